Context: an optimization exercise on an open-source flow, tuned for small area, a short achievable clock period and few clock cycles. The choices shown serve that exercise and are no tape-out recipe.
At most, simulation tests tie the RTL to the original design; equivalence was not proved.
The runs stand in the order in which they began. Some may have run side by side, so a run need not build on the results above it, and the first need not be the original design.
Some runs may be left out. An edit can pass the tests and still lose a function that they never use.
No functional check of the RTL was part of run 2.
Power is estimated from default activity; no workload was simulated.

$ cat design.v
module vpk_runcodec (
    input  wire        clk,
    input  wire        rst,
    input  wire        cmd_valid,
    output wire        cmd_ready,
    input  wire        cmd_op,       
    input  wire        cmd_codec,    
    input  wire [6:0]  cmd_w,
    input  wire [7:0]  cmd_n,
    input  wire        in_valid,
    output wire        in_ready,
    input  wire [63:0] in_data,
    output wire        out_valid,
    input  wire        out_ready,
    output wire [63:0] out_data,
    output wire        out_last,
    output wire        rsp_valid,
    output wire [3:0]  rsp_err,
    output wire [10:0] rsp_result
);
    localparam S_IDLE = 2'd0;
    localparam S_RUN  = 2'd1;
    localparam S_RESP = 2'd2;
    localparam OP_PACK   = 1'b0;
    localparam OP_UNPACK = 1'b1;
    localparam [3:0] E_OK  = 4'd0;
    localparam [3:0] E_ARG = 4'd2;
    reg  [1:0]   state;
    reg          op;
    reg  [6:0]   w;
    reg  [7:0]   n_rem;       
    reg  [7:0]   words_rem;   
    reg  [127:0] acc;         
    reg  [7:0]   cnt;         
    reg  [3:0]   err_q;
    reg  [10:0]  result_q;
    wire        n_ok      = (cmd_n != 8'd0) && (cmd_n <= 8'd128);
    wire        w_le_elem = cmd_codec ? (cmd_w <= 7'd64) : (cmd_w <= 7'd32);
    wire        w_in_set  = (cmd_w <= 7'd12) || (cmd_w == 7'd16) || (cmd_w == 7'd32) ||
                            (cmd_codec && (cmd_w == 7'd64));
    wire        cmd_ok    = n_ok && ((cmd_op == OP_PACK) ? w_le_elem : w_in_set);
    wire [14:0] run_bits  = cmd_n * cmd_w;
    wire [10:0] run_bytes = (run_bits[13:0] + 14'd7) >> 3;   
    wire [7:0]  run_words = (run_bytes + 11'd7) >> 3;
    wire cmd_fire = cmd_valid && cmd_ready;
    wire running = (state == S_RUN);
    wire is_pack = running && (op == OP_PACK);
    wire is_unp  = running && (op == OP_UNPACK);
    wire pk_out_valid = is_pack && (words_rem != 8'd0) && ((cnt >= 8'd64) || (n_rem == 8'd0));
    wire pk_in_ready  = is_pack && (n_rem != 8'd0) && (cnt <= 8'd64);
    wire up_out_valid = is_unp && (n_rem != 8'd0) && (cnt >= {1'b0, w});
    wire up_in_ready  = is_unp && (words_rem != 8'd0) && (cnt <= 8'd64);
    assign out_valid = pk_out_valid || up_out_valid;
    assign in_ready  = pk_in_ready || up_in_ready;
    assign cmd_ready = (state == S_IDLE);
    wire out_fire = out_valid && out_ready;
    wire in_fire  = in_valid && in_ready;
    wire [127:0] up_field = acc >> (8'd128 - {1'b0, w});
    assign out_data = (op == OP_PACK) ? acc[127:64] : up_field[63:0];
    assign out_last = (op == OP_PACK) ? (words_rem == 8'd1) : (n_rem == 8'd1);
    reg  [127:0] acc_e;
    reg  [7:0]   cnt_e;
    always @(*) begin
        acc_e = acc;
        cnt_e = cnt;
        if (out_fire) begin
            if (op == OP_PACK) begin
                acc_e = acc << 64;
                cnt_e = (cnt >= 8'd64) ? (cnt - 8'd64) : 8'd0;
            end else begin
                acc_e = acc << w;
                cnt_e = cnt - {1'b0, w};
            end
        end
    end
    wire [63:0]  w_mask   = (w >= 7'd64) ? {64{1'b1}} : ((64'd1 << w) - 64'd1);
    wire [127:0] pk_ins   = {64'd0, in_data & w_mask} << (8'd128 - cnt_e - {1'b0, w});
    wire [127:0] up_ins   = {in_data, 64'd0} >> cnt_e;
    wire [127:0] acc_ins  = (op == OP_PACK) ? pk_ins : up_ins;
    wire [7:0]   cnt_ins  = (op == OP_PACK) ? {1'b0, w} : 8'd64;
    always @(posedge clk) begin
        if (rst) begin
            state     <= S_IDLE;
            op        <= OP_PACK;
            w         <= 7'd0;
            n_rem     <= 8'd0;
            words_rem <= 8'd0;
            acc       <= 128'd0;
            cnt       <= 8'd0;
            err_q     <= E_OK;
            result_q  <= 11'd0;
        end else begin
            case (state)
                S_IDLE: begin
                    if (cmd_fire) begin
                        op        <= cmd_op;
                        w         <= cmd_w;
                        n_rem     <= cmd_n;
                        words_rem <= run_words;
                        acc       <= 128'd0;
                        cnt       <= 8'd0;
                        if (cmd_ok) begin
                            err_q    <= E_OK;
                            result_q <= run_bytes;
                            state    <= S_RUN;
                        end else begin
                            err_q    <= E_ARG;
                            result_q <= 11'd0;
                            state    <= S_RESP;
                        end
                    end
                end
                S_RUN: begin
                    if (in_fire) begin
                        acc <= acc_e | acc_ins;
                        cnt <= cnt_e + cnt_ins;
                    end else begin
                        acc <= acc_e;
                        cnt <= cnt_e;
                    end
                    if (op == OP_PACK) begin
                        if (in_fire)  n_rem     <= n_rem - 8'd1;
                        if (out_fire) words_rem <= words_rem - 8'd1;
                    end else begin
                        if (in_fire)  words_rem <= words_rem - 8'd1;
                        if (out_fire) n_rem     <= n_rem - 8'd1;
                    end
                    if ((n_rem == 8'd0) && (words_rem == 8'd0))
                        state <= S_RESP;
                end
                S_RESP: begin
                    state <= S_IDLE;
                end
                default: state <= S_IDLE;
            endcase
        end
    end
    assign rsp_valid  = (state == S_RESP);
    assign rsp_err    = err_q;
    assign rsp_result = result_q;
endmodule
$ cat config.mk
export PLATFORM = sky130hd
export DESIGN_NAME = vpk_runcodec
export DESIGN_NICKNAME = vpk_runcodec
export VERILOG_FILES = /design/flow/design.v
export SDC_FILE = /design/flow/constraint.sdc
export NUM_CORES = 4
export LEC_CHECK = 0
export CAP_MARGIN = 20
export CORE_MARGIN = 2
export CORE_UTILIZATION = 25
export PLACE_DENSITY = 0.45
export SLEW_MARGIN = 20
$ cat constraint.sdc
create_clock -name core_clock -period 8.0 [get_ports {clk}]
set_input_delay 1.6000 -clock core_clock [delete_from_list [all_inputs] [get_ports {clk}]]
set_output_delay 1.6000 -clock core_clock [all_outputs]
set_load 0.01 [all_outputs]
$ cat run.sh
#!/bin/bash
# synth_recipe.tcl (not shown) runs the flow's synth.tcl, then flattens the netlist and writes it again
# the make line also repeats each setting of config.mk as NAME=value (left out here)
make -C /OpenROAD-flow-scripts/flow DESIGN_CONFIG=/design/flow/config.mk WORK_HOME=/design/flow/orfs CLKGATE_MAP_FILE= SYNTH_SCRIPT=/design/flow/synth_recipe.tcl finish
==> results_dict.tcl, run 1 <==
set metrics [dict create \
    synth_top_area_cell "mux4_2" \
    rr_endpoint "acc[125]" \
    die-height_um 447 \
    setup_slack_ps 495 \
    port_buffers 166 \
    ys_ff_latch 174 \
    grt_pass1_wl_um 546000 \
    yosys.area_share.simple 0.222 \
    yosysMostFrequentCell "nand2_1" \
    final_util 0.287 \
    path_clk_slew_ps 100 \
    hold_end "words_rem[1]" \
    cp_num_buf_inv 3 \
    arrival_ps 7930 \
    finalSetupViolations 0 \
    clock-root-buffer "clkbuf_16" \
    cts-buffers-inserted 17 \
    gp_congestion 1.15 \
    synth_compound_area_frac 0.341 \
    row_count 162 \
    final_cells 9380 \
    slowest_delay_ps 970 \
    r2r_start "w[0]" \
    yosys-top-cells-count "nand2_1 (818), nor2_1 (714), clkbuf_1 (501), o21ai_0 (467), a21oi_1 (440)" \
    ys_warn_count 1 \
    status "finished clean" \
    cts_buffer_depth 2 \
    synth_ff_type "dfxtp_1" \
    overflow 0 \
    fin_crit_sh 0.938 \
    io_pins 170 \
    synth_area_per_cell_um2 7.22 \
    min_period_ps 7500 \
    synth_comb_area_leader "compound AO/OA/AOI/OAI gates" \
    cp.required_ps 8430 \
    grt_max_degree 152 \
    worstMarginPinSlew_ps 1350 \
    rsz0062_at_grt "no" \
    slowest_stage "a21oi_1" \
    first_pass_iters 8 \
    synth_fa_ha_area_frac 0.0322 \
    vias 66499 \
    synth_xor_area_frac 0.00927 \
    start_kind "flop" \
    crit_fanout 14 \
    crit_family "compound AO/OA/AOI/OAI gates" \
    fin_skew_ps 36.1 \
    pwr_density_cell_mw_per_mm2 168 \
    hp-start "words_rem[1]" \
    drive_gt1_frac 0.168 \
    synth_cell_types 115 \
    wire_per_inst_um 43.5 \
    core-area_mm2 0.195 \
    track_usage 0.392 \
    async_flop_share 0 \
    die_w_um 447 \
    grt_pass1_vias 60222 \
    die_area_mm2 0.200 \
    viasPerCell 7.09 \
    nets 6913 \
    timing.reg2reg.setup_slack_ps 500 \
    worstSetupPathType "flop to flop" \
    grt_antenna_before_repair 32 \
    initial_core_util 0.252 \
    dp.cells 9325 \
    yosys-top-cells-area "mux4_2 (15%), mux2i_1 (7.6%), dfxtp_1 (7.1%), nand2_1 (6.3%), nor2_1 (5.5%)" \
    ant_nets 0 \
    crit_chain "clkinv_1 -> ha_4 -> ha_1 -> nor3b_2 -> nand2_1 -> ha_1 -> inv_1 -> a221o_1 -> nor4_4 -> buf_4 -> a221oi_1 -> nor3_1 -> nor2_1 -> mux4_2 -> a21oi_1 -> a2bb2oi_1 -> o221ai_1 -> o31ai_1" \
    post_cts_buffers 0 \
    dp_hpwl_um 318000 \
    yosysSeqAreaShare 0.0709 \
    final.setup.tns_ps 0 \
    hold_path.class "flop to flop" \
    cts_resized 0 \
    synth-edff-count 0 \
    clock_sinks 174 \
    area_delta_synth_final_pct 14.0 \
    hold_depth 2 \
    ir_drop_mv 0.137 \
    max-slew-margin-rel 0.102 \
    fmax_mhz 133 \
    finalMaxSlewViolations 0 \
    path_common_cell "ha_1" \
    drtIter0Drc 11841 \
    cap_violations 0 \
    critPathCaptureType "flop" \
    post-synth-top-area-fraction 0.146 \
    syn_inst 6806 \
    dp_slack_ps 294 \
    cts_tree "done" \
    clk_latency_ps 550 \
    drt_wl_total_um 408000 \
    r2r_cells 18 \
    p_leak_nw 19.8 \
    hold_buffers 0 \
    cts_htree_levels 4 \
    drc 0 \
    synthMuxAreaShare 0.257 \
    netlist_area_mm2 0.0491 \
    hold_viol 0 \
]
how the worst max path moves through the flow:
| stage | startpoint | to | slack, ps | cells after the start |
|---|---|---|---|---|
| 3_3_place_gp | out_ready | acc[79] | 130 | 13 |
| 4_1_cts | w[0] | out_data[25] | 630 | 12 |
| 5_1_grt | w[0] | out_data[25] | 400 | 12 |
| 2_1_floorplan | w[5] | acc[113] | 40 | 34 |
| 6_report | w[0] | acc[125] | 500 | 18 |
| 3_5_place_dp | out_ready | acc[93] | 290 | 13 |
per-stage QoR:
step | hold slack (ps) | total power [mW] | cell area, um2
final | 484 | 9.39 | 56000
after global routing | 506 | 9.47 | 56000
after CTS | 488 | 8.93 | 55900
after detailed placement | 474 | 7.90 | 55300
after global placement | 456 | 7.96 | 55300
after floorplan | 446 | 4.69 | 49100
layer usage:
layer,share of wire,GRT usage
met5,0.00039,0
met3,0.12,0.121
met4,0.084,0.267
met1,0.40,0.513
met2,0.40,0.547
final cells by class:
type / instances / area [um2]
antenna: 22 / 55.1
clock buffer: 18 / 429
clock inverter: 14 / 210
fill: 21412 / 139000
inverter: 100 / 390
multi-input combinational: 5808 / 42800
sequential: 174 / 3520
tap: 2624 / 3280
timing repair buffer: 620 / 5370
power by group:
part / internal, mW / total [mW] / switching (mW) / leakage, nW
clock: 0.487 / 1.02 / 0.537 / 0.312
sequential: 0.892 / 0.930 / 0.0380 / 1.41
combinational: 2.09 / 7.44 / 5.35 / 18.1
total: 3.47 / 9.39 / 5.92 / 19.8
cells by family (layout without fill, tap and decap cells):
kind of cell	Yosys count	after routing
AOI/OAI and AO/OA	2420	2420
adders and majority gates	106	106
other	1	25
buffers and inverters	826	752
DFF	174	174
muxes	845	845
and+or+nand+nor	2382	2382
xor gates and xnor gates	52	52
layout by cell type (no fill, tap or decap), types with 165 or more instances in the layout:
cell             instances
a21oi_1                440
nand2_1                817
o21ai_0                464
nand3_1                193
buf_4                  430
clkdlybuf4s50_1        165
nor2_1                 712
mux2i_1                371
mux4_2                 319
o211ai_1               188
state kept, by name, summed over array words and instances, names as in the netlist:
register   cells
n_rem          8
err_q          1
w              7
result_q      11
op             1
cnt            8
state          2
acc          128
words_rem      8
tightest hold or removal path, cell delays in order, from the launching register on:
cell	delay (ps)
dfxtp_1	320
nand2b_1	70
a21oi_1	50
Testbench counts, summed over its fixed seeds: cycles 78,691.
==> run 2, diff against run 1 <==
==> design.v (replaced) <==
module vpk_runcodec (
    input  wire        clk,
    input  wire        rst,
    input  wire        cmd_valid,
    output wire        cmd_ready,
    input  wire        cmd_op,       
    input  wire        cmd_codec,    
    input  wire [6:0]  cmd_w,
    input  wire [7:0]  cmd_n,
    input  wire        in_valid,
    output wire        in_ready,
    input  wire [63:0] in_data,
    output wire        out_valid,
    input  wire        out_ready,
    output wire [63:0] out_data,
    output wire        out_last,
    output wire        rsp_valid,
    output wire [3:0]  rsp_err,
    output wire [10:0] rsp_result
);
    reg        qv, qnew, qop, qcodec;
    reg [6:0]  qw;
    reg [7:0]  qn;
    wire        q_n_ok  = (qn != 8'd0) && (qn <= 8'd128);
    wire        q_w_le  = qcodec ? (qw <= 7'd64) : (qw <= 7'd32);
    wire        q_w_set = (qw <= 7'd12) || (qw == 7'd16) || (qw == 7'd32) ||
                          (qcodec && (qw == 7'd64));
    wire        q_ok    = q_n_ok && (qop ? q_w_set : q_w_le);
    wire [11:0] q_sbits = qn * qw[3:0];
    reg  [7:0]  q_uw;
    always @(*) begin
        case (qw[6:4])
            3'b100:  q_uw = qn;
            3'b010:  q_uw = 8'((qn + 8'd1) >> 1);
            3'b001:  q_uw = 8'((qn + 8'd3) >> 2);
            default: q_uw = 8'((q_sbits + 12'd63) >> 6);
        endcase
    end
    wire [7:0]  q_words = !q_ok ? 8'd0 : (qop ? q_uw : qn);
    reg  [8:0]  in_cnt;    
    reg        ev, eop, eerr, eflush;
    reg [6:0]  ew;
    reg [7:0]  en;        
    reg [6:0]  pos;       
    reg [7:0]  s;         
    reg [5:0]  ramt;      
    reg [7:0]  k;         
    reg        bv;
    reg [63:0] b;         
    reg [63:0] a;         
    reg        ov, olast, orsp, oerr;
    reg [10:0] ores;
    reg [63:0] od;
    reg        o2v, o2last, o2rsp, o2err;
    reg [10:0] o2res;
    reg [63:0] o2d;
    reg        rv, rerr;
    reg [10:0] rres;
    wire o_take = ov ? out_ready : orsp;           
    wire o_free = !(ov || orsp) || o_take;
    wire o2_occ = o2v || o2rsp;
    wire e_last   = (en == 8'd1);
    wire pk_wrap  = s[7] | s[6];             
    wire up_useb  = (s > 8'd64);
    wire pk_step  = !eop && !eerr && !eflush;
    wire up_step  = eop && !eerr;
    wire need_b   = pk_step || (up_step && up_useb);
    wire writes_o = !pk_step || pk_wrap || e_last;
    wire fire      = ev && (!need_b || bv) && (!writes_o || !o2_occ);
    wire e_final   = eerr || eflush || (e_last && !(pk_step && (s > 8'd64)));
    wire e_done    = fire && e_final;
    wire consume_b = fire && need_b;
    wire promote   = qv && (!ev || e_done);
    assign cmd_ready = !qv || promote;
    wire cmd_fire = cmd_valid && cmd_ready;
    wire bfree = !bv || consume_b;
    assign in_ready = bfree && (in_cnt != 9'd0);
    wire in_fire = in_valid && in_ready;
    wire [63:0] ones = {64{1'b1}};
    wire [63:0] hmp  = ones >> pos;                           
    wire [6:0]  w_eff = eflush ? 7'd0 : ew;
    wire [63:0] lmw  = ~(ones << w_eff);                      
    wire [63:0] rot_in  = eop ? ((a & hmp) | (b & ~hmp)) : (b & lmw);
    wire [127:0] rot2   = {rot_in, rot_in} << ramt;
    wire [63:0] rot     = rot2[127:64];
    wire [63:0] word0   = (a & ~hmp) | (rot & hmp);
    wire [63:0] elem    = rot & lmw;
    wire [63:0] oword   = eop ? elem : word0;
    wire [63:0] a_pk    = pk_wrap ? rot : word0;
    wire        wrapd   = eop ? up_useb : pk_wrap;
    wire [6:0]  pos_n   = wrapd ? 7'(s - 8'd64) : s[6:0];
    wire [7:0]  s_n     = {1'b0, pos_n} + {1'b0, ew};
    wire [5:0]  ramt_n  = eop ? (ramt + ew[5:0]) : (ramt - ew[5:0]);
    wire        k_inc   = (pk_step && pk_wrap) || (up_step && up_useb);
    wire [7:0]  k_n     = k + {7'd0, k_inc};
    wire        o_dv    = !eerr && !(pk_step && e_last && (s == 8'd0));
    wire [6:0]  b_fin   = eflush ? pos : (eop ? pos_n : s[6:0]);
    wire [7:0]  k_r     = eop ? k_n : k;
    wire [10:0] res_fin = eerr ? 11'd0 : ({k_r, 3'b000} + {7'd0, 4'((b_fin + 7'd7) >> 3)});
    always @(posedge clk) begin
        if (rst) begin
            qv <= 1'b0; qnew <= 1'b0;
            in_cnt <= 9'd0;
            ev <= 1'b0; eflush <= 1'b0;
            bv <= 1'b0;
            ov <= 1'b0; orsp <= 1'b0;
            o2v <= 1'b0; o2rsp <= 1'b0;
            rv <= 1'b0;
        end else begin
            if (promote) qv <= cmd_fire;
            else if (cmd_fire) qv <= 1'b1;
            qnew <= cmd_fire;
            in_cnt <= in_cnt + (qnew ? {1'b0, q_words} : 9'd0) - {8'd0, in_fire};
            if (in_fire) bv <= 1'b1;
            else if (consume_b) bv <= 1'b0;
            if (promote) begin
                ev     <= 1'b1;
                eop    <= qop;
                eerr   <= !q_ok;
                eflush <= 1'b0;
                ew     <= qw;
                en     <= qn;
                pos    <= qop ? 7'd64 : 7'd0;
                s      <= qop ? (8'd64 + {1'b0, qw}) : {1'b0, qw};
                ramt   <= qop ? qw[5:0] : (6'd0 - qw[5:0]);
                k      <= qop ? 8'hFF : 8'd0;
            end else if (fire) begin
                if (e_final) ev <= 1'b0;
                k <= k_n;
                if (pk_step && e_last) begin
                    eflush <= 1'b1;
                    pos    <= pos_n;
                    s      <= {1'b0, pos_n};
                end else begin
                    en   <= en - 8'd1;
                    pos  <= pos_n;
                    s    <= s_n;
                    ramt <= ramt_n;
                end
            end
            if (o_free) begin
                if (o2_occ) begin
                    ov <= o2v; olast <= o2last; orsp <= o2rsp; oerr <= o2err; ores <= o2res;
                    o2v <= 1'b0; o2rsp <= 1'b0;
                end else if (fire && writes_o) begin
                    ov <= o_dv; olast <= e_final; orsp <= e_final; oerr <= eerr; ores <= res_fin;
                end else begin
                    ov <= 1'b0; orsp <= 1'b0;
                end
            end else if (fire && writes_o) begin
                o2v <= o_dv; o2last <= e_final; o2rsp <= e_final; o2err <= eerr; o2res <= res_fin;
            end
            rv <= orsp && o_take;
        end
        if (cmd_fire) begin
            qop <= cmd_op; qcodec <= cmd_codec; qw <= cmd_w; qn <= cmd_n;
        end
        if (in_fire) b <= in_data;
        if (fire && need_b)
            a <= pk_step ? a_pk : b;
        if (o_free && (o2_occ || (fire && writes_o))) od <= o2_occ ? o2d : oword;
        if (!o_free && fire && writes_o) o2d <= oword;
        if (orsp && o_take) begin
            rres <= ores;
            rerr <= oerr;
        end
    end
    assign out_valid  = ov;
    assign out_data   = od;
    assign out_last   = olast;
    assign rsp_valid  = rv;
    assign rsp_err    = {2'b00, rerr, 1'b0};
    assign rsp_result = rres;
endmodule
==> run 2 against run 1 <==
Effect of this change: critical path depth decreased by 5; final cell count decreased by 41%; synthesized cell count decreased by 46%; critical path type unchanged; clock power increased by 110%; setup slack improved by 1000 ps; highest routed layer unchanged; via count decreased by 45%; maximum frequency increased by 16%; largest power group unchanged; design area decreased by 33%; count of clock-buffer cells in the layout increased by 38.
==> results_dict.tcl, run 2 <==
set metrics [dict create \
    status "finished clean" \
    die-height_um 360 \
    grt_max_degree 91 \
    cp.required_ps 8380 \
    cp-endpoint "od[28]" \
    worstSetupPathType "flop to flop" \
    core-area_mm2 0.126 \
    hold-worst-slack_ps 418 \
    cts_htree_levels 2 \
    combPwrFrac 0.404 \
    p_leak_nw 13.4 \
    critPathCaptureType "flop" \
    nets 3990 \
    wire_per_inst_um 42.1 \
    r2r_start "ew[2]" \
    yosysSeqAreaShare 0.350 \
    switching_power_mw 3.47 \
    vias 36343 \
    crit_fanout 22 \
    cp.depth 13 \
    syn_inst 3696 \
    grt_antenna_before_repair 19 \
    overflow 0 \
    viasPerCell 6.58 \
    first_pass_iters 10 \
    cts_resized 0 \
    die_area_mm2 0.130 \
    row_count 130 \
    post_cts_buffers 0 \
    p_clk_frac 0.270 \
    yosys-top-cells-count "nand2_1 (386), edfxtp_1 (357), nor2_1 (338), a21oi_1 (217), clkbuf_1 (196)" \
    synth_ff_type "edfxtp_1" \
    yosys-top-cells-area "edfxtp_1 (34%), nand2_1 (4.6%), nor2_1 (4.0%), a21oi_1 (3.4%), mux2i_1 (2.9%)" \
    yosysMostFrequentCell "nand2_1" \
    fin_skew_ps 46.1 \
    cp-startpoint "ew[2]" \
    synth_area_per_cell_um2 8.59 \
    p_seq_frac 0.326 \
    synth_top_area_cell "edfxtp_1" \
    initial_core_util 0.252 \
    port_buffers 166 \
    final_cell_mix "nand2_1 (386), edfxtp_1 (357), nor2_1 (318), buf_4 (224), a21oi_1 (215)" \
    intPower_mw 4.53 \
    crit_family "compound AO/OA/AOI/OAI gates" \
    clk_latency_ps 630 \
    cts-buffers-inserted 45 \
    pwr_density_cell_mw_per_mm2 212 \
    ant_nets 0 \
    r2r_cells 13 \
    hp-start "ores[4]" \
    timing.reg2reg.setup_slack_ps 1540 \
    grt_pass1_vias 33111 \
    start_kind "flop" \
    worstMarginPinSlew_ps 1310 \
    clock-root-buffer "clkbuf_16" \
    finalSetupViolations 0 \
    finalMaxSlewViolations 0 \
    crit_chain "buf_4 -> buf_4 -> o21ai_0 -> o32ai_2 -> buf_4 -> a21oi_1 -> o21a_1 -> a2111oi_0 -> o211ai_1 -> and4bb_2 -> o21ai_0 -> mux2i_1 -> o21ai_0" \
    hold_viol 0 \
    slowest_stage "o21ai_0" \
    ys_warn_count 1 \
    ys_ff_latch 376 \
    clock_sinks 376 \
    async_flop_share 0 \
    io_pins 170 \
    netlist_area_mm2 0.0317 \
    final_common_cell "nand2_1" \
    cts_buffer_depth 3 \
    cap_violations 0 \
    arrival_ps 6840 \
    track_usage 0.344 \
    grt_pass1_wl_um 308000 \
    switching_share 0.434 \
    drive_gt1_frac 0.129 \
    drtIter0Drc 6625 \
    gp_congestion 1.11 \
    hold_path.class "flop to flop" \
    area_delta_synth_final_pct 18.7 \
    path_clk_slew_ps 70 \
    drt_wl_total_um 233000 \
    min_period_ps 6460 \
    synth_cell_types 112 \
    synth-edff-count 357 \
    final.setup.tns_ps 0 \
    max-slew-margin-rel 0.122 \
    rsz0062_at_grt "no" \
    die_w_um 360 \
    dp_hpwl_um 181000 \
    fmax_mhz 155 \
    rr_endpoint "od[28]" \
    slowest_delay_ps 900 \
    fin_crit_sh 0.808 \
    cts_tree "done" \
    post-synth-top-area-fraction 0.338 \
    drc 0 \
    cp_num_buf_inv 3 \
    ir_drop_mv 0.157 \
    hold_buffers 0 \
]
## run 2: worst min-delay path by stage
stage,to,slack [ps],cells past startpoint
2_1_floorplan,rerr,400,0
3_3_place_gp,rres[4],400,0
3_5_place_dp,rres[1],400,0
4_1_cts,rres[5],420,0
5_1_grt,rres[5],420,0
6_report,rres[4],420,0
## run 2: routing by layer
layer | global-route usage | share of wire | vias up
met5 | 0 | 0.00069 | -
met4 | 0.213 | 0.078 | 24
met3 | 0.116 | 0.13 | 743
met2 | 0.469 | 0.39 | 3010
met1 | 0.462 | 0.40 | 17940
li1 | - | - | 14626
## run 2: final cells by class
type                       count  area (um2)
antenna                        6        15.0
clock buffer                  56        1200
clock inverter                27         285
fill                       13324       88000
inverter                      95         359
multi-input combinational   2914       19200
sequential                   376       11100
tap                         1650        2060
timing repair buffer         396        3440
## run 2: logic make-up after synthesis
group | synth area share
AND/OR/NAND/NOR | 0.208
AO/OA/AOI/OAI | 0.284
multiplexers | 0.0511
adder cells (fa/ha/maj) | 0.0337
buffers and inverters | 0.0542
other | 0.000118
flip-flops | 0.350
XOR/XNOR | 0.0196
## run 2: power by group through the flow
| stage | combinational (mW) | sequential [mW] | clock, mW |
|---|---|---|---|
| finish | 3.23 | 2.60 | 2.16 |
| global route | 3.27 | 2.60 | 2.26 |
| CTS | 3.07 | 2.58 | 2.21 |
| detailed placement | 3.06 | 2.62 | 0 |
| global placement | 3.09 | 2.63 | 0 |
| floorplan | 1.58 | 2.48 | 0 |
## run 2: per-stage QoR
step | worst slack [ps] | power, mW | util | instances | area, um2
3_5_place_dp | 2030 | 5.68 | 0.288 | 5430 | 36200
4_1_cts | 2010 | 7.86 | 0.299 | 5513 | 37600
3_3_place_gp | 1790 | 5.72 | 0.287 | 5428 | 36100
6_report | 1540 | 7.99 | 0.300 | 5520 | 37700
2_1_floorplan | 39.1 | 4.06 | - | 3698 | 31800
5_1_grt | 1650 | 8.14 | 0.300 | 5515 | 37700
==> run 3, diff against run 2 <==
==> design.v (replaced) <==
module vpk_runcodec (
    input  wire        clk,
    input  wire        rst,
    input  wire        cmd_valid,
    output wire        cmd_ready,
    input  wire        cmd_op,       
    input  wire        cmd_codec,    
    input  wire [6:0]  cmd_w,
    input  wire [7:0]  cmd_n,
    input  wire        in_valid,
    output wire        in_ready,
    input  wire [63:0] in_data,
    output wire        out_valid,
    input  wire        out_ready,
    output wire [63:0] out_data,
    output wire        out_last,
    output wire        rsp_valid,
    output wire [3:0]  rsp_err,
    output wire [10:0] rsp_result
);
    function automatic cmd_ok_f(input op, input codec, input [6:0] w, input [7:0] n);
        reg n_ok, w_le, w_set;
        begin
            n_ok  = (n != 8'd0) && (n <= 8'd128);
            w_le  = codec ? (w <= 7'd64) : (w <= 7'd32);
            w_set = (w <= 7'd12) || (w == 7'd16) || (w == 7'd32) || (codec && (w == 7'd64));
            cmd_ok_f = n_ok && (op ? w_set : w_le);
        end
    endfunction
    function automatic [23:0] pdec(input [6:0] p);
        integer t;
        reg [7:0] gt, eq, ge;
        begin
            for (t = 0; t < 8; t = t + 1) begin
                gt[t] = (t > p[6:3]);
                eq[t] = (t == p[6:3]);
                ge[t] = (t >= p[2:0]);
            end
            pdec = {gt, eq, ge};
        end
    endfunction
    function automatic [5:0] stepf(input op, input err, input flush, input last,
                                   input s_ge64, input s_gt64);
        reg pk, up, useb, spill;
        begin
            pk    = !op && !err && !flush;
            up    = op && !err;
            useb  = up && s_gt64;
            spill = pk && last && s_gt64;
            stepf = {pk || useb, !pk || s_ge64 || last,
                     err || flush || (last && !spill), spill, useb, pk && s_ge64};
        end
    endfunction
    reg        q0v, q0op, q0codec;
    reg [6:0]  q0w;
    reg [7:0]  q0n;
    reg        q1v, q1op, q1codec;
    reg [6:0]  q1w;
    reg [7:0]  q1n;
    wire q0_ok = cmd_ok_f(q0op, q0codec, q0w, q0n);
    reg         csv, csop;
    reg  [6:0]  csw;
    reg  [7:0]  csn;
    wire [11:0] c_sbits = csn * csw[3:0];
    reg  [7:0]  c_uw;
    always @(*) begin
        case (csw[6:4])
            3'b100:  c_uw = csn;
            3'b010:  c_uw = 8'((csn + 8'd1) >> 1);
            3'b001:  c_uw = 8'((csn + 8'd3) >> 2);
            default: c_uw = 8'((c_sbits + 12'd63) >> 6);
        endcase
    end
    wire [7:0]  c_words = csv ? (csop ? c_uw : csn) : 8'd0;
    reg  [7:0]  cw;        
    reg  [8:0]  in_cnt;    
    reg         cnt_nz;
    reg        ev, eop, eerr, eflush, elast;
    reg [6:0]  ew;
    reg [7:0]  en;        
    reg [6:0]  pos;       
    reg [23:0] pd;        
    reg [7:0]  s;         
    reg [5:0]  ramt;      
    reg [7:0]  k;         
    reg        f_needb, f_wo, f_fin, f_spill, f_useb, f_pkfull;
    reg        bv, b2v;
    reg [63:0] b, b2;     
    reg [63:0] a;         
    reg        ov, olast, orsp, oerr;
    reg [10:0] ores;
    reg [63:0] od;
    reg        rv, rerr;
    reg [10:0] rres;
    wire o_free  = !ov || out_ready;
    wire fire    = ev && (!f_needb || bv) && (!f_wo || o_free);
    wire promote = q0v && (!ev || (fire && f_fin));
    wire q0_free = !q0v || promote;
    wire e_upd   = promote || fire;
    assign cmd_ready = !q1v;
    wire cmd_fire = cmd_valid && cmd_ready;
    wire cmd_to_q0 = q0_free && !q1v;
    assign in_ready = !b2v && cnt_nz;
    wire in_fire = in_valid && in_ready;
    wire bfree   = !bv || (fire && f_needb);
    wire [63:0] ones = {64{1'b1}};
    wire [63:0] hmu;                                          
    genvar gi;
    generate
        for (gi = 0; gi < 64; gi = gi + 1) begin : g_hm
            assign hmu[gi] = pd[16 + (63 - gi) / 8] | (pd[8 + (63 - gi) / 8] & pd[(63 - gi) % 8]);
        end
    endgenerate
    wire [63:0] hmp  = ones >> pos;                           
    wire [6:0]  smin = (s[7] | s[6]) ? 7'd64 : s[6:0];
    wire [63:0] hms  = ones >> smin;                          
    wire [63:0] lmw  = ~(ones << ew);                         
    wire [63:0] rot_in  = (a & hmu) | (b & ~hmu);
    wire [127:0] rot2   = {rot_in, rot_in} << ramt;
    wire [63:0] rot     = rot2[127:64];
    wire [63:0] m_rot   = eop ? lmw : (hmp & ~hms);
    wire [63:0] m_a     = eop ? 64'd0 : ~hmp;
    wire [63:0] oword   = (rot & m_rot) | (a & m_a);
    wire [63:0] sa      = eop ? 64'd0 : (hmp | {64{f_pkfull}});
    wire [63:0] sk      = eop ? 64'd0 : ~(hmp | {64{f_pkfull}});
    wire [63:0] a_n     = (rot & sa) | (a & sk) | (b & {64{eop}});
    wire        wrapd   = f_useb || f_pkfull;
    wire [6:0]  pos_n   = wrapd ? 7'(s - 8'd64) : s[6:0];
    wire [7:0]  t       = s + {1'b0, ew};
    wire [7:0]  s_n     = wrapd ? (t - 8'd64) : t;
    wire        sn_ge64 = wrapd ? t[7] : (t >= 8'd64);
    wire        sn_gt64 = wrapd ? (t > 8'd128) : (t > 8'd64);
    wire [5:0]  ramt_n  = eop ? (ramt + ew[5:0]) : (ramt - ew[5:0]);
    wire        k_inc   = f_pkfull || f_useb;
    wire [7:0]  k_n     = k + {7'd0, k_inc};
    wire        o_dv    = !eerr && !(!eop && !eflush && elast && (ew == 7'd0));
    wire [6:0]  b_fin   = eflush ? pos : (eop ? pos_n : s[6:0]);
    wire [7:0]  k_r     = eop ? k_n : k;
    wire [10:0] res_fin = eerr ? 11'd0 : ({k_r, 3'b000} + {7'd0, 4'((b_fin + 7'd7) >> 3)});
    wire [8:0]  in_tot   = in_cnt + {1'b0, cw};
    always @(posedge clk) begin
        if (rst) begin
            q0v <= 1'b0; q1v <= 1'b0; csv <= 1'b0;
            cw <= 8'd0; in_cnt <= 9'd0; cnt_nz <= 1'b0;
            ev <= 1'b0;
            bv <= 1'b0; b2v <= 1'b0;
            ov <= 1'b0; orsp <= 1'b0;
            rv <= 1'b0;
        end else begin
            csv <= cmd_fire && cmd_ok_f(cmd_op, cmd_codec, cmd_w, cmd_n);
            if (cmd_fire && cmd_to_q0) begin
                q0v <= 1'b1;
            end else if (q0_free) begin
                q0v <= q1v;
                q1v <= cmd_fire;
            end else if (cmd_fire) begin
                q1v <= 1'b1;
            end
            cw     <= c_words;
            in_cnt <= in_tot - {8'd0, in_fire};
            cnt_nz <= in_fire ? (in_tot > 9'd1) : (in_tot != 9'd0);
            if (bfree) bv <= b2v || in_fire;
            if (bfree) b2v <= 1'b0;
            else if (in_fire) b2v <= 1'b1;
            if (promote) ev <= 1'b1;
            else if (fire && f_fin) ev <= 1'b0;
            if (fire && f_wo) begin
                ov    <= o_dv;
                olast <= f_fin;
                orsp  <= f_fin;
                oerr  <= eerr;
                ores  <= res_fin;
            end else if (o_free) begin
                ov   <= 1'b0;
                orsp <= 1'b0;
            end
            rv <= orsp && o_free;
        end
        if (promote) begin
            eop    <= q0op;
            eerr   <= !q0_ok;
            eflush <= 1'b0;
            elast  <= (q0n == 8'd1);
            ew     <= q0w;
            en     <= q0n;
            pos    <= q0op ? 7'd64 : 7'd0;
            pd     <= pdec(7'd64);
            s      <= q0op ? (8'd64 + {1'b0, q0w}) : {1'b0, q0w};
            ramt   <= q0op ? q0w[5:0] : (6'd0 - q0w[5:0]);
            k      <= q0op ? 8'hFF : 8'd0;
            {f_needb, f_wo, f_fin, f_spill, f_useb, f_pkfull} <=
                stepf(q0op, !q0_ok, 1'b0, q0n == 8'd1, q0op || q0w[6], q0op ? (q0w != 7'd0) : 1'b0);
        end else if (fire) begin
            k   <= k_n;
            pos <= pos_n;
            pd  <= eop ? pdec(pos_n) : pdec(7'd64);
            if (f_spill) begin
                eflush <= 1'b1;
                s      <= {1'b0, pos_n};
                {f_needb, f_wo, f_fin, f_spill, f_useb, f_pkfull} <= 6'b011000;
            end else begin
                en    <= en - 8'd1;
                elast <= (en == 8'd2);
                s     <= s_n;
                ramt  <= ramt_n;
                {f_needb, f_wo, f_fin, f_spill, f_useb, f_pkfull} <=
                    stepf(eop, eerr, eflush, en == 8'd2, sn_ge64, sn_gt64);
            end
        end
        if (cmd_fire && cmd_to_q0) begin
            q0op <= cmd_op; q0codec <= cmd_codec; q0w <= cmd_w; q0n <= cmd_n;
        end else if (q0_free && q1v) begin
            q0op <= q1op; q0codec <= q1codec; q0w <= q1w; q0n <= q1n;
        end
        if (cmd_fire && !cmd_to_q0) begin
            q1op <= cmd_op; q1codec <= cmd_codec; q1w <= cmd_w; q1n <= cmd_n;
        end
        csop <= cmd_op; csw <= cmd_w; csn <= cmd_n;
        if (bfree) b <= b2v ? b2 : in_data;
        if (!bfree && in_fire) b2 <= in_data;
        if (fire && f_needb) a <= a_n;
        if (fire && f_wo) od <= oword;
        if (orsp && o_free) begin
            rres <= ores;
            rerr <= oerr;
        end
    end
    assign out_valid  = ov;
    assign out_data   = od;
    assign out_last   = olast;
    assign rsp_valid  = rv;
    assign rsp_err    = {2'b00, rerr, 1'b0};
    assign rsp_result = rres;
endmodule
--- a/config.mk
+++ b/config.mk
@@ -9,4 +9,5 @@
 export CORE_MARGIN = 2
-export CORE_UTILIZATION = 25
-export PLACE_DENSITY = 0.45
+export CORE_UTILIZATION = 40
+export PLACE_DENSITY = 0.55
+export SETUP_SLACK_MARGIN = 5
 export SLEW_MARGIN = 20
==> run 3 against run 2 <==
Effect of this change: still clean on timing, DRC and antenna; utilization increased by 26 points; critical path depth unchanged; worst hold slack about the same; critical endpoint is now cw[5]; largest power group unchanged; highest routed layer unchanged.
==> results_dict.tcl, run 3 <==
set metrics [dict create \
    status "finished clean" \
    initial_core_util 0.403 \
    clock_sinks 434 \
    cap_violations 0 \
    critPathCaptureType "flop" \
    yosysSeqAreaShare 0.431 \
    final_common_cell "edfxtp_1" \
    viasPerCell 6.66 \
    p_leak_nw 14.2 \
    nets 3290 \
    synth_area_per_cell_um2 10.4 \
    hold_viol 0 \
    synth-edff-count 368 \
    wire_per_inst_um 35.2 \
    finalSetupViolations 0 \
    post-synth-top-area-fraction 0.385 \
    ant_nets 0 \
    row_count 98 \
    clock-root-buffer "clkbuf_16" \
    port_buffers 166 \
    grt_max_degree 163 \
    place_area_mm2 0.0313 \
    grt_pass1_wl_um 197000 \
    yosys-top-cells-area "edfxtp_1 (39%), mux4_2 (6.7%), mux2i_1 (5.7%), mux2_2 (4.7%), dfxtp_1 (4.6%)" \
    dp.cells 3743 \
    drt_wl_total_um 145000 \
    hold-worst-slack_ps 418 \
    fin_skew_ps 62.7 \
    io_pins 170 \
    ys_warn_count 1 \
    area_delta_synth_final_pct 38.7 \
    layout.filler_cells 6047 \
    worstSetupPathType "flop to flop" \
    die_area_mm2 0.0739 \
    grt_antenna_before_repair 5 \
    fmax_mhz 289 \
    netlist_area_mm2 0.0287 \
    synth_cell_types 85 \
    slowest_delay_ps 490 \
    cts_tree "done" \
    setup_slack_ps 4540 \
    dp_hpwl_um 104000 \
    final.setup.tns_ps 0 \
    clk_latency_ps 660 \
    start_kind "flop" \
    hold_buffers 0 \
    pwr_density_cell_mw_per_mm2 278 \
    cts-buffers-inserted 50 \
    yosysMostFrequentCell "edfxtp_1" \
    gp_congestion 1.06 \
    finalMaxSlewViolations 0 \
    ir_drop_mv 0.165 \
    drive_gt1_frac 0.373 \
    vias 27414 \
    overflow 0 \
    syn_inst 2763 \
    ys_ff_latch 434 \
    hold_path.class "flop to flop" \
    slowest_stage "fa_1" \
    cts_htree_levels 2 \
    drc 0 \
    dp_slack_ps 2410 \
    crit_fanout 6 \
    final_cell_mix "edfxtp_1 (368), nand2_1 (233), buf_4 (231), nor2_1 (203), a21oi_1 (131)" \
    cts_buffer_depth 3 \
    yosys-top-cells-count "edfxtp_1 (368), nand2_1 (245), nor2_1 (232), a21oi_1 (211)" \
    drtIter0Drc 3925 \
    die_w_um 272 \
    synth_top_area_cell "edfxtp_1" \
    final_area_mm2 0.0398 \
    die-height_um 272 \
    synth_ff_type "edfxtp_1" \
    async_flop_share 0 \
    min_period_ps 3460 \
    worstMarginPinSlew_ps 1210 \
    core-area_mm2 0.0712 \
    crit_family "adder cells" \
    cp_num_buf_inv 1 \
    first_pass_iters 8 \
    cp.required_ps 8520 \
    rsz0062_at_grt "yes" \
    grt_pass1_vias 25407 \
    crit_chain "nand2_4 -> ha_4 -> fa_1 -> fa_1 -> inv_1 -> ha_1 -> a21o_1 -> a21o_1 -> a31o_4 -> a2111oi_4 -> o31ai_1 -> xor2_1 -> o22ai_1" \
    track_usage 0.377 \
    max-slew-margin-rel 0.183 \
    final_cells 4119 \
    fin_crit_sh 0.432 \
    arrival_ps 3980 \
    path_clk_slew_ps 60 \
]
## run 3: logic make-up after synthesis
logic type	synth area share
buffers and inverters	0.0442
DFF	0.431
muxes	0.175
other	0.000131
and+or+nand+nor	0.120
AOI/OAI and AO/OA	0.171
xor gates and xnor gates	0.0223
adders and majority gates	0.0364
## run 3: per-layer routing
metal  global-route usage  vias to the layer above  part of all wire
li1                     -                    11304                 -
met1                0.522                    13636              0.40
met2                0.521                     2080              0.40
met3                0.133                      388              0.14
met4                0.183                        6             0.063
met5                    0                        -           0.00072
## run 3: layout make-up
| cell class | instances | area, um2 | share of cell area |
|---|---|---|---|
| Clock inverter | 32 | 447 | 0.0112 |
| Sequential cell | 434 | 12500 | 0.314 |
| Timing Repair Buffer | 510 | 5130 | 0.129 |
| Inverter | 94 | 437 | 0.0110 |
| Multi-Input combinational cell | 2037 | 18800 | 0.473 |
| Tap cell | 950 | 1190 | 0.0299 |
| Antenna cell | 2 | 5.00 | 0.000126 |
| Clock buffer | 57 | 1280 | 0.0321 |
| Timing Repair inverter | 3 | 27.5 | 0.000692 |
## run 3: report_power, final
part	internal (mW)	total (mW)	switching [mW]	leakage, nW
combinational	2.37	5.55	3.18	9.40
sequential	2.75	3.06	0.309	4.02
clock	1.42	2.45	1.03	0.829
total	6.54	11.1	4.51	14.2
## run 3: per-stage QoR
stage                     total power, mW  utilization
after floorplan                      5.05            -
after global placement               6.63        0.439
after detailed placement             6.61        0.439
after CTS                            10.1        0.524
after global routing                 11.3        0.559
final                                11.1        0.559
## run 3: path summary, 6_finish.rpt
path | from | cells after the start | end | slack (ps)
setup / recovery | csw[2] | 13 | cw[5] | 4540
hold / removal | ores[6] | 0 | rres[6] | 420
setup reg to reg | csw[2] | 13 | cw[5] | 4540
hold reg to reg | ores[6] | 0 | rres[6] | 420
## run 3: what timing repair did
action / CTS / global route
gates resized for setup: 687 / 349
pin swaps: 85 / 136
setup buffers: 172 / 95
cloned: 14 / 4
endpoints found under the setup margin: 637 / 261
Testbench counts for the RTL of run 3, summed over its fixed seeds: cycles 62,757.
==> run 4, diff against run 3 <==
--- a/design.v
+++ b/design.v
@@ -63,14 +63,17 @@
     reg  [7:0]  csn;
-    wire [11:0] c_sbits = csn * csw[3:0];
-    reg  [7:0]  c_uw;
+    reg         psel;      
+    reg  [11:0] px;        
+    reg  [7:0]  palt;      
+    reg  [7:0]  c_alt;
     always @(*) begin
-        case (csw[6:4])
-            3'b100:  c_uw = csn;
-            3'b010:  c_uw = 8'((csn + 8'd1) >> 1);
-            3'b001:  c_uw = 8'((csn + 8'd3) >> 2);
-            default: c_uw = 8'((c_sbits + 12'd63) >> 6);
+        if (!csv) c_alt = 8'd0;
+        else if (!csop) c_alt = csn;
+        else case (csw[6:4])
+            3'b100:  c_alt = csn;
+            3'b010:  c_alt = 8'((csn + 8'd1) >> 1);
+            3'b001:  c_alt = 8'((csn + 8'd3) >> 2);
+            default: c_alt = 8'd0;
         endcase
     end
-    wire [7:0]  c_words = csv ? (csop ? c_uw : csn) : 8'd0;
-    reg  [7:0]  cw;        
+    wire [7:0]  c_words = psel ? 8'(px[11:6] + {5'd0, (px[5:0] != 6'd0)}) : palt;
     reg  [8:0]  in_cnt;    
@@ -80,3 +83,2 @@
     reg [7:0]  en;        
-    reg [6:0]  pos;       
     reg [23:0] pd;        
@@ -106,3 +108,5 @@
     wire [63:0] ones = {64{1'b1}};
-    wire [63:0] hmu;                                          
+    wire [7:0]  pgt = pd[23:16], peq = pd[15:8], pge = pd[7:0];
+    wire [7:0]  ugt = pgt & {8{eop}}, ueq = peq & {8{eop}};
+    wire [63:0] hmp, hmu;                                     
     genvar gi;
@@ -110,6 +114,6 @@
         for (gi = 0; gi < 64; gi = gi + 1) begin : g_hm
-            assign hmu[gi] = pd[16 + (63 - gi) / 8] | (pd[8 + (63 - gi) / 8] & pd[(63 - gi) % 8]);
+            assign hmp[gi] = pgt[(63 - gi) / 8] | (peq[(63 - gi) / 8] & pge[(63 - gi) % 8]);
+            assign hmu[gi] = ugt[(63 - gi) / 8] | (ueq[(63 - gi) / 8] & pge[(63 - gi) % 8]);
         end
     endgenerate
-    wire [63:0] hmp  = ones >> pos;                           
     wire [6:0]  smin = (s[7] | s[6]) ? 7'd64 : s[6:0];
@@ -136,10 +140,10 @@
     wire        o_dv    = !eerr && !(!eop && !eflush && elast && (ew == 7'd0));
-    wire [6:0]  b_fin   = eflush ? pos : (eop ? pos_n : s[6:0]);
+    wire [6:0]  b_fin   = eop ? pos_n : s[6:0];
     wire [7:0]  k_r     = eop ? k_n : k;
     wire [10:0] res_fin = eerr ? 11'd0 : ({k_r, 3'b000} + {7'd0, 4'((b_fin + 7'd7) >> 3)});
-    wire [8:0]  in_tot   = in_cnt + {1'b0, cw};
+    wire [8:0]  in_tot   = in_cnt + {1'b0, c_words};
     always @(posedge clk) begin
         if (rst) begin
-            q0v <= 1'b0; q1v <= 1'b0; csv <= 1'b0;
-            cw <= 8'd0; in_cnt <= 9'd0; cnt_nz <= 1'b0;
+            q0v <= 1'b0; q1v <= 1'b0; csv <= 1'b0; psel <= 1'b0; palt <= 8'd0;
+            in_cnt <= 9'd0; cnt_nz <= 1'b0;
             ev <= 1'b0;
@@ -149,3 +153,5 @@
         end else begin
-            csv <= cmd_fire && cmd_ok_f(cmd_op, cmd_codec, cmd_w, cmd_n);
+            csv  <= cmd_fire && cmd_ok_f(cmd_op, cmd_codec, cmd_w, cmd_n);
+            psel <= csv && csop && (csw[6:4] == 3'b000);
+            palt <= c_alt;
             if (cmd_fire && cmd_to_q0) begin
@@ -158,3 +164,2 @@
             end
-            cw     <= c_words;
             in_cnt <= in_tot - {8'd0, in_fire};
@@ -185,4 +190,3 @@
             en     <= q0n;
-            pos    <= q0op ? 7'd64 : 7'd0;
-            pd     <= pdec(7'd64);
+            pd     <= q0op ? pdec(7'd64) : pdec(7'd0);
             s      <= q0op ? (8'd64 + {1'b0, q0w}) : {1'b0, q0w};
@@ -194,4 +198,3 @@
             k   <= k_n;
-            pos <= pos_n;
-            pd  <= eop ? pdec(pos_n) : pdec(7'd64);
+            pd  <= pdec(pos_n);
             if (f_spill) begin
@@ -218,2 +221,3 @@
         csop <= cmd_op; csw <= cmd_w; csn <= cmd_n;
+        px <= csn * csw[3:0];
         if (bfree) b <= b2v ? b2 : in_data;
--- a/config.mk
+++ b/config.mk
@@ -7,6 +7,7 @@
 export LEC_CHECK = 0
+export ABC_AREA = 1
 export CAP_MARGIN = 20
 export CORE_MARGIN = 2
-export CORE_UTILIZATION = 40
-export PLACE_DENSITY = 0.55
+export CORE_UTILIZATION = 50
+export PLACE_DENSITY = 0.65
 export SETUP_SLACK_MARGIN = 5
==> run 4 against run 3 <==
Effect of this change: flip-flop and latch count grew 6; final cell count grew 16%; count of clock-buffer cells in the layout grew 2; combinational power shrank 41%; worst hold slack gained 1.6 ps; clock power shrank 4%; sequential power shrank 2%.
==> results_dict.tcl, run 4 <==
set metrics [dict create \
    status "finished clean" \
    synth_cell_types 46 \
    clock-root-buffer "clkbuf_16" \
    start_kind "flop" \
    p_leak_nw 15.2 \
    cts_htree_levels 2 \
    die-height_um 244 \
    viasPerCell 6.51 \
    ys_ff_latch 440 \
    syn_inst 3817 \
    core-area_mm2 0.0574 \
    yosysSeqAreaShare 0.438 \
    overflow 0 \
    cp.required_ps 8380 \
    layout.filler_cells 5154 \
    row_count 88 \
    post-synth-top-area-fraction 0.398 \
    rsz0062_at_grt "yes" \
    cts_tree "done" \
    final_common_cell "nand3_1" \
    area_delta_synth_final_pct 19.1 \
    grt_pass1_vias 27509 \
    worstSetupPathType "flop to flop" \
    yosys-top-cells-area "edfxtp_1 (40%), nand3_1 (20%), nand2_1 (9.4%), inv_1 (5.7%), dfxtp_1 (3.9%)" \
    min_period_ps 3060 \
    port_buffers 166 \
    ys_warn_count 1 \
    async_flop_share 0 \
    vias 31006 \
    first_pass_iters 11 \
    grt_max_degree 91 \
    path_common_cell "nand3_1" \
    drt_wl_total_um 137000 \
    critPathCaptureType "flop" \
    crit_fanout 8 \
    drc 0 \
    worstMarginPinSlew_ps 1050 \
    dp_hpwl_um 96600 \
    path_clk_slew_ps 60 \
    die_area_mm2 0.0597 \
    fin_skew_ps 38.2 \
    synth_ff_type "edfxtp_1" \
    netlist_area_mm2 0.0289 \
    gp_congestion 1.15 \
    crit_chain "clkinvlp_4 -> nand2_1 -> nand3_1 -> nand3_1 -> nand3_1 -> nand3_1 -> nand3_1 -> nand3_1 -> nand3_1 -> nand3_1 -> nand2_1" \
    pwr_density_cell_mw_per_mm2 251 \
    grt_antenna_before_repair 5 \
    hold_path.class "flop to flop" \
    initial_core_util 0.504 \
    grt_pass1_wl_um 189000 \
    track_usage 0.439 \
    fin_crit_sh 0.383 \
    io_pins 170 \
    slowest_delay_ps 550 \
    cts_buffer_depth 3 \
    clk_latency_ps 630 \
    die_w_um 244 \
    fmax_mhz 326 \
    cap_violations 0 \
    cp_num_buf_inv 1 \
    dp.cells 4585 \
    clock_sinks 440 \
    drtIter0Drc 5383 \
    final.setup.tns_ps 0 \
    cts-buffers-inserted 47 \
    hold-worst-slack_ps 420 \
    synth_top_area_cell "edfxtp_1" \
    arrival_ps 3440 \
    yosys-top-cells-count "nand3_1 (1,165), nand2_1 (720), inv_1 (439), edfxtp_1 (383), nor2_1 (203)" \
    ir_drop_mv 0.210 \
    final_cell_mix "nand3_1 (1,094), nand2_1 (698), inv_1 (423), edfxtp_1 (383), nor2_1 (186)" \
    max-slew-margin-rel 0.301 \
    nets 4115 \
    finalSetupViolations 0 \
    finalMaxSlewViolations 0 \
    final_util 0.600 \
    synth-edff-count 383 \
    final_area_mm2 0.0344 \
    slowest_stage "clkinvlp_4" \
    place_area_mm2 0.0310 \
    final_cells 4764 \
    ant_nets 0 \
    yosysMostFrequentCell "nand3_1" \
    crit_family "simple AND/OR/NAND/NOR gates" \
    synth_area_per_cell_um2 7.57 \
    wire_per_inst_um 28.7 \
    hold_viol 0 \
    drive_gt1_frac 0.101 \
]
==> run 4: kinds of logic after synthesis <==
logic type | after synthesis | share of synthesized area
fa+ha+maj | 74 | 0.0359
mux | 8 | 0.00312
flops | 440 | 0.438
other cells | 1 | 0.000130
compound gates | 429 | 0.0835
buf+inv | 656 | 0.0891
xor+xnor | 43 | 0.0130
simple gates | 2166 | 0.338
==> run 4: metrics by stage <==
| step | power [mW] | setup slack [ps] |
|---|---|---|
| 3_3_place_gp | 5.85 | 3470 |
| 4_1_cts | 8.26 | 5000 |
| 2_1_floorplan | 4.68 | 2370 |
| 3_5_place_dp | 5.85 | 3470 |
| 6_report | 8.66 | 4940 |
| 5_1_grt | 8.87 | 4830 |
==> run 4: layer usage <==
layer  GRT usage  vias to the layer above  part of all wire
met5     0.00735                        -            0.0015
met4       0.258                       11             0.079
met3       0.166                      558              0.15
met2       0.595                     2423              0.39
met1       0.591                    14556              0.38
li1            -                    13458                 -
==> run 4: worst paths after layout <==
kind	start	to	slack (ps)	cells after the start
worst max-delay path	pd[1]	a[33]	4940	11
worst min-delay path	ores[2]	rres[2]	420	0
worst max register to register	pd[1]	a[33]	4940	11
worst min register to register	ores[2]	rres[2]	420	0
==> run 4: layout make-up <==
class / count / area [um2] / share of cell area
multi-input cells: 2726 / 14600 / 0.424
flip-flops and latches: 440 / 12700 / 0.368
repair buffers: 285 / 2760 / 0.0803
inverters: 454 / 1770 / 0.0515
clock buffers: 59 / 1250 / 0.0363
well taps: 765 / 957 / 0.0278
clock inverters: 29 / 394 / 0.0114
diodes: 5 / 12.5 / 0.000363
repair inverters: 1 / 7.51 / 0.000218
==> run 4: report_power, final <==
group          internal, mW  switching (mW)  total (mW)
sequential             2.80           0.206        3.01
clock                  1.38           0.985        2.36
combinational         0.911            2.38        3.29
==> run 4: what timing repair did <==
item,in CTS,in global routing
endpoints found under the hold margin,0,0
hold buffers,0,0
endpoints found under the setup margin,639,403
setup buffers,42,33
gates cloned,7,4
pin swaps,13,31
resized for setup,162,169
Testbench counts for the RTL of run 4, summed over its fixed seeds: cycles 62,757.
==> run 5, diff against run 4 <==
--- a/design.v
+++ b/design.v
@@ -94,6 +94,5 @@
     reg [63:0] od;
-    reg        rv, rerr;
-    reg [10:0] rres;
+    reg        rv;
     wire o_free  = !ov || out_ready;
-    wire fire    = ev && (!f_needb || bv) && (!f_wo || o_free);
+    wire fire    = ev && (!f_needb || bv) && (!f_wo || o_free) && !(f_fin && orsp);
     wire promote = q0v && (!ev || (fire && f_fin));
@@ -175,4 +174,6 @@
                 orsp  <= f_fin;
-                oerr  <= eerr;
-                ores  <= res_fin;
+                if (f_fin) begin
+                    oerr <= eerr;
+                    ores <= res_fin;
+                end
             end else if (o_free) begin
@@ -226,6 +227,2 @@
         if (fire && f_wo) od <= oword;
-        if (orsp && o_free) begin
-            rres <= ores;
-            rerr <= oerr;
-        end
     end
@@ -235,4 +232,4 @@
     assign rsp_valid  = rv;
-    assign rsp_err    = {2'b00, rerr, 1'b0};
-    assign rsp_result = rres;
+    assign rsp_err    = {2'b00, oerr, 1'b0};
+    assign rsp_result = ores;
 endmodule
==> run 5 against run 4 <==
Effect of this change: count of clock-buffer cells in the layout up 4; clock skew grew 13 ps; design area shrank 0.39%; power shrank 0.13%; combinational power grew 3%; critical path type unchanged; largest cell class unchanged; highest routed layer unchanged.
==> results_dict.tcl, run 5 <==
set metrics [dict create \
    drc 0 \
    netlist_area_mm2 0.0285 \
    fmax_mhz 324 \
    layout.filler_cells 5043 \
    hp-start "csw[5]" \
    cts_tree "done" \
    synth_comb_area_leader "simple AND/OR/NAND/NOR gates" \
    r2r_start "eop" \
    crit_fanout 15 \
    hold_buffers 0 \
    core-area_mm2 0.0564 \
    viasPerCell 6.57 \
    yosys-top-cells-area "edfxtp_1 (39%), nand3_1 (20%), nand2_1 (9.5%), inv_1 (5.6%), dfxtp_1 (4.0%)" \
    max-slew-margin-rel 0.132 \
    critPathCaptureType "flop" \
    final_common_cell "nand3_1" \
    cts-buffers-inserted 48 \
    synth_area_per_cell_um2 7.51 \
    dp_slack_ps 3390 \
    clk_latency_ps 630 \
    synth_top_area_cell "edfxtp_1" \
    dp_hpwl_um 99000 \
    synth_fa_ha_area_frac 0.0364 \
    min_period_ps 3080 \
    finalMaxSlewViolations 0 \
    clock-root-buffer "clkbuf_16" \
    ant_nets 0 \
    die_area_mm2 0.0590 \
    syn_inst 3803 \
    synthMuxAreaShare 0.00351 \
    drtIter0Drc 5295 \
    start_kind "flop" \
    initial_core_util 0.506 \
    pwr_density_cell_mw_per_mm2 252 \
    area_delta_synth_final_pct 20.1 \
    cap_violations 0 \
    post-synth-top-area-fraction 0.390 \
    overflow 0 \
    p_leak_nw 15.1 \
    yosys.area_share.simple 0.342 \
    grt_pass1_wl_um 195000 \
    grt_max_degree 83 \
    arrival_ps 3420 \
    gp_congestion 1.12 \
    die-height_um 243 \
    vias 31077 \
    row_count 87 \
    ys_warn_count 1 \
    cts_buffer_depth 3 \
    timing.reg2reg.setup_slack_ps 4920 \
    worstMarginPinSlew_ps 1300 \
    hold_viol 0 \
    grt_antenna_before_repair 3 \
    rsz0062_at_grt "yes" \
    synth-edff-count 371 \
    cp-startpoint "eop" \
    status "finished clean" \
    clock_sinks 428 \
    wire_per_inst_um 29.4 \
    first_pass_iters 12 \
    io_pins 170 \
    yosysMostFrequentCell "nand3_1" \
    synth_ff_type "edfxtp_1" \
    final_cell_mix "nand3_1 (1,071), nand2_1 (702), inv_1 (415), edfxtp_1 (371), nor2_1 (178)" \
    final.setup.tns_ps 0 \
    drt_wl_total_um 139000 \
    synth_xor_area_frac 0.0126 \
    async_flop_share 0 \
    ys_ff_latch 428 \
    synth_compound_area_frac 0.0857 \
    die_w_um 243 \
    port_buffers 166 \
    drive_gt1_frac 0.108 \
    cts_htree_levels 2 \
    worstSetupPathType "flop to flop" \
    final_area_mm2 0.0343 \
    ir_drop_mv 0.225 \
    fin_skew_ps 51.6 \
    hold_path.class "flop to flop" \
    place_area_mm2 0.0307 \
    yosysSeqAreaShare 0.430 \
    setup_slack_ps 4920 \
    grt_pass1_vias 27981 \
    fin_crit_sh 0.386 \
    synth_cell_types 55 \
    path_clk_slew_ps 70 \
    finalSetupViolations 0 \
    track_usage 0.459 \
    nets 4093 \
    yosys-top-cells-count "nand3_1 (1,167), nand2_1 (720), inv_1 (429), edfxtp_1 (371), nor2_1 (200)" \
    cp.required_ps 8330 \
]
## run 5: cells by family after synthesis
family | after synthesis
simple gates | 2166
buf+inv | 650
compound gates | 434
flops | 428
fa+ha+maj | 74
xor+xnor | 41
mux | 9
other cells | 1
## run 5: final cells by class
| class | instances | area, um2 | share of cell area |
|---|---|---|---|
| multi-input cells | 2727 | 14700 | 0.430 |
| flip-flops and latches | 428 | 12300 | 0.359 |
| repair buffers | 279 | 2880 | 0.0841 |
| inverters | 448 | 1740 | 0.0506 |
| clock buffers | 63 | 1300 | 0.0378 |
| well taps | 756 | 946 | 0.0276 |
| clock inverters | 25 | 343 | 0.0100 |
| diodes | 4 | 10.0 | 0.000292 |
| repair inverters | 1 | 7.51 | 0.000219 |
## run 5: repair_timing
item,in CTS,in global routing
endpoints found under the setup margin,608,212
resized for setup,196,180
setup buffers,40,22
pin swaps,17,32
gates cloned,8,4
## run 5: power by group
group | switching, mW | total (mW) | leakage [nW] | internal, mW
Clock | 0.966 | 2.32 | 0.796 | 1.35
Sequential | 0.212 | 2.95 | 3.97 | 2.74
Combinational | 2.44 | 3.38 | 10.3 | 0.938
Total | 3.62 | 8.65 | 15.1 | 5.03
## run 5: final timing paths
check	endpoint	depth (start not counted)
worst min register to register	psel	1
worst min-delay path	psel	1
worst max register to register	a[29]	13
worst max-delay path	a[29]	13
## run 5: metrics by stage
stage                     hold WS (ps)  power [mW]  std cells  utilization
after floorplan                    418        4.66       3805            -
after global placement             451        5.87       4565        0.544
after detailed placement           435        5.87       4565        0.544
after CTS                          460        8.26       4701        0.588
after global routing               497        8.88       4727        0.608
final                              464        8.65       4731        0.608
## run 5: critical path, stage by stage (launching register included)
cell and delay, ps:
edfxtp_1 370, buf_4 160, buf_12 200, nand2_2 200, nand2_4 190, nand3_1 160, nand3_1 180, nand3_1 160
nand3_1 260, nand3_1 200, nand3_2 250, nand3_1 170, nand3_1 200, nand2_1 70
## run 5: layer usage
metal	wire (um)	global-route usage
met5	64	0
met4	11300	0.270
met3	21600	0.186
met2	55200	0.638
met1	51200	0.597
Testbench counts for the RTL of run 5, summed over its fixed seeds: cycles 62,950.
==> run 6, diff against run 5 <==
--- a/design.v
+++ b/design.v
@@ -56,7 +56,5 @@
     reg [7:0]  q0n;
-    reg        q1v, q1op, q1codec;
-    reg [6:0]  q1w;
-    reg [7:0]  q1n;
+    reg        q1v;       
     wire q0_ok = cmd_ok_f(q0op, q0codec, q0w, q0n);
-    reg         csv, csop;
+    reg         csv, csop, cscodec;
     reg  [6:0]  csw;
@@ -216,8 +214,7 @@
         end else if (q0_free && q1v) begin
-            q0op <= q1op; q0codec <= q1codec; q0w <= q1w; q0n <= q1n;
-        end
-        if (cmd_fire && !cmd_to_q0) begin
-            q1op <= cmd_op; q1codec <= cmd_codec; q1w <= cmd_w; q1n <= cmd_n;
-        end
-        csop <= cmd_op; csw <= cmd_w; csn <= cmd_n;
+            q0op <= csop; q0codec <= cscodec; q0w <= csw; q0n <= csn;
+        end
+        if (cmd_fire) begin
+            csop <= cmd_op; cscodec <= cmd_codec; csw <= cmd_w; csn <= cmd_n;
+        end
         px <= csn * csw[3:0];
==> run 6 against run 5 <==
Effect of this change: power shrank 2.5%; highest routed layer unchanged; still clean on timing, DRC and antenna; die area decreased by 1.1%; worst hold slack gained 12 ps; maximum frequency shrank 2.9%; synthesized area is 1.1% lower; via count rose by 0.21%; first-iteration DRC count is 1.0% higher; largest cell class unchanged; combinational power is 1% higher; register-to-register slack lost 90 ps.
==> results_dict.tcl, run 6 <==
set metrics [dict create \
    ys_ff_latch 412 \
    synth_compound_area_frac 0.0884 \
    synth_top_area_cell "edfxtp_1" \
    path_clk_slew_ps 60 \
    clock-root-buffer "clkbuf_16" \
    grt_pass1_vias 28175 \
    worstSetupPathType "flop to flop" \
    final_common_cell "nand3_1" \
    slowest_delay_ps 540 \
    port_buffers 166 \
    drt_wl_total_um 140000 \
    drtIter0Drc 5350 \
    status "finished clean" \
    synth_comb_area_leader "simple AND/OR/NAND/NOR gates" \
    ant_nets 0 \
    hold_viol 0 \
    synth_cell_types 54 \
    gp_congestion 1.11 \
    io_pins 170 \
    yosys-top-cells-count "nand3_1 (1,170), nand2_1 (719), inv_1 (423), edfxtp_1 (371), nor2_1 (186)" \
    clk_latency_ps 640 \
    cts_htree_levels 2 \
    cp.required_ps 8500 \
    pwr_density_cell_mw_per_mm2 250 \
    hold_path.class "flop to flop" \
    fmax_mhz 315 \
    timing.reg2reg.setup_slack_ps 4820 \
    dp_hpwl_um 97800 \
    arrival_ps 3670 \
    synth_area_per_cell_um2 7.47 \
    cap_violations 0 \
    crit_chain "buf_6 -> nand2_1 -> fa_1 -> inv_1 -> fa_1 -> ha_4 -> buf_4 -> nand2_4 -> o21ai_4 -> a21oi_2 -> buf_4 -> buf_6 -> xor2_2" \
    synthMuxAreaShare 0.00235 \
    yosysMostFrequentCell "nand3_1" \
    async_flop_share 0 \
    power_mw 8.43 \
    final_cells 4730 \
    final_cell_mix "nand3_1 (1,109), nand2_1 (688), inv_1 (414), edfxtp_1 (371), nor2_1 (170)" \
    initial_core_util 0.503 \
    synth_xor_area_frac 0.0127 \
    vias 31141 \
    syn_inst 3780 \
    worstMarginPinSlew_ps 1100 \
    cts_buffer_depth 3 \
    netlist_area_mm2 0.0282 \
    clock_sinks 412 \
    final.setup.tns_ps 0 \
    final_util 0.602 \
    synth_fa_ha_area_frac 0.0368 \
    nets 4088 \
    drive_gt1_frac 0.105 \
    drc 0 \
    ys_warn_count 1 \
    setup_slack_ps 4820 \
    critPathCaptureType "flop" \
    grt_antenna_before_repair 7 \
    finalMaxSlewViolations 0 \
    wire_per_inst_um 29.6 \
    row_count 87 \
    area_delta_synth_final_pct 19.5 \
    yosys.area_share.simple 0.344 \
    post-synth-top-area-fraction 0.395 \
    min_period_ps 3180 \
    max-slew-margin-rel 0.265 \
    fin_crit_sh 0.397 \
    fin_skew_ps 65.2 \
    ir_drop_mv 0.209 \
    overflow 0 \
    slowest_stage "edfxtp_1" \
    die-height_um 242 \
    cts-buffers-inserted 46 \
    core-area_mm2 0.0561 \
    grt_pass1_wl_um 193000 \
    crit_fanout 6 \
    synth-edff-count 371 \
    grt_max_degree 84 \
    track_usage 0.455 \
    viasPerCell 6.58 \
    start_kind "flop" \
    die_w_um 242 \
    rsz0062_at_grt "yes" \
    dp_slack_ps 3450 \
    synth_ff_type "edfxtp_1" \
    finalSetupViolations 0 \
    cts_tree "done" \
    dp.cells 4545 \
    yosysSeqAreaShare 0.424 \
    yosys-top-cells-area "edfxtp_1 (39%), nand3_1 (21%), nand2_1 (9.6%), inv_1 (5.6%), a21oi_1 (2.9%)" \
    die_area_mm2 0.0584 \
    p_leak_nw 14.9 \
    first_pass_iters 11 \
]
## run 6: final cells by class
cell class / instances / area [um2]
inverter: 445 / 1750
multi-input combinational: 2723 / 14700
sequential: 412 / 12000
fill: 4944 / 22300
clock inverter: 35 / 332
timing repair inverter: 1 / 8.76
tap: 756 / 946
timing repair buffer: 299 / 2880
antenna: 8 / 20.0
clock buffer: 51 / 1170
## run 6: worst max-delay path: cells and delay by family (launching register included)
kind	cells	cell delay (ps)
buf+inv	5	630
flops	1	540
fa+ha+maj	3	1370
xor+xnor	1	140
simple gates	2	140
compound gates	2	220
## run 6: kinds of logic after synthesis
family          Yosys count
compound gates          444
mux                       6
fa+ha+maj                74
simple gates           2153
flops                   412
xor+xnor                 41
other cells               1
buf+inv                 649
## run 6: repair_timing
item | in CTS | in global routing
setup endpoints to repair | 642 | 227
gates resized for setup | 200 | 152
gates cloned | 8 | 2
hold buffers | 0 | 0
pin swaps | 33 | 39
setup buffers | 47 | 34
## run 6: where the power goes
group          total, mW  internal [mW]  switching (mW)
logic               3.42          0.947            2.47
clock network       2.15           1.20           0.958
registers           2.85           2.66           0.194
total               8.43           4.80            3.62
## run 6: path summary, 6_finish.rpt
path | cells past startpoint | endpoint | from
setup / recovery | 13 | px[7] | csw[1]
hold / removal | 2 | rv | orsp
setup reg to reg | 13 | px[7] | csw[1]
hold reg to reg | 2 | rv | orsp
## run 6: per-stage QoR
step	cell area [um2]	hold slack, ps
floorplan	28300	438
global placement	30400	455
detailed placement	30400	468
CTS	32800	473
global route	33700	495
finish	33700	476
## run 6: layer usage
metal  vias up  global-route usage  wire length (um)
met2      2611               0.642             56700
met1     14561               0.604             52100
met4         4               0.260             10400
met5         -                   0                25
met3       561               0.160             20500
li1      13404                   -                 -
Testbench counts for the RTL of run 6, summed over its fixed seeds: cycles 62,950.
==> run 7, diff against run 6 <==
--- a/design.v
+++ b/design.v
@@ -53,3 +53,3 @@
     endfunction
-    reg        q0v, q0op, q0codec;
+    reg        q0v, q0op, q0ok;
     reg [6:0]  q0w;
@@ -57,21 +57,21 @@
     reg        q1v;       
-    wire q0_ok = cmd_ok_f(q0op, q0codec, q0w, q0n);
-    reg         csv, csop, cscodec;
+    wire c_ok = cmd_ok_f(cmd_op, cmd_codec, cmd_w, cmd_n);
+    reg         csnew, csop, csok;
+    wire        csv = csnew && csok;
     reg  [6:0]  csw;
     reg  [7:0]  csn;
-    reg         psel;      
-    reg  [11:0] px;        
-    reg  [7:0]  palt;      
-    reg  [7:0]  c_alt;
+    reg  [13:0] pv;        
+    reg  [13:0] c_pv;
+    wire [11:0] c_prod = csn * csw[3:0];
     always @(*) begin
-        if (!csv) c_alt = 8'd0;
-        else if (!csop) c_alt = csn;
+        if (!csv) c_pv = 14'd0;
+        else if (!csop) c_pv = {csn[7:0], 6'd0};
         else case (csw[6:4])
-            3'b100:  c_alt = csn;
-            3'b010:  c_alt = 8'((csn + 8'd1) >> 1);
-            3'b001:  c_alt = 8'((csn + 8'd3) >> 2);
-            default: c_alt = 8'd0;
+            3'b100:  c_pv = {csn[7:0], 6'd0};
+            3'b010:  c_pv = {1'b0, csn[7:0], 5'd0};
+            3'b001:  c_pv = {2'b0, csn[7:0], 4'd0};
+            default: c_pv = {2'b0, c_prod};
         endcase
     end
-    wire [7:0]  c_words = psel ? 8'(px[11:6] + {5'd0, (px[5:0] != 6'd0)}) : palt;
+    wire [7:0]  c_words = 8'(pv[13:6] + {7'd0, (pv[5:0] != 6'd0)});
     reg  [8:0]  in_cnt;    
@@ -143,3 +143,3 @@
         if (rst) begin
-            q0v <= 1'b0; q1v <= 1'b0; csv <= 1'b0; psel <= 1'b0; palt <= 8'd0;
+            q0v <= 1'b0; q1v <= 1'b0; csnew <= 1'b0; pv <= 14'd0;
             in_cnt <= 9'd0; cnt_nz <= 1'b0;
@@ -150,5 +150,4 @@
         end else begin
-            csv  <= cmd_fire && cmd_ok_f(cmd_op, cmd_codec, cmd_w, cmd_n);
-            psel <= csv && csop && (csw[6:4] == 3'b000);
-            palt <= c_alt;
+            csnew <= cmd_fire;
+            pv   <= c_pv;
             if (cmd_fire && cmd_to_q0) begin
@@ -184,3 +183,3 @@
             eop    <= q0op;
-            eerr   <= !q0_ok;
+            eerr   <= !q0ok;
             eflush <= 1'b0;
@@ -194,3 +193,3 @@
             {f_needb, f_wo, f_fin, f_spill, f_useb, f_pkfull} <=
-                stepf(q0op, !q0_ok, 1'b0, q0n == 8'd1, q0op || q0w[6], q0op ? (q0w != 7'd0) : 1'b0);
+                stepf(q0op, !q0ok, 1'b0, q0n == 8'd1, q0op || q0w[6], q0op ? (q0w != 7'd0) : 1'b0);
         end else if (fire) begin
@@ -212,10 +211,9 @@
         if (cmd_fire && cmd_to_q0) begin
-            q0op <= cmd_op; q0codec <= cmd_codec; q0w <= cmd_w; q0n <= cmd_n;
+            q0op <= cmd_op; q0ok <= c_ok; q0w <= cmd_w; q0n <= cmd_n;
         end else if (q0_free && q1v) begin
-            q0op <= csop; q0codec <= cscodec; q0w <= csw; q0n <= csn;
+            q0op <= csop; q0ok <= csok; q0w <= csw; q0n <= csn;
         end
         if (cmd_fire) begin
-            csop <= cmd_op; cscodec <= cmd_codec; csw <= cmd_w; csn <= cmd_n;
-        end
-        px <= csn * csw[3:0];
+            csop <= cmd_op; csok <= c_ok; csw <= cmd_w; csn <= cmd_n;
+        end
         if (bfree) b <= b2v ? b2 : in_data;
==> run 7 against run 6 <==
Effect of this change: largest power group unchanged; synthesized area decreased by 1.3%; first-iteration DRC count increased by 3.8%; flip-flop and latch count decreased by 7; power increased by 0.51%; highest routed layer unchanged; largest cell class unchanged; utilization increased by 0.89 points; setup slack improved by 69 ps; clock power decreased by 4%; critical path depth decreased by 2; sequential power about the same; global-route usage increased by 1.5 points.
==> results_dict.tcl, run 7 <==
set metrics [dict create \
    pwr_density_cell_mw_per_mm2 252 \
    fmax_mhz 322 \
    final.setup.tns_ps 0 \
    synth_ff_type "edfxtp_1" \
    intPower_mw 4.75 \
    grt_pass1_wl_um 193000 \
    arrival_ps 3450 \
    cts_buffer_depth 3 \
    clock-root-buffer "clkbuf_16" \
    drt_wl_total_um 140000 \
    p_clk_frac 0.243 \
    drtIter0Drc 5552 \
    switching_share 0.439 \
    synth_fa_ha_area_frac 0.0364 \
    gp_congestion 1.10 \
    dp_hpwl_um 98500 \
    hold-worst-slack_ps 474 \
    viasPerCell 6.69 \
    worstMarginPinSlew_ps 1080 \
    syn_inst 3738 \
    synthMuxAreaShare 0.000359 \
    grt_antenna_before_repair 11 \
    crit_fanout 26 \
    final_cell_mix "nand3_1 (1,066), nand2_1 (680), inv_1 (434), edfxtp_1 (371), nor2_1 (170)" \
    finalMaxSlewViolations 0 \
    initial_core_util 0.506 \
    die-height_um 240 \
    async_flop_share 0 \
    worstSetupPathType "flop to flop" \
    hold_path.class "flop to flop" \
    ant_nets 0 \
    track_usage 0.469 \
    netlist_area_mm2 0.0279 \
    ys_ff_latch 405 \
    hold_depth 0 \
    synth_top_area_cell "edfxtp_1" \
    r2r_cells 11 \
    nets 4060 \
    clock_sinks 405 \
    min_period_ps 3110 \
    yosys.area_share.simple 0.344 \
    yosys-top-cells-area "edfxtp_1 (40%), nand3_1 (21%), nand2_1 (9.3%), inv_1 (6.0%), o21ai_0 (3.0%)" \
    die_area_mm2 0.0576 \
    combPwrFrac 0.424 \
    cts_htree_levels 2 \
    first_pass_iters 11 \
    port_buffers 166 \
    finalSetupViolations 0 \
    switching_power_mw 3.72 \
    row_count 86 \
    p_seq_frac 0.333 \
    fin_skew_ps 39.6 \
    max-slew-margin-rel 0.277 \
    synth_area_per_cell_um2 7.46 \
    vias 31389 \
    path_clk_slew_ps 60 \
    synth-edff-count 371 \
    die_w_um 240 \
    wire_per_inst_um 29.9 \
    cts-buffers-inserted 43 \
    grt_pass1_vias 28193 \
    synth_cell_types 53 \
    final_common_cell "nand3_1" \
    start_kind "flop" \
    yosysSeqAreaShare 0.424 \
    overflow 0 \
    critPathCaptureType "flop" \
    cp.required_ps 8350 \
    clk_latency_ps 630 \
    cap_violations 0 \
    synth_comb_area_leader "simple AND/OR/NAND/NOR gates" \
    synth_compound_area_frac 0.0901 \
    status "finished clean" \
    ys_warn_count 1 \
    drc 0 \
    area_delta_synth_final_pct 20.7 \
    rsz0062_at_grt "yes" \
    post-synth-top-area-fraction 0.400 \
    yosys-top-cells-count "nand3_1 (1,157), nand2_1 (693), inv_1 (449), edfxtp_1 (371), nor2_1 (191)" \
    hold_viol 0 \
    grt_max_degree 91 \
    yosysMostFrequentCell "nand3_1" \
    ir_drop_mv 0.202 \
    io_pins 170 \
    drive_gt1_frac 0.109 \
    cts_tree "done" \
    p_leak_nw 14.9 \
    synth_xor_area_frac 0.0135 \
    core-area_mm2 0.0551 \
    fin_crit_sh 0.388 \
]
run 7: kinds of logic after synthesis:
kind of cell / count (synthesis)
compound gates: 438
xor+xnor: 43
fa+ha+maj: 72
buf+inv: 658
flops: 405
mux: 1
other cells: 1
simple gates: 2120
run 7: worst max-delay path: stages, from the launching register on:
cell and delay [ps]:
edfxtp_1 390, buf_4 150, inv_6 100, nor2_4 320, clkinvlp_4 310, nor2_2 130
buf_4 320, inv_1 120, nor3_1 670, a21oi_1 100, nand3_1 120, nand2_1 80
run 7: repair_timing:
item	in CTS	in global routing
hold buffers	0	0
setup buffers	47	47
endpoints found under the hold margin	0	0
endpoints found under the setup margin	616	396
gates resized for setup	226	126
pin swaps	19	50
gates cloned	8	4
run 7: power groups by stage:
stage | clock network, mW | logic [mW] | registers, mW
final | 2.06 | 3.59 | 2.82
after global routing | 2.13 | 3.72 | 2.82
after CTS | 2.05 | 3.19 | 2.81
after detailed placement | 0 | 3.03 | 2.86
after global placement | 0 | 2.98 | 2.86
after floorplan | 0 | 1.86 | 2.76
run 7: stage by stage:
stage                     instances  setup WS [ps]   util  power, mW  area (um2)
final                          4695           4890  0.611       8.47       33600
after global routing           4687           4770  0.610       8.67       33600
after global placement         4498           3400  0.545       5.84       30000
after CTS                      4633           4970  0.590       8.05       32500
after floorplan                3740           2330      -       4.62       27900
after detailed placement       4498           3300  0.545       5.89       30000
run 7: area by class of cell:
type	instances	area (um2)
inverter	462	1780
multi-input combinational	2677	14500
clock buffer	57	1160
clock inverter	23	243
timing repair buffer	311	3120
fill	4786	21400
timing repair inverter	2	15.0
tap	748	936
sequential	405	11800
antenna	10	25.0
run 7: metal layers:
metal,global-route usage,part of all wire,vias to the layer above
li1,-,-,13256
met1,0.616,0.36,14685
met2,0.670,0.40,2794
met3,0.160,0.15,642
met4,0.275,0.082,12
met5,0.00519,0.0015,-
run 7: worst paths after layout:
check | startpoint | slack (ps) | endpoint
worst max-delay path | eop | 4890 | od[9]
worst min-delay path | q0w[4] | 470 | ew[4]
worst max register to register | eop | 4890 | od[9]
worst min register to register | q0w[4] | 470 | ew[4]
Testbench counts for the RTL of run 7, summed over its fixed seeds: cycles 62,950.
==> run 8, diff against run 7 <==
--- a/design.v
+++ b/design.v
@@ -79,2 +79,3 @@
     reg        ev, eop, eerr, eflush, elast;
+    reg        eup;       
     reg [6:0]  ew;
@@ -106,3 +107,3 @@
     wire [7:0]  pgt = pd[23:16], peq = pd[15:8], pge = pd[7:0];
-    wire [7:0]  ugt = pgt & {8{eop}}, ueq = peq & {8{eop}};
+    wire [7:0]  ugt = pgt & {8{eup}}, ueq = peq & {8{eup}};
     wire [63:0] hmp, hmu;                                     
@@ -145,3 +146,3 @@
             in_cnt <= 9'd0; cnt_nz <= 1'b0;
-            ev <= 1'b0;
+            ev <= 1'b0; eup <= 1'b0;
             bv <= 1'b0; b2v <= 1'b0;
@@ -165,4 +166,9 @@
             else if (in_fire) b2v <= 1'b1;
-            if (promote) ev <= 1'b1;
-            else if (fire && f_fin) ev <= 1'b0;
+            if (promote) begin
+                ev  <= 1'b1;
+                eup <= q0op;
+            end else if (fire && f_fin) begin
+                ev  <= 1'b0;
+                eup <= 1'b0;
+            end
             if (fire && f_wo) begin
--- a/config.mk
+++ b/config.mk
@@ -11,2 +11,4 @@
 export CORE_UTILIZATION = 50
+export CTS_CLUSTER_DIAMETER = 60
+export CTS_CLUSTER_SIZE = 25
 export PLACE_DENSITY = 0.65
==> run 8 against run 7 <==
Effect of this change: final cell count fell by 0.32%; critical path depth rose by 3; maximum frequency fell by 3.8%; clock skew rose by 17 ps; highest routed layer unchanged; flip-flop and latch count rose by 1; clock power barely moved; synthesized area rose by 0.25%; largest power group unchanged; combinational power fell by 4%; via count rose by 1.6%; non-clock buffer count fell by 1; die area rose by 0.24%; power fell by 1.9%.
==> results_dict.tcl, run 8 <==
set metrics [dict create \
    final_cell_mix "nand3_1 (1,129), nand2_1 (674), inv_1 (422), edfxtp_1 (371), nor2_1 (172)" \
    ys_ff_latch 406 \
    multi_input_area_mm2 0.0143 \
    min_period_ps 3230 \
    yosysSeqAreaShare 0.424 \
    synth_area_per_cell_um2 7.47 \
    finalSetupViolations 0 \
    syn_inst 3739 \
    final_util 0.602 \
    drtIter0Drc 5747 \
    cp.required_ps 8520 \
    path_common_cell "fa_1" \
    fin_crit_sh 0.404 \
    power_mw 8.31 \
    port_buffers 166 \
    cap_violations 0 \
    cts_htree_levels 2 \
    pwr_density_cell_mw_per_mm2 250 \
    worstSetupPathType "flop to flop" \
    synth_top_area_cell "edfxtp_1" \
    fin_skew_ps 56.6 \
    netlist_area_mm2 0.0279 \
    hold_path.class "flop to flop" \
    crit_chain "buf_6 -> nand2_4 -> fa_1 -> inv_2 -> fa_1 -> ha_4 -> nand3_2 -> nand3b_1 -> and2_4 -> o21ai_2 -> nand2_1 -> a21oi_2 -> o21ai_1 -> a21oi_1" \
    cts_tree "done" \
    path_clk_slew_ps 80 \
    final_common_cell "nand3_1" \
    arrival_ps 3750 \
    finalMaxSlewViolations 0 \
    yosys-top-cells-area "edfxtp_1 (40%), nand3_1 (21%), nand2_1 (9.3%), inv_1 (5.9%), o21ai_0 (2.8%)" \
    crit_fanout 4 \
    overflow 0 \
    nets 4055 \
    core-area_mm2 0.0552 \
    slowest_stage "fa_1" \
    track_usage 0.482 \
    rsz0062_at_grt "yes" \
    hold_viol 0 \
    synth-edff-count 371 \
    area_delta_synth_final_pct 19.0 \
    die_w_um 240 \
    die-height_um 240 \
    grt_pass1_wl_um 198000 \
    start_kind "flop" \
    yosysMostFrequentCell "nand3_1" \
    dp.cells 4500 \
    die_area_mm2 0.0578 \
    final_cells 4680 \
    grt_pass1_vias 28906 \
    gp_congestion 1.14 \
    fmax_mhz 310 \
    hold_buffers 0 \
    critPathCaptureType "flop" \
    async_flop_share 0 \
    row_count 86 \
    ys_warn_count 1 \
    clk_latency_ps 630 \
    dp_hpwl_um 102000 \
    p_leak_nw 14.7 \
    vias 31887 \
    yosys-top-cells-count "nand3_1 (1,160), nand2_1 (694), inv_1 (438), edfxtp_1 (371), nor2_1 (190)" \
    slowest_delay_ps 560 \
    clock_sinks 406 \
    grt_antenna_before_repair 16 \
    clock-root-buffer "clkbuf_16" \
    post-synth-top-area-fraction 0.399 \
    worstMarginPinSlew_ps 1150 \
    wire_per_inst_um 30.8 \
    max-slew-margin-rel 0.234 \
    status "finished clean" \
    io_pins 170 \
    first_pass_iters 14 \
    viasPerCell 6.81 \
    cts-buffers-inserted 39 \
    final-seq-area_mm2 0.0119 \
    drt_wl_total_um 144000 \
    drive_gt1_frac 0.101 \
    layout.filler_cells 4749 \
    drc 0 \
    ant_nets 0 \
    initial_core_util 0.506 \
    cts_buffer_depth 3 \
    ir_drop_mv 0.220 \
    grt_max_degree 92 \
    synth_ff_type "edfxtp_1" \
    synth_cell_types 52 \
    final.setup.tns_ps 0 \
]
run 8: cell types whose count changed after synthesis, moves of 4 or more:
cell and change:
clkbuf_1 -21, buf_1 +12, o21ai_0 -12, inv_1 -11, buf_2 +9, a21oi_1 +7, o211ai_1 +7, nand2_2 -5
nand2_4 +5, a22oi_1 +4, inv_2 +4, nand3b_1 +4, nor3_1 +4, xor2_1 +4
run 8: cells by family (layout without fill, tap and decap cells):
family / after synthesis / in the layout / synth area share
flip-flops: 406 / 406 / 0.424
multiplexers: 1 / 1 / 0.000358
adder cells (fa/ha/maj): 72 / 72 / 0.0363
buffers and inverters: 652 / 836 / 0.0911
AO/OA/AOI/OAI: 431 / 431 / 0.0879
AND/OR/NAND/NOR: 2130 / 2132 / 0.346
XOR/XNOR: 46 / 46 / 0.0144
other: 1 / 8 / 0.000134
run 8: worst paths after layout:
check	from	endpoint	slack, ps	cells past startpoint
max reg2reg	csw[1]	pv[8]	4770	14
min reg2reg	q0w[3]	ew[3]	460	0
min	q0w[3]	ew[3]	460	0
max	csw[1]	pv[8]	4770	14
run 8: final cells by class:
cell class	instances	share of cell area
Timing Repair Buffer	310	0.0895
Clock buffer	44	0.0312
Inverter	454	0.0530
Multi-Input combinational cell	2685	0.430
Sequential cell	406	0.356
Antenna cell	5	0.000376
Timing Repair inverter	1	0.000263
Tap cell	748	0.0281
Clock inverter	27	0.0109
run 8: through the flow:
stage                     area, um2  setup WS [ps]  hold slack [ps]
after floorplan               28000           2400              426
after global routing          33200           4750              479
after CTS                     32400           4920              458
after detailed placement      30100           3560              441
final                         33300           4770              463
after global placement        30100           3620              439
run 8: critical path, delay by kind of cell, from the launching register on:
kind	cells	cell delay, ps
AO/OA/AOI/OAI	4	540
adder cells (fa/ha/maj)	3	1360
buffers and inverters	2	200
flip-flops	1	470
AND/OR/NAND/NOR	5	560
run 8: what timing repair did:
item	in CTS	in global routing
pin swaps	26	41
setup buffers	55	41
setup endpoints to repair	634	208
gates cloned	6	2
resized for setup	183	121
run 8: report_power, final:
part | switching [mW] | internal, mW
registers | 0.202 | 2.62
logic | 2.50 | 0.934
clock network | 1.03 | 1.02
run 8: routing by layer:
metal  global-route usage  wire length [um]  part of all wire  vias up
met2                0.655             56800              0.39     2989
met4                0.325             12500             0.087       22
met1                0.625             52100              0.36    14901
met5                    0               249            0.0017        -
li1                     -                 -                 -    13241
met3                0.194             22700              0.16      734
Testbench counts for the RTL of run 8, summed over its fixed seeds: cycles 62,950.
==> run 9, diff against run 8 <==
--- a/design.v
+++ b/design.v
@@ -79,3 +79,2 @@
     reg        ev, eop, eerr, eflush, elast;
-    reg        eup;       
     reg [6:0]  ew;
@@ -107,3 +106,3 @@
     wire [7:0]  pgt = pd[23:16], peq = pd[15:8], pge = pd[7:0];
-    wire [7:0]  ugt = pgt & {8{eup}}, ueq = peq & {8{eup}};
+    wire [7:0]  ugt = pgt & {8{eop}}, ueq = peq & {8{eop}};
     wire [63:0] hmp, hmu;                                     
@@ -146,3 +145,3 @@
             in_cnt <= 9'd0; cnt_nz <= 1'b0;
-            ev <= 1'b0; eup <= 1'b0;
+            ev <= 1'b0;
             bv <= 1'b0; b2v <= 1'b0;
@@ -166,9 +165,4 @@
             else if (in_fire) b2v <= 1'b1;
-            if (promote) begin
-                ev  <= 1'b1;
-                eup <= q0op;
-            end else if (fire && f_fin) begin
-                ev  <= 1'b0;
-                eup <= 1'b0;
-            end
+            if (promote) ev <= 1'b1;
+            else if (fire && f_fin) ev <= 1'b0;
             if (fire && f_wo) begin
==> flow/run.sh (new file) <==
#!/bin/bash
# The standard layout (standard.sh, all steps), except that the port
# buffers are buf_2 cells instead of the delay cells buffer_ports picks by
# default. Every port still gets its buffer. The make output goes to
# standard.log; ORFS keeps each step's own log under orfs/logs/.
set -euo pipefail
export BUFFER_PORTS_ARGS="-buffer_cell sky130_fd_sc_hd__buf_2"
bash standard.sh finish > standard.log 2>&1
==> standard.sh (new file) <==
#!/bin/bash
# synth_recipe.tcl (not shown) runs the flow's synth.tcl, then flattens the netlist and writes it again
# the make line also repeats each setting of config.mk as NAME=value (left out here)
make -C /OpenROAD-flow-scripts/flow DESIGN_CONFIG=/design/flow/config.mk WORK_HOME=/design/flow/orfs CLKGATE_MAP_FILE= SYNTH_SCRIPT=/design/flow/synth_recipe.tcl "${@:-finish}"
--- a/config.mk
+++ b/config.mk
@@ -11,4 +11,2 @@
 export CORE_UTILIZATION = 50
-export CTS_CLUSTER_DIAMETER = 60
-export CTS_CLUSTER_SIZE = 25
 export PLACE_DENSITY = 0.65
removed: run.sh
==> run 9 against run 8 <==
Effect of this change: still clean on timing, DRC and antenna; clock skew decreased by 26 ps; sequential share of layout area increased by 0.41 points; via count fell by 5.3%; setup slack better by 130 ps; synthesized area down 0.25%; flip-flop and latch count down 1; power up 2.8%; clock power grew about 10%; register-to-register slack improved by 130 ps; maximum frequency grew 4.1%; first-iteration DRC count fell by 13%; sequential power barely moved; critical endpoint is now od[1]; highest routed layer unchanged.
==> results_dict.tcl, run 9 <==
set metrics [dict create \
    netlist_area_mm2 0.0279 \
    final_cell_mix "nand3_1 (1,085), nand2_1 (678), inv_1 (434), edfxtp_1 (371), nor2_1 (168)" \
    cts-buffers-inserted 45 \
    ys_warn_count 1 \
    worstSetupPathType "flop to flop" \
    fmax_mhz 323 \
    grt_pass1_vias 26762 \
    fin_crit_sh 0.388 \
    drt_wl_total_um 133000 \
    syn_inst 3738 \
    post-synth-top-area-fraction 0.400 \
    port_buffers 166 \
    path_common_cell "nand3_1" \
    critPathCaptureType "flop" \
    rsz0062_at_grt "yes" \
    cap_violations 0 \
    first_pass_iters 8 \
    cp-startpoint "pd[4]" \
    async_flop_share 0 \
    row_count 86 \
    gp_congestion 1.11 \
    cp.required_ps 8330 \
    grt_antenna_before_repair 6 \
    min_period_ps 3100 \
    viasPerCell 6.46 \
    path_clk_slew_ps 60 \
    initial_core_util 0.506 \
    slowest_delay_ps 370 \
    worstMarginPinSlew_ps 1300 \
    cts_tree "done" \
    finalMaxSlewViolations 0 \
    clock_sinks 405 \
    max-slew-margin-rel 0.122 \
    io_pins 170 \
    yosysSeqAreaShare 0.424 \
    clock-root-buffer "clkbuf_16" \
    ys_ff_latch 405 \
    clk_latency_ps 630 \
    overflow 0 \
    yosys-top-cells-area "edfxtp_1 (40%), nand3_1 (21%), nand2_1 (9.3%), inv_1 (6.0%), o21ai_0 (3.0%)" \
    final_cells 4672 \
    final_common_cell "nand3_1" \
    start_kind "flop" \
    drive_gt1_frac 0.147 \
    rr_endpoint "od[1]" \
    pwr_density_cell_mw_per_mm2 260 \
    area_delta_synth_final_pct 17.7 \
    cp.depth 13 \
    r2r_cells 13 \
    setup_slack_ps 4900 \
    vias 30185 \
    nets 4044 \
    crit_fanout 11 \
    synth_area_per_cell_um2 7.46 \
    p_leak_nw 14.7 \
    dp.cells 4496 \
    die-height_um 240 \
    synth_top_area_cell "edfxtp_1" \
    cp-endpoint "od[1]" \
    die_w_um 240 \
    cts_htree_levels 2 \
    wire_per_inst_um 28.6 \
    crit_chain "buf_4 -> clkinvlp_4 -> buf_12 -> nand2_1 -> nand3_1 -> nand3_1 -> nand3_1 -> nand3_1 -> nand3_1 -> nand3_1 -> nand3_1 -> nand3_1 -> nand2_1" \
    synth-edff-count 371 \
    cp_num_buf_inv 3 \
    grt_max_degree 109 \
    yosysMostFrequentCell "nand3_1" \
    timing.reg2reg.setup_slack_ps 4900 \
    synth_cell_types 53 \
    track_usage 0.447 \
    ant_nets 0 \
    die_area_mm2 0.0576 \
    dp_hpwl_um 94500 \
    grt_pass1_wl_um 183000 \
    drc 0 \
    core-area_mm2 0.0551 \
    hold_path.class "flop to flop" \
    ir_drop_mv 0.207 \
    cts_buffer_depth 3 \
    synth_ff_type "edfxtp_1" \
    arrival_ps 3430 \
    fin_skew_ps 30.2 \
    slowest_stage "buf_4" \
    dp_slack_ps 3430 \
    hold_viol 0 \
    finalSetupViolations 0 \
    crit_family "simple AND/OR/NAND/NOR gates" \
    final.setup.tns_ps 0 \
    layout.filler_cells 4961 \
    status "finished clean" \
    r2r_start "pd[4]" \
    drtIter0Drc 4975 \
    yosys-top-cells-count "nand3_1 (1,157), nand2_1 (693), inv_1 (449), edfxtp_1 (371), nor2_1 (191)" \
    final_util 0.595 \
]
-- run 9: kinds of logic after synthesis --
group	after synthesis	synth area share
buffers and inverters	658	0.0914
muxes	1	0.000359
and+or+nand+nor	2120	0.344
xor gates and xnor gates	43	0.0135
adders and majority gates	72	0.0364
AOI/OAI and AO/OA	438	0.0901
other	1	0.000135
DFF	405	0.424
-- run 9: final cells by class --
| type | count | area, um2 | share of cell area |
|---|---|---|---|
| inverter | 462 | 1780 | 0.0544 |
| clock buffer | 48 | 1140 | 0.0347 |
| timing repair buffer | 295 | 2190 | 0.0667 |
| antenna | 2 | 5.00 | 0.000153 |
| tap | 748 | 936 | 0.0285 |
| sequential | 405 | 11800 | 0.361 |
| multi-input combinational | 2677 | 14500 | 0.441 |
| clock inverter | 35 | 465 | 0.0142 |
-- run 9: repair_timing --
action                                  4_1_cts  5_1_grt
pin swaps                                    18       36
hold buffers                                  0        0
cloned                                        4        3
resized for setup                            81      160
endpoints found under the setup margin      329      205
setup buffers                                55       29
-- run 9: metal layers --
metal	routed length (um)	part of all wire	vias up	global-route usage
li1	-	-	13214	-
met1	50900	0.38	14196	0.603
met2	52400	0.39	2287	0.604
met3	19200	0.14	484	0.160
met4	10800	0.081	4	0.282
met5	28	0.00021	-	0.00433
-- run 9: worst min-delay path by stage --
stage                start  depth (start not counted)  endpoint  slack, ps
global route        q0w[5]                          0     ew[5]        480
global placement       q0v                          2        ev        470
floorplan             eerr                          0      oerr        420
finish              q0w[5]                          0     ew[5]        450
detailed placement  q0w[5]                          0     ew[5]        460
CTS                 q0w[5]                          0     ew[5]        460
-- run 9: stage by stage --
step | instance area (um2) | hold WS [ps] | total power [mW]
final | 32800 | 449 | 8.54
after global routing | 32800 | 482 | 8.77
after CTS | 31800 | 461 | 8.16
after detailed placement | 29200 | 456 | 5.80
after global placement | 29200 | 465 | 5.79
after floorplan | 27900 | 424 | 4.62
-- run 9: power breakdown --
group,internal [mW],total (mW),switching (mW)
sequential,2.63,2.81,0.184
clock,1.31,2.26,0.952
combinational,0.943,3.46,2.52
total,4.88,8.54,3.66
Testbench counts for the RTL of run 9, summed over its fixed seeds: cycles 62,950.
==> run 10, diff against run 9 <==
--- a/design.v
+++ b/design.v
@@ -79,2 +79,3 @@
     reg        ev, eop, eerr, eflush, elast;
+    reg        eup;       
     reg [6:0]  ew;
@@ -106,3 +107,3 @@
     wire [7:0]  pgt = pd[23:16], peq = pd[15:8], pge = pd[7:0];
-    wire [7:0]  ugt = pgt & {8{eop}}, ueq = peq & {8{eop}};
+    wire [7:0]  ugt = pgt & {8{eup}}, ueq = peq & {8{eup}};
     wire [63:0] hmp, hmu;                                     
@@ -145,3 +146,3 @@
             in_cnt <= 9'd0; cnt_nz <= 1'b0;
-            ev <= 1'b0;
+            ev <= 1'b0; eup <= 1'b0;
             bv <= 1'b0; b2v <= 1'b0;
@@ -165,4 +166,9 @@
             else if (in_fire) b2v <= 1'b1;
-            if (promote) ev <= 1'b1;
-            else if (fire && f_fin) ev <= 1'b0;
+            if (promote) begin
+                ev  <= 1'b1;
+                eup <= q0op;
+            end else if (fire && f_fin) begin
+                ev  <= 1'b0;
+                eup <= 1'b0;
+            end
             if (fire && f_wo) begin
==> run 10 against run 9 <==
Effect of this change: first-iteration DRC count grew 8.4%; final cell count is 0.41% higher; critical path depth is 4 lower; sequential share of layout area is 0.18 points higher; synthesized area up 0.25%; design area fell by 0.29%; non-clock buffer count rose by 12.
==> results_dict.tcl, run 10 <==
set metrics [dict create \
    cap_violations 0 \
    status "finished clean" \
    arrival_ps 3480 \
    gp_congestion 1.12 \
    start_kind "flop" \
    synth_area_per_cell_um2 7.47 \
    max-slew-margin-rel 0.134 \
    synth-edff-count 371 \
    crit_chain "buf_4 -> buf_4 -> nand3_1 -> nand3_1 -> nand3_1 -> nand3_1 -> nand3_1 -> nand3_1 -> nand2_1" \
    hold_buffers 0 \
    wire_per_inst_um 29.8 \
    final_cell_mix "nand3_1 (1,123), nand2_1 (671), inv_1 (419), edfxtp_1 (371), nor2_1 (176)" \
    yosysMostFrequentCell "nand3_1" \
    worstSetupPathType "flop to flop" \
    switching_share 0.435 \
    io_pins 170 \
    initial_core_util 0.506 \
    p_leak_nw 14.7 \
    min_period_ps 3110 \
    clock-root-buffer "clkbuf_16" \
    grt_antenna_before_repair 6 \
    die-height_um 240 \
    slowest_stage "buf_4" \
    r2r_cells 9 \
    rsz0062_at_grt "yes" \
    final.setup.tns_ps 0 \
    combPwrFrac 0.406 \
    drtIter0Drc 5392 \
    row_count 86 \
    hold_end "rv" \
    track_usage 0.471 \
    fin_crit_sh 0.389 \
    cp_num_buf_inv 2 \
    die_area_mm2 0.0578 \
    cts_tree "done" \
    fmax_mhz 321 \
    clk_latency_ps 650 \
    ys_warn_count 1 \
    area_delta_synth_final_pct 17.1 \
    die_w_um 240 \
    port_buffers 166 \
    path_clk_slew_ps 60 \
    grt_pass1_vias 27582 \
    yosysSeqAreaShare 0.424 \
    final_util 0.592 \
    post-synth-top-area-fraction 0.399 \
    intPower_mw 4.76 \
    async_flop_share 0 \
    p_seq_frac 0.334 \
    timing.reg2reg.setup_slack_ps 4890 \
    yosys-top-cells-count "nand3_1 (1,160), nand2_1 (694), inv_1 (438), edfxtp_1 (371), nor2_1 (190)" \
    hp-start "orsp" \
    rr_endpoint "od[20]" \
    cts_buffer_depth 3 \
    pwr_density_cell_mw_per_mm2 258 \
    synth_cell_types 52 \
    core-area_mm2 0.0552 \
    slowest_delay_ps 510 \
    worstMarginPinSlew_ps 1300 \
    synth_top_area_cell "edfxtp_1" \
    first_pass_iters 10 \
    dp_hpwl_um 99900 \
    cts-buffers-inserted 46 \
    critPathCaptureType "flop" \
    synth_ff_type "edfxtp_1" \
    ir_drop_mv 0.242 \
    overflow 0 \
    power_mw 8.42 \
    yosys-top-cells-area "edfxtp_1 (40%), nand3_1 (21%), nand2_1 (9.3%), inv_1 (5.9%), o21ai_0 (2.8%)" \
    r2r_start "ramt[1]" \
    clock_sinks 406 \
    final_common_cell "nand3_1" \
    nets 4059 \
    ys_ff_latch 406 \
    finalSetupViolations 0 \
    fin_skew_ps 40.0 \
    netlist_area_mm2 0.0279 \
    grt_pass1_wl_um 193000 \
    hold_depth 2 \
    switching_power_mw 3.66 \
    drt_wl_total_um 140000 \
    hold_path.class "flop to flop" \
    grt_max_degree 87 \
    crit_fanout 35 \
    cp.required_ps 8370 \
    syn_inst 3739 \
    viasPerCell 6.56 \
    path_common_cell "nand3_1" \
    p_clk_frac 0.261 \
    vias 30751 \
    drive_gt1_frac 0.145 \
    finalMaxSlewViolations 0 \
    layout.filler_cells 5019 \
    ant_nets 0 \
    drc 0 \
    crit_family "simple AND/OR/NAND/NOR gates" \
    cts_htree_levels 2 \
    hold_viol 0 \
]
run 10: tightest hold or removal path: stages (launching register included):
cell and delay (ps):
dfxtp_1 290, inv_1 90, nor3_1 70
run 10: logic make-up (layout without fill, tap and decap cells):
| logic type | Yosys count | count (layout) | synth area share |
|---|---|---|---|
| AOI/OAI and AO/OA | 431 | 431 | 0.0879 |
| xor gates and xnor gates | 46 | 46 | 0.0144 |
| adders and majority gates | 72 | 72 | 0.0363 |
| buffers and inverters | 652 | 846 | 0.0911 |
| DFF | 406 | 406 | 0.424 |
| muxes | 1 | 1 | 0.000358 |
| other | 1 | 8 | 0.000134 |
| and+or+nand+nor | 2130 | 2133 | 0.346 |
run 10: worst max path at each step:
stage | start | end | slack (ps) | cells past startpoint
after global routing | csw[1] | pv[10] | 4740 | 16
after detailed placement | out_ready | f_pkfull | 3730 | 11
after floorplan | out_ready | b2[0] | 2400 | 5
final | ramt[1] | od[20] | 4890 | 9
after CTS | ramt[0] | od[26] | 4880 | 10
after global placement | out_ready | pd[19] | 3870 | 13
run 10: what timing repair did:
item | in CTS | in global routing
resized for setup | 75 | 157
setup buffers | 41 | 51
pin swaps | 19 | 62
setup endpoints to repair | 266 | 147
gates cloned | 4 | 2
run 10: through the flow:
stage          setup slack [ps]  cells  instance area, um2  hold slack [ps]
2_1_floorplan              2400   3741               28000              426
3_3_place_gp               3870   4503               29300              460
3_5_place_dp               3730   4503               29300              469
4_1_cts                    4880   4633               31600              502
5_1_grt                    4740   4688               32700              512
6_report                   4890   4691               32700              501
run 10: area by class of cell:
type | instances | area [um2] | share of cell area
Antenna cell | 5 | 12.5 | 0.000383
Clock buffer | 57 | 1220 | 0.0374
Multi-Input combinational cell | 2686 | 14400 | 0.441
Tap cell | 748 | 936 | 0.0286
Inverter | 454 | 1780 | 0.0545
Clock inverter | 28 | 308 | 0.00941
Timing Repair Buffer | 307 | 2180 | 0.0666
Sequential cell | 406 | 11900 | 0.362
run 10: per-layer routing:
layer	wire length [um]	share of wire	vias up	global-route usage
met1	52100	0.37	14293	0.628
met5	178	0.0013	-	0.0156
met4	10900	0.078	10	0.280
met3	22400	0.16	604	0.188
met2	54200	0.39	2593	0.638
li1	-	-	13251	-
run 10: power groups by stage:
stage | clock, mW | sequential, mW | combinational [mW]
2_1_floorplan | 0 | 2.75 | 1.79
3_3_place_gp | 0 | 2.85 | 2.90
3_5_place_dp | 0 | 2.85 | 2.90
4_1_cts | 2.20 | 2.80 | 3.01
5_1_grt | 2.27 | 2.82 | 3.53
6_report | 2.19 | 2.81 | 3.42
Testbench counts for the RTL of run 10, summed over its fixed seeds: cycles 62,950.
==> run 11, diff against run 10 <==
--- a/design.v
+++ b/design.v
@@ -79,3 +79,2 @@
     reg        ev, eop, eerr, eflush, elast;
-    reg        eup;       
     reg [6:0]  ew;
@@ -107,3 +106,3 @@
     wire [7:0]  pgt = pd[23:16], peq = pd[15:8], pge = pd[7:0];
-    wire [7:0]  ugt = pgt & {8{eup}}, ueq = peq & {8{eup}};
+    wire [7:0]  ugt = pgt & {8{eop}}, ueq = peq & {8{eop}};
     wire [63:0] hmp, hmu;                                     
@@ -116,3 +115,3 @@
     endgenerate
-    wire [6:0]  smin = (s[7] | s[6]) ? 7'd64 : s[6:0];
+    wire [6:0]  smin = f_pkfull ? 7'd64 : s[6:0];           
     wire [63:0] hms  = ones >> smin;                          
@@ -146,3 +145,3 @@
             in_cnt <= 9'd0; cnt_nz <= 1'b0;
-            ev <= 1'b0; eup <= 1'b0;
+            ev <= 1'b0;
             bv <= 1'b0; b2v <= 1'b0;
@@ -166,9 +165,4 @@
             else if (in_fire) b2v <= 1'b1;
-            if (promote) begin
-                ev  <= 1'b1;
-                eup <= q0op;
-            end else if (fire && f_fin) begin
-                ev  <= 1'b0;
-                eup <= 1'b0;
-            end
+            if (promote) ev <= 1'b1;
+            else if (fire && f_fin) ev <= 1'b0;
             if (fire && f_wo) begin
==> flow/run.sh (replaced) <==
#!/bin/bash
# The standard layout (standard.sh, all steps), except that the port
# buffers are buf_1 cells instead of the delay cells buffer_ports picks by
# default. Every port still gets its buffer. The make output goes to
# standard.log; ORFS keeps each step's own log under orfs/logs/.
set -euo pipefail
export BUFFER_PORTS_ARGS="-buffer_cell sky130_fd_sc_hd__buf_1"
bash standard.sh finish > standard.log 2>&1
==> run 11 against run 10 <==
Effect of this change: still clean; via count decreased by 2.0%; count of clock-buffer cells in the layout fell by 4; die area rose by 0.25%; sequential power hardly changed; setup slack worse by 110 ps; synthesized cell count is 0.45% higher; flip-flop and latch count fell by 1; critical path depth is 4 higher; global-route usage fell by 3.3 points; final cell count decreased by 0.19%; sequential share of layout area up 0.087 points; routed wire length decreased by 5.4%; largest cell class unchanged; highest routed layer unchanged.
==> results_dict.tcl, run 11 <==
set metrics [dict create \
    cts_htree_levels 2 \
    hold_viol 0 \
    vias 30144 \
    synth_cell_types 54 \
    place_area_mm2 0.0290 \
    critPathCaptureType "flop" \
    drc 0 \
    hold_path.class "flop to flop" \
    initial_core_util 0.507 \
    ant_nets 0 \
    nets 4054 \
    hold-worst-slack_ps 487 \
    synth-edff-count 371 \
    cts_tree "done" \
    gp_congestion 1.10 \
    synth_ff_type "edfxtp_1" \
    overflow 0 \
    final-seq-area_mm2 0.0118 \
    cap_violations 0 \
    first_pass_iters 9 \
    io_pins 170 \
    status "finished clean" \
    port_buffers 166 \
    syn_inst 3756 \
    fmax_mhz 311 \
    cts_buffer_depth 3 \
    drive_gt1_frac 0.105 \
    clock_sinks 405 \
    synth_top_area_cell "edfxtp_1" \
    grt_pass1_wl_um 182000 \
    ir_drop_mv 0.199 \
    final_cell_mix "nand3_1 (1,084), nand2_1 (693), inv_1 (413), edfxtp_1 (371), nor2_1 (180)" \
    row_count 86 \
    start_kind "flop" \
    area_delta_synth_final_pct 16.3 \
    cts-buffers-inserted 45 \
    min_period_ps 3220 \
    track_usage 0.438 \
    ys_ff_latch 405 \
    path_clk_slew_ps 70 \
    async_flop_share 0 \
    synth_area_per_cell_um2 7.46 \
    grt_antenna_before_repair 6 \
    hold_buffers 0 \
    worstMarginPinSlew_ps 1090 \
    grt_pass1_vias 26584 \
    ys_warn_count 1 \
    rsz0062_at_grt "yes" \
    wire_per_inst_um 28.2 \
    multi_input_area_mm2 0.0146 \
    final_area_mm2 0.0326 \
    yosys-top-cells-area "edfxtp_1 (40%), nand3_1 (21%), nand2_1 (9.5%), inv_1 (5.7%), o21ai_0 (2.9%)" \
    final.setup.tns_ps 0 \
    cp-startpoint "csw[2]" \
    core-area_mm2 0.0552 \
    viasPerCell 6.44 \
    die-height_um 241 \
    cp.required_ps 8550 \
    yosysSeqAreaShare 0.422 \
    pwr_density_cell_mw_per_mm2 255 \
    netlist_area_mm2 0.0280 \
    finalMaxSlewViolations 0 \
    clock-root-buffer "clkbuf_16" \
    drt_wl_total_um 132000 \
    drtIter0Drc 4921 \
    fin_crit_sh 0.402 \
    die_w_um 241 \
    hp-start "orsp" \
    layout.filler_cells 5066 \
    p_leak_nw 14.2 \
    arrival_ps 3770 \
    fin_skew_ps 26.9 \
    worstSetupPathType "flop to flop" \
    clk_latency_ps 630 \
    final_util 0.590 \
    dp_hpwl_um 93600 \
    final_common_cell "nand3_1" \
    post-synth-top-area-fraction 0.398 \
    die_area_mm2 0.0579 \
    grt_max_degree 102 \
    max-slew-margin-rel 0.270 \
    yosysMostFrequentCell "nand3_1" \
    yosys-top-cells-count "nand3_1 (1,159), nand2_1 (712), inv_1 (422), edfxtp_1 (371), nor2_1 (197)" \
    crit_fanout 5 \
    finalSetupViolations 0 \
    r2r_start "csw[2]" \
]
run 11: cell count changes in the layout (fill, tap and decap cells not counted), sizes merged, moves of 4 or more:
cell,before,now
nand3b,8,4
o211ai,30,23
nand4,14,18
xor2,38,32
o21ai,155,167
inv,444,440
clkinvlp,11,4
nor2,194,199
a31oi,12,17
nand2,712,724
buf,304,286
run 11: layer usage:
layer  routed length (um)  part of all wire  GRT usage  vias up
met5                   44           0.00033          0        -
met4                10300             0.078      0.266        8
met3                19500              0.15      0.144      512
met2                52100              0.39      0.604     2279
met1                50200              0.38      0.593    14072
li1                     -                 -          -    13273
run 11: worst paths after layout:
kind                               end  slack [ps]  cells past startpoint
worst max-delay path            pv[10]        4780                     13
worst min-delay path              orsp         490                      2
worst max register to register  pv[10]        4780                     13
worst min register to register    orsp         490                      2
run 11: worst max-delay path, cell delays in order, from the launching register on:
cell	delay, ps
edfxtp_1	470
buf_6	160
nand2_1	70
fa_1	520
inv_1	50
fa_1	480
ha_4	320
nand2_1	50
o211ai_1	280
nand4_1	180
o211ai_1	160
xor2_1	200
nand2_1	70
a31oi_1	140
run 11: timing repair:
item                                   in CTS  in global routing
gates resized for setup                    74                189
endpoints found under the hold margin       0                  0
setup buffers                              18                 62
pin swaps                                  19                 53
setup endpoints to repair                 287                315
gates cloned                                4                  5
run 11: through the flow:
step | power, mW | cells | setup WS [ps]
detailed placement | 5.69 | 4508 | 3950
global route | 8.56 | 4678 | 4730
floorplan | 4.57 | 3758 | 2400
CTS | 7.88 | 4611 | 4890
global placement | 5.69 | 4508 | 4000
finish | 8.32 | 4682 | 4780
run 11: logic make-up (layout without fill, tap and decap cells):
| family | count (synthesis) | count (layout) | synth area share |
|---|---|---|---|
| other | 1 | 7 | 0.000134 |
| buffers and inverters | 648 | 819 | 0.0925 |
| xor gates and xnor gates | 41 | 41 | 0.0128 |
| and+or+nand+nor | 2146 | 2147 | 0.347 |
| adders and majority gates | 72 | 72 | 0.0362 |
| muxes | 1 | 1 | 0.000357 |
| DFF | 405 | 405 | 0.422 |
| AOI/OAI and AO/OA | 442 | 442 | 0.0893 |
run 11: report_power, final:
group	internal (mW)	switching, mW	leakage (nW)
clock	1.22	0.924	0.731
combinational	0.916	2.46	9.72
sequential	2.62	0.179	3.79
total	4.75	3.57	14.2
run 11: area by class of cell:
class,count,share of cell area
multi-input cells,2706,0.450
flip-flops and latches,405,0.363
repair buffers,294,0.0589
inverters,444,0.0532
clock buffers,53,0.0358
well taps,748,0.0287
clock inverters,28,0.00995
diodes,4,0.000307
Testbench counts for the RTL of run 11, summed over its fixed seeds: cycles 62,950.

==> static timing again, ports no longer ideal <==
The flow's constraints put no driver on any port. The routed layouts listed below were extracted and timed again, unchanged, in two steps.
Step 1: set_driving_cell puts a clkbuf_16 on clk and a buf_2 on each other input, an assumption about the parent block.
Step 2 moves the port delays by t, midway between the first and last clock arrival at a register: inputs arrive t later, outputs are due t later. That takes back most of the time a late clock gives input paths.
a / b / c = no drivers / after step 1 / after step 2; a / b = the first two.
| run | t (ns) | slack for setup (ns) | latest minus earliest clock arrival (ns) | worst register clock-pin slew, ns | worst data-port slew with drivers (ns) |
|---|---|---|---|---|---|
| run 1 | 0.611 | 0.495 / 0.495 / 0.008 | 0.037 / 0.038 | 0.11 / 0.11 | 0.09 |
| run 2 | 0.687 | 1.537 / 1.537 / 1.537 | 0.046 / 0.046 | 0.08 / 0.08 | 0.12 |
| run 3 | 0.694 | 4.542 / 4.542 / 4.313 | 0.063 / 0.063 | 0.07 / 0.07 | 0.07 |
| run 4 | 0.679 | 4.937 / 4.937 / 4.403 | 0.042 / 0.041 | 0.07 / 0.07 | 0.08 |
| run 5 | 0.675 | 4.916 / 4.916 / 4.345 | 0.051 / 0.052 | 0.07 / 0.07 | 0.06 |
| run 6 | 0.676 | 4.825 / 4.825 / 4.427 | 0.065 / 0.065 | 0.08 / 0.08 | 0.05 |
| run 7 | 0.674 | 4.894 / 4.894 / 4.334 | 0.040 / 0.039 | 0.07 / 0.07 | 0.08 |
| run 8 | 0.663 | 4.772 / 4.772 / 4.417 | 0.057 / 0.057 | 0.09 / 0.09 | 0.06 |
| run 9 | 0.676 | 4.900 / 4.900 / 4.477 | 0.031 / 0.030 | 0.07 / 0.07 | 0.06 |
| run 10 | 0.691 | 4.889 / 4.889 / 4.454 | 0.040 / 0.040 | 0.07 / 0.07 | 0.08 |
| run 11 | 0.682 | 4.783 / 4.783 / 4.340 | 0.027 / 0.027 | 0.07 / 0.07 | 0.07 |
After both steps setup and hold are still met in every run listed. For run 5, which loses most, drivers alone change the setup slack by 0.000 ns; drivers and shift together by -0.571 ns.
